This is an optimization exercise on Yosys and OpenROAD, whose aim is small area, a short achievable clock period and few clock cycles, not a production implementation. Where RTL was checked, it was by simulation tests only, not by an equivalence proof against the original. Order is by start time. A run may have started before the one above it ended, and the first run may already hold edits. Not every run is shown, and edits may drop behaviour that the tests do not exercise. For runs 3, 4 and 9, only the layout was checked, not whether the RTL still works.

--- flow/design.v ---
module shtp_rx (
    input  wire        clk,
    input  wire        rst,
    input  wire        in_valid,
    input  wire [7:0]  in_data,
    output wire        in_ready,
    output wire        pkt_done,
    input  wire [7:0]  rd_id,
    output reg         rd_valid,
    output reg  [1:0]  rd_acc,
    output reg  [63:0] rd_w,
    output reg  [98:0] rd_conf,
    output wire [5:0]  stat,
    output reg         flag_id,
    output reg  [7:0]  pid_major,
    output reg  [7:0]  pid_minor,
    output reg  [31:0] pid_part,
    output reg  [31:0] pid_build,
    output reg  [15:0] pid_patch,
    output reg         cmdresp_valid,
    output reg  [7:0]  cmdresp_cmd,
    output reg  [7:0]  cmdresp_status,
    output reg         cal_started,
    output reg         dcd_saved
);
    localparam MAX_PAYLOAD = 64;
    localparam [15:0] SHAKE_MASK       = 16'h0007;
    localparam [7:0]  CMD_ME_CALIBRATE = 8'h07;
    localparam [7:0]  CMD_SAVE_DCD     = 8'h06;
    localparam [3:0] H_NONE   = 4'd0,
                     H_VEC    = 4'd1,
                     H_STEPS  = 4'd2,
                     H_STAB   = 4'd3,
                     H_SHAKE  = 4'd4,
                     H_ACT    = 4'd5,
                     H_CMD    = 4'd6,
                     H_PID    = 4'd7,
                     H_GETF   = 4'd8;
    localparam NVEC = 11;
    localparam S_STEPS = 11, S_STAB = 12, S_SHAKE = 13, S_ACT = 14;
    localparam NSLOT = 15;
    function [4:0] rt_len(input [7:0] id);
        case (id)
            8'h01, 8'h02, 8'h03, 8'h04, 8'h06: rt_len = 5'd10;
            8'h05, 8'h09:                      rt_len = 5'd14;
            8'h08:                             rt_len = 5'd12;
            8'h11:                             rt_len = 5'd12;
            8'h13:                             rt_len = 5'd6;
            8'h14, 8'h15, 8'h16:               rt_len = 5'd16;
            8'h19:                             rt_len = 5'd6;
            8'h1E:                             rt_len = 5'd16;
            8'hF1:                             rt_len = 5'd16;
            8'hF8:                             rt_len = 5'd16;
            8'hFA, 8'hFB:                      rt_len = 5'd5;
            8'hFC:                             rt_len = 5'd17;
            default:                           rt_len = 5'd0;
        endcase
    endfunction
    function [3:0] rt_handler(input [7:0] id);
        case (id)
            8'h01, 8'h02, 8'h03, 8'h04, 8'h05, 8'h06, 8'h08, 8'h09,
            8'h14, 8'h15, 8'h16:               rt_handler = H_VEC;
            8'h11:                             rt_handler = H_STEPS;
            8'h13:                             rt_handler = H_STAB;
            8'h19:                             rt_handler = H_SHAKE;
            8'h1E:                             rt_handler = H_ACT;
            8'hF1:                             rt_handler = H_CMD;
            8'hF8:                             rt_handler = H_PID;
            8'hFC:                             rt_handler = H_GETF;
            default:                           rt_handler = H_NONE;
        endcase
    endfunction
    function [2:0] rt_count(input [7:0] id);
        case (id)
            8'h05, 8'h08, 8'h09: rt_count = 3'd4;
            default:             rt_count = 3'd3;
        endcase
    endfunction
    function [3:0] rt_slot(input [7:0] id);
        case (id)
            8'h01: rt_slot = 4'd0;
            8'h02: rt_slot = 4'd1;
            8'h03: rt_slot = 4'd2;
            8'h04: rt_slot = 4'd3;
            8'h05: rt_slot = 4'd4;
            8'h06: rt_slot = 4'd5;
            8'h08: rt_slot = 4'd6;
            8'h09: rt_slot = 4'd7;
            8'h14: rt_slot = 4'd8;
            8'h15: rt_slot = 4'd9;
            8'h16: rt_slot = 4'd10;
            8'h11: rt_slot = 4'd11;
            8'h13: rt_slot = 4'd12;
            8'h19: rt_slot = 4'd13;
            8'h1E: rt_slot = 4'd14;
            default: rt_slot = 4'd15;
        endcase
    endfunction
    localparam [2:0] ST_HDR   = 3'd0,
                     ST_PAY   = 3'd1,
                     ST_SKIP  = 3'd2,
                     ST_SPLIT = 3'd3,
                     ST_DISP  = 3'd4,
                     ST_DONE  = 3'd5;
    reg [2:0]  state;
    reg [1:0]  hcnt;
    reg [7:0]  hb0, hb1, hb2;
    reg [14:0] cnt;           
    reg [6:0]  rxlen;
    reg [6:0]  boff;
    reg [7:0]  rxbuf [0:MAX_PAYLOAD-1];
    reg        st_mh, st_tb, st_urid, st_mr, st_csf, st_ovf;
    assign stat = {st_ovf, st_csf, st_mr, st_urid, st_tb, st_mh};
    reg [NSLOT-1:0] lr_valid;
    reg [15:0] vec_w [0:4*NVEC-1];    
    reg [1:0]  vec_acc [0:NVEC-1];
    reg [15:0] steps_count;
    reg [2:0]  stab_cls;
    reg        shake_det;
    reg [3:0]  act_ml;
    reg [10:0] act_conf [0:8];
    assign in_ready = (state == ST_HDR) || (state == ST_PAY) || (state == ST_SKIP);
    assign pkt_done = (state == ST_DONE);
    wire accept = in_valid && in_ready;
    wire [14:0] hdr_pbc = {hb1[6:0], hb0};
    wire [7:0]  hdr_ch  = hb2;
    wire [7:0]  hdr_seq = in_data;
    wire [14:0] hdr_dlen = (hdr_pbc > 15'd4) ? (hdr_pbc - 15'd4) : 15'd0;
    wire        hdr_err  = (hdr_ch > 8'd5) ||
                           ({1'b0, hdr_pbc} == 16'hFFFF && hdr_seq == 8'hFF);
    reg [7:0] s [0:16];
    integer k;
    always @(*) begin
        for (k = 0; k < 17; k = k + 1) begin
            if (boff + k < MAX_PAYLOAD)
                s[k] = rxbuf[boff + k];
            else
                s[k] = 8'h00;
        end
    end
    wire [7:0] cur_id  = s[0];
    wire [4:0] cur_len = rt_len(cur_id);
    wire [3:0] cur_h   = rt_handler(cur_id);
    wire [6:0] remain  = rxlen - boff;
    wire [6:0] next_off = boff + {2'b00, cur_len};
    wire [7:0] gf_id   = s[1];
    wire [3:0] gf_h    = rt_handler(gf_id);
    wire [3:0] gf_slot = rt_slot(gf_id);
    wire       gf_ok   = (gf_id < 8'hF0) && (gf_slot != 4'd15);
    wire [3:0] cur_slot = rt_slot(cur_id);
    wire [6:0] act_page = s[4][6:0];
    integer i, j;
    always @(posedge clk) begin
        if (rst) begin
            state    <= ST_HDR;
            hcnt     <= 2'd0;
            cnt      <= 15'd0;
            rxlen    <= 7'd0;
            boff     <= 7'd0;
            st_mh    <= 1'b0;
            st_tb    <= 1'b0;
            st_urid  <= 1'b0;
            st_mr    <= 1'b0;
            st_csf   <= 1'b0;
            st_ovf   <= 1'b0;
            lr_valid <= {NSLOT{1'b0}};
            flag_id  <= 1'b0;
            cmdresp_valid <= 1'b0;
            cal_started   <= 1'b0;
            dcd_saved     <= 1'b0;
        end else begin
            case (state)
                ST_HDR: if (accept) begin
                    case (hcnt)
                        2'd0: hb0 <= in_data;
                        2'd1: hb1 <= in_data;
                        2'd2: hb2 <= in_data;
                        default: ;
                    endcase
                    hcnt <= hcnt + 2'd1;
                    if (hcnt == 2'd3) begin
                        cnt  <= 15'd0;
                        boff <= 7'd0;
                        if (hdr_err) begin
                            st_mh <= 1'b1;
                            state <= ST_DONE;
                        end else if (hdr_dlen == 15'd0) begin
                            state <= ST_DONE;
                        end else if (hdr_dlen > MAX_PAYLOAD) begin
                            st_ovf <= 1'b1;
                            state  <= ST_SKIP;
                        end else begin
                            rxlen <= hdr_dlen[6:0];
                            state <= ST_PAY;
                        end
                    end
                end
                ST_PAY: if (accept) begin
                    rxbuf[cnt[5:0]] <= in_data;
                    cnt <= cnt + 15'd1;
                    if (cnt + 15'd1 == {8'd0, rxlen})
                        state <= ST_SPLIT;
                end
                ST_SKIP: if (accept) begin
                    cnt <= cnt + 15'd1;
                    if (cnt + 15'd1 == hdr_dlen)
                        state <= ST_DONE;
                end
                ST_SPLIT: begin
                    if (boff == rxlen) begin
                        boff  <= 7'd0;
                        state <= ST_DISP;
                    end else if (cur_len == 5'd0) begin
                        st_urid <= 1'b1;
                        state   <= ST_DONE;
                    end else if (remain < {2'b00, cur_len}) begin
                        st_tb <= 1'b1;
                        state <= ST_DONE;
                    end else begin
                        boff <= next_off;
                    end
                end
                ST_DISP: begin
                    if (boff == rxlen) begin
                        state <= ST_DONE;
                    end else begin
                        boff <= next_off;
                        case (cur_h)
                            H_VEC: begin
                                lr_valid[cur_slot] <= 1'b1;
                                vec_acc[cur_slot]  <= s[2][1:0];
                                vec_w[{cur_slot, 2'd0}] <= {s[5], s[4]};
                                vec_w[{cur_slot, 2'd1}] <= {s[7], s[6]};
                                vec_w[{cur_slot, 2'd2}] <= {s[9], s[8]};
                                vec_w[{cur_slot, 2'd3}] <= (rt_count(cur_id) == 3'd4) ?
                                                      {s[11], s[10]} : 16'h0000;
                            end
                            H_STEPS: begin
                                lr_valid[S_STEPS] <= 1'b1;
                                steps_count <= {s[9], s[8]};
                            end
                            H_STAB: begin
                                if (s[4] > 8'd4) begin
                                    st_mr <= 1'b1;
                                end else begin
                                    lr_valid[S_STAB] <= 1'b1;
                                    stab_cls <= s[4][2:0];
                                end
                            end
                            H_SHAKE: begin
                                lr_valid[S_SHAKE] <= 1'b1;
                                shake_det <= (({s[5], s[4]} & SHAKE_MASK) != 16'h0000);
                            end
                            H_ACT: begin
                                if (s[5] > 8'd8) begin
                                    st_mr <= 1'b1;
                                end else begin
                                    lr_valid[S_ACT] <= 1'b1;
                                    act_ml <= s[5][3:0];
                                    for (i = 0; i < 9; i = i + 1)
                                        act_conf[i] <= act_page * 11'd10 + {3'b000, s[6+i]};
                                end
                            end
                            H_CMD: begin
                                cmdresp_valid  <= 1'b1;
                                cmdresp_cmd    <= s[2];
                                cmdresp_status <= s[5];
                                if (s[2] == CMD_ME_CALIBRATE && s[5] == 8'h00)
                                    cal_started <= 1'b1;
                                if (s[2] == CMD_SAVE_DCD) begin
                                    if (s[5] == 8'h00) begin
                                        dcd_saved <= 1'b1;
                                    end else begin
                                        st_csf <= 1'b1;
                                        state  <= ST_DONE;
                                    end
                                end
                            end
                            H_PID: begin
                                flag_id   <= 1'b1;
                                pid_major <= s[2];
                                pid_minor <= s[3];
                                pid_part  <= {s[7], s[6], s[5], s[4]};
                                pid_build <= {s[11], s[10], s[9], s[8]};
                                pid_patch <= {s[13], s[12]};
                            end
                            H_GETF: begin
                                if (!gf_ok) begin
                                    st_urid <= 1'b1;
                                end else begin
                                    lr_valid[gf_slot] <= 1'b1;
                                    case (gf_h)
                                        H_VEC: begin
                                            vec_acc[gf_slot] <= 2'b00;
                                            for (j = 0; j < 4; j = j + 1)
                                                vec_w[{gf_slot, j[1:0]}] <= 16'h0000;
                                        end
                                        H_STEPS: steps_count <= 16'h0000;
                                        H_STAB:  stab_cls <= 3'd0;
                                        H_SHAKE: shake_det <= 1'b0;
                                        H_ACT: begin
                                            act_ml <= 4'd0;
                                            for (j = 0; j < 9; j = j + 1)
                                                act_conf[j] <= 11'h7FF;
                                        end
                                        default: ;
                                    endcase
                                end
                            end
                            default: st_urid <= 1'b1;    
                        endcase
                    end
                end
                ST_DONE: begin
                    hcnt  <= 2'd0;
                    state <= ST_HDR;
                end
                default: state <= ST_HDR;
            endcase
        end
    end
    wire [3:0] rd_slot = rt_slot(rd_id);
    always @(*) begin
        rd_valid = 1'b0;
        rd_acc   = 2'b00;
        rd_w     = 64'd0;
        rd_conf  = 99'd0;
        if (rd_slot != 4'd15 && lr_valid[rd_slot]) begin
            rd_valid = 1'b1;
            if (rd_slot < NVEC) begin
                rd_acc = vec_acc[rd_slot];
                rd_w   = {vec_w[{rd_slot, 2'd3}], vec_w[{rd_slot, 2'd2}],
                          vec_w[{rd_slot, 2'd1}], vec_w[{rd_slot, 2'd0}]};
            end else if (rd_slot == S_STEPS) begin
                rd_w[15:0] = steps_count;
            end else if (rd_slot == S_STAB) begin
                rd_w[2:0] = stab_cls;
            end else if (rd_slot == S_SHAKE) begin
                rd_w[0] = shake_det;
            end else begin
                rd_w[3:0] = act_ml;
                for (i = 0; i < 9; i = i + 1)
                    rd_conf[11*i +: 11] = act_conf[i];
            end
        end
    end
endmodule
--- flow/run.sh ---
#!/bin/bash
# synth_recipe.tcl (not shown) runs the flow's synth.tcl, then flattens the netlist and writes it again
# the make line also repeats each setting of config.mk as NAME=value (left out here)
make -C /OpenROAD-flow-scripts/flow DESIGN_CONFIG=/design/flow/config.mk WORK_HOME=/design/flow/orfs CLKGATE_MAP_FILE= SYNTH_SCRIPT=/design/flow/synth_recipe.tcl finish
--- flow/config.mk ---
export PLATFORM = sky130hd
export DESIGN_NAME = shtp_rx
export DESIGN_NICKNAME = shtp_rx
export VERILOG_FILES = /design/flow/design.v
export SDC_FILE = /design/flow/constraint.sdc
export NUM_CORES = 4
export LEC_CHECK = 0
export CAP_MARGIN = 20
export CORE_MARGIN = 2
export CORE_UTILIZATION = 30
export PLACE_DENSITY = 0.5
export SLEW_MARGIN = 20
--- flow/constraint.sdc ---
create_clock -name core_clock -period 8.0 [get_ports {clk}]
set_input_delay 1.6000 -clock core_clock [delete_from_list [all_inputs] [get_ports {clk}]]
set_output_delay 1.6000 -clock core_clock [all_outputs]
set_load 0.01 [all_outputs]
==> results of run 1 <==
==> logic make-up (layout without fill, tap and decap cells) <==
family,Yosys count,in the layout
DFF,1560,1560
muxes,1263,1263
adders and majority gates,144,144
and+or+nand+nor,2282,2282
xor gates and xnor gates,140,140
buffers and inverters,697,1281
AOI/OAI and AO/OA,981,981
other,0,18
==> registers in the layout, summed over array words and instances (netlist names), 8 cells and up, named ones only <==
name	count
act_conf	99
cmdresp_cmd	8
cmdresp_status	8
cnt	15
hb0	8
lr_valid	15
pid_build	32
pid_major	8
pid_minor	8
pid_part	32
pid_patch	16
rxbuf	512
steps_count	16
vec_acc	22
vec_w	704
==> metal layers <==
| layer | share of wire, % | track usage (%) | vias up |
|---|---|---|---|
| met3 | 12 | 8.79 | 1033 |
| met2 | 43 | 40.1 | 4939 |
| met5 | 0.039 | 0 | - |
| met4 | 7.1 | 16.0 | 30 |
| met1 | 38 | 34.6 | 37300 |
| li1 | - | - | 28900 |
==> cell usage in the layout, fill, tap and decap left out, types with 16 or more instances in the layout <==
cell             count
clkdlybuf4s50_1    299
o21ai_0            160
nand2_1           1084
edfxtp_1          1495
nand4_1             16
nor4_1              16
nor2_2              54
xnor2_2             21
nor2b_1             61
bufinv_16           19
mux2_2              69
a211oi_1           140
a21oi_1            223
nand2b_1            26
xnor2_1             69
ha_1               130
a311oi_1           122
and3_1             108
buf_4              413
a21o_1              24
mux2i_1            241
clkbuf_16          184
clkinv_1            36
and2_1             141
inv_1              144
a31oi_1             43
o211ai_1            40
nand3_1            239
mux4_2             953
nor2_1             313
dfxtp_1             55
buf_12              81
nor3_1             102
diode_2             18
a22oi_1             36
xor2_1              38
clkbuf_1            35
clkinv_2            21
==> worst paths after layout <==
path                            cells past startpoint             to  slack [ns]
worst min-delay path                                1  cmdresp_valid        0.45
worst min register to register                      1  cmdresp_valid        0.45
worst max-delay path                               14       rd_w[46]        0.42
worst max register to register                     22   vec_w[8][51]        0.91
==> critical path, delay by kind of cell <==
kind	cells	cell delay, ns
buffers and inverters	5	1.81
AOI/OAI and AO/OA	2	1.17
and+or+nand+nor	6	1.01
adders and majority gates	1	0.21
==> area by class of cell <==
type / instances / share of cell area, %
well taps: 4140 / 4.65
repair buffers: 803 / 6.98
diodes: 18 / 0.0404
inverters: 151 / 0.511
clock inverters: 105 / 1.02
flip-flops and latches: 1560 / 41.5
multi-input cells: 4810 / 41.0
clock buffers: 222 / 4.29
==> metrics by stage <==
stage | instance area [µm²] | util (%) | worst slack [ns] | std cells
final | 111000 | 35.8 | 0.419 | 11800
after global routing | 111000 | 35.8 | 0.125 | 11800
after CTS | 111000 | 35.7 | 0.220 | 11800
after detailed placement | 105000 | 33.8 | 0.246 | 11500
after global placement | 105000 | 33.8 | 0.281 | 11500
after floorplan | 94100 | - | 0.0225 | 7067
==> summary.md, run 1 <==
| Metric | Value |
|---|---|
| Status | finished clean |
| Postcts setup bufs | 0 |
| Clock latency on the worst-skew pair | around 0.93 ns |
| Critical Path Fanout Max | around 110 |
| Nets | about 7700 |
| Port buffer count | about 300 |
| CP Capture Type | output port |
| Core area | 312000 µm² |
| CTS tree | built |
| Number of synthesized flops with an enable pin | 1495 |
| Hold_ws | about 0.45 ns |
| # DRC | 0 |
| Starting Density | between 30% and 40% |
| Slowest-stage cell, CP | a311oi_1 |
| Final period util | 94.8% |
| WL final | 441000 µm |
| CTS buffer count | ~180 |
| Post-synthesis simple-gate area fraction | between 10% and 20% |
| Post-synth ARST share | 0% |
| Syn-to-layout area delta | 18.7% |
| Largest net degree at the start of global routing | roughly 120 |
| Hold wc startpoint | cmdresp_valid |
| Total global routing overflow | 0 |
| GPL Wtd Cong | 1.04 |
| Post-synthesis mux area share | 26.2% |
| Post-DRT Antenna Nets | 0 |
| Crit path cell chain | clkdlybuf4s50_1, inv_1, ha_1, nand2_1, nand2_1, o211ai_1, nand2_1, nand2_4, buf_12, nand3_1, a311oi_1, nor3_1, buf_4, clkdlybuf4s50_1 |
| Final setup viols | 0 |
| Post-layout min period | between 7 and 8 ns |
| Syn nets | ~7200 |
| CP required | about 6.4 ns |
| Synth area leader | edfxtp_1 |
| # hold bufs at CTS | 0 |
| Initial antenna violation count | between 50 and 60 |
| Number of hold violations in the final report | 0 |
| RSZ-0062 raised after global routing | false |
| Synthesized instance count | 7067 |
| Chip Height | approximately 560 µm |
| Chip width | roughly 560 µm |
| Row Count | around 210 |
| Worst Clk Skew | ~0.12 ns |
| Worst-path clk slew | ~0.060 ns |
| Hold WC Path Type | reg2reg |
| CP peak stage delay | 0.88 ns |
| Synth cell types | between 90 and 100 |
| CP startpoint kind | input port |
| Syn_area_per_cell | approximately 13 µm² |
| Slew Viols, Final | 0 |
| Worst setup path class | in2out |
| Adder-cell share of the synthesized area | 2.01% |
| First-pass GRT wire length | roughly 590000 µm |
| Clock Tree Buf Depth | 4 |
| Crit. Startpoint | rd_id[1] |
| Multi-input logic area | 45800 µm² |
| Largest family of logic cells by synthesized area | multiplexers |
| Top-Level Pins | between 300 and 400 |
| Fillers | roughly 30000 |
| CTS Sinks | between 1500 and 2000 |
| H-Tree Depth | 4 |
| Most used cell along the critical path | nand2_1 |
| Post-synthesis compound-gate area fraction | under 10% |
| Setup TNS | 0 ns |
| R2r startpoint | boff[0] |
| Root buffer cell | clkbuf_16 |
| Detailed Routing Iterations Pass 1 | 8 |
| Share of layout cells above drive strength 1 | between 20% and 30% |
| Max Freq | 132 MHz |
| Final HPWL DP | ~330000 µm |
| Register area | around 46000 µm² |
| Yosys warning total | 3 |
| Post-synth top area share | a little under half |
| Post-synthesis register bit count | about 1600 |
| CTS resizes | 0 |
| Vias in the first global route | 67000 |
| 1st-iter DRT viols | between 10000 and 15000 |
| Worst-margin pin slew | roughly 1.2 ns |
| Max Cap Viol | 0 |
| Vias | ~72000 |
| Critical Path AT | 5.98 ns |
| XOR/XNOR share of the synthesized area | around 1.3% |
| Top-count cell post-synth | edfxtp_1 |
| Max-slew headroom | 17.3% |
| Post-synthesis cell area | around 94000 µm² |
| Synth top cells by count | edfxtp_1, nand2_1, mux4_2 |
| Seq/Total Area, Yosys | between 40% and 50% |
| Top FF cell, synth | edfxtp_1 |
| Die ar. | 318000 µm² |
| Vias per std cell | just over 6 |
| Synth top area cells | edfxtp_1, mux4_2, nand2_1, mux2i_1, ha_1 |
| WL/cell | 37.4 µm |
| Tot GR Track Use | 27.1% |
Testbench counts, summed over its fixed seeds: cycles 67,512.
Power of run 1 is not shown: the default activity estimate is doubtful for this run.
==> run 2, diff against run 1 <==
==> flow/design.v (replaced) <==
module shtp_rx (
    input  wire        clk,
    input  wire        rst,
    input  wire        in_valid,
    input  wire [7:0]  in_data,
    output wire        in_ready,
    output wire        pkt_done,
    input  wire [7:0]  rd_id,
    output reg         rd_valid,
    output reg  [1:0]  rd_acc,
    output reg  [63:0] rd_w,
    output reg  [98:0] rd_conf,
    output wire [5:0]  stat,
    output reg         flag_id,
    output reg  [7:0]  pid_major,
    output reg  [7:0]  pid_minor,
    output reg  [31:0] pid_part,
    output reg  [31:0] pid_build,
    output reg  [15:0] pid_patch,
    output reg         cmdresp_valid,
    output reg  [7:0]  cmdresp_cmd,
    output reg  [7:0]  cmdresp_status,
    output reg         cal_started,
    output reg         dcd_saved
);
    localparam QN = 53;
    localparam TN = 2;           
    localparam [3:0] S_STEPS = 4'd11, S_STAB = 4'd12, S_SHAKE = 4'd13,
                     S_ACT = 4'd14, S_NONE = 4'd15;
    function [3:0] rt_slot(input [7:0] id);
        case (id)
            8'h01: rt_slot = 4'd0;
            8'h02: rt_slot = 4'd1;
            8'h03: rt_slot = 4'd2;
            8'h04: rt_slot = 4'd3;
            8'h05: rt_slot = 4'd4;
            8'h06: rt_slot = 4'd5;
            8'h08: rt_slot = 4'd6;
            8'h09: rt_slot = 4'd7;
            8'h14: rt_slot = 4'd8;
            8'h15: rt_slot = 4'd9;
            8'h16: rt_slot = 4'd10;
            8'h11: rt_slot = 4'd11;
            8'h13: rt_slot = 4'd12;
            8'h19: rt_slot = 4'd13;
            8'h1E: rt_slot = 4'd14;
            default: rt_slot = 4'd15;
        endcase
    endfunction
    function [4:0] rt_lm1(input [7:0] id);
        case (id)
            8'h01, 8'h02, 8'h03, 8'h04, 8'h06: rt_lm1 = 5'd9;
            8'h05, 8'h09:                      rt_lm1 = 5'd13;
            8'h08, 8'h11:                      rt_lm1 = 5'd11;
            8'h13, 8'h19:                      rt_lm1 = 5'd5;
            8'h14, 8'h15, 8'h16, 8'h1E,
            8'hF1, 8'hF8:                      rt_lm1 = 5'd15;
            8'hFA, 8'hFB:                      rt_lm1 = 5'd4;
            8'hFC:                             rt_lm1 = 5'd16;
            default:                           rt_lm1 = 5'd0;
        endcase
    endfunction
    function is_v4(input [3:0] sl);
        is_v4 = (sl == 4'd4) || (sl == 4'd6) || (sl == 4'd7);
    endfunction
    reg [7:0] q [0:QN-1];
    reg [5:0] wp, rp, fs;        
    reg       wph, rph, fsh;     
    reg [TN*11-1:0] tok;         
    reg [2:0]       tcnt;
    wire tok_full  = (tcnt == TN);
    wire tok_valid = (tcnt != 3'd0);
    wire [10:0] tok0 = tok[10:0];
    wire q_full = (wp == rp) && (wph != rph);
    localparam [1:0] A_HDR = 2'd0, A_PAY = 2'd1, A_SKIP = 2'd2;
    reg [1:0]  ast;
    reg [1:0]  hcnt;
    reg [7:0]  hb0;
    reg [14:0] rem;              
    reg        h_zero, h_big, h_err;
    reg [4:0]  ao;               
    reg [4:0]  alm1;             
    reg [3:0]  aslot;
    reg        acmd, apid, agetf;
    reg        afail, afail_tb, afail_ur;
    reg        astop, acmd6, aurid;
    wire a_vec  = !acmd && !apid && !agetf && (aslot < 4'd11);
    wire a_v4   = a_vec && is_v4(aslot);
    reg  a_pat;
    always @(*) begin
        a_pat = 1'b0;
        if (ao == 5'd1)
            a_pat = 1'b1;
        else if (agetf)
            a_pat = 1'b0;
        else if (acmd)
            a_pat = (ao == 5'd2) || (ao == 5'd5);
        else if (apid)
            a_pat = (ao >= 5'd2) && (ao <= 5'd13);
        else if (a_vec)
            a_pat = (ao == 5'd2) || ((ao >= 5'd4) && (ao <= (a_v4 ? 5'd11 : 5'd9)));
        else case (aslot)
            S_STEPS: a_pat = (ao == 5'd8) || (ao == 5'd9);
            S_STAB, S_SHAKE: a_pat = (ao == 5'd4);
            S_ACT:   a_pat = (ao >= 5'd4) && (ao <= 5'd14);
            default: a_pat = 1'b0;
        endcase
    end
    wire a_live  = (ast == A_PAY) && !afail && !astop && (ao != 5'd0) && (aslot != S_NONE || acmd || apid || agetf);
    wire a_wpush = a_live && a_pat;        
    wire a_ends  = (ast == A_HDR) ? (hcnt == 2'd3 && (h_err || h_zero)) : (rem == 15'd1);
    assign in_ready = !(tok_full && a_ends) && !(q_full && a_wpush);
    wire acc = in_valid && in_ready;
    wire [4:0] id_lm1  = rt_lm1(in_data);
    wire       id_unk  = (id_lm1 == 5'd0);
    wire       id_trn  = !id_unk && (rem[6:0] <= {2'b00, id_lm1});
    wire       a_start = (ast == A_PAY) && !afail && (ao == 5'd0);
    wire       f_ur    = a_start && id_unk;
    wire       f_tb    = a_start && id_trn;
    wire [3:0] in_slot = rt_slot(in_data);
    wire [7:0] code    = agetf ? {4'b0001, in_slot} : {1'b0, apid, acmd, 1'b0, aslot};
    wire       push    = acc && a_wpush && !(agetf && in_slot == S_NONE);
    wire [7:0] pdata   = (ao == 5'd1) ? code : in_data;
    wire       last_pay = (rem == 15'd1);
    wire       wp_wrap  = (wp == QN - 1);
    wire [6:0] wp_inc   = wp_wrap ? {~wph, 6'd0} : {wph, wp + 6'd1};
    wire [6:0] wp_next  = push ? wp_inc : {wph, wp};
    reg        tpush;
    reg [10:0] tnew;
    always @(*) begin
        tpush = 1'b0;
        tnew  = {wp_next, 4'b0000};
        if (acc) begin
            case (ast)
                A_HDR: if (hcnt == 2'd3 && (h_err || h_zero)) begin
                    tpush = 1'b1;
                    tnew[0] = h_err;
                end
                A_PAY: if (last_pay) begin
                    tpush = 1'b1;
                    if (afail || f_ur || f_tb)
                        tnew[10:4] = {fsh, fs};
                    tnew[2] = afail_tb || f_tb;
                    tnew[1] = afail_ur || f_ur || (aurid && !afail && !f_tb);
                end
                A_SKIP: if (last_pay) begin
                    tpush = 1'b1;
                    tnew[3] = 1'b1;
                end
                default: ;
            endcase
        end
    end
    wire [7:0] e     = q[rp];
    wire       b_fin = tok_valid && ({rph, rp} == tok0[10:4]);
    wire       b_go  = tok_valid && !b_fin;
    reg        bdat;             
    reg [3:0]  bidx, blast;
    reg [3:0]  bslot;
    reg        bcmd, bpid, bskip;
    reg [10:0] page10;
    reg        done_r;
    assign pkt_done = done_r;
    reg st_mh, st_tb, st_urid, st_mr, st_csf, st_ovf;
    assign stat = {st_ovf, st_csf, st_mr, st_urid, st_tb, st_mh};
    reg [14:0] lr_valid;
    reg [15:0] vw0 [0:10];
    reg [15:0] vw1 [0:10];
    reg [15:0] vw2 [0:10];
    reg [15:0] vw3 [0:2];        
    reg [1:0]  vacc [0:10];
    reg [15:0] steps_count;
    reg [2:0]  stab_cls;
    reg        shake_det;
    reg [3:0]  act_ml;
    reg [10:0] act_conf [0:8];
    wire [3:0] c_slot = e[3:0];
    wire       c_cmd  = e[5];
    wire       c_pid  = e[6];
    wire       c_getf = e[4];
    reg [3:0] c_last;
    always @(*) begin
        if (c_cmd)                c_last = 4'd1;
        else if (c_pid)           c_last = 4'd11;
        else if (c_slot < 4'd11)  c_last = is_v4(c_slot) ? 4'd8 : 4'd6;
        else case (c_slot)
            S_STEPS: c_last = 4'd1;
            S_ACT:   c_last = 4'd10;
            default: c_last = 4'd0;
        endcase
    end
    wire       b_code = b_go && !bdat;
    wire       b_data = b_go && bdat;
    wire       zero   = b_code && c_getf;
    wire [3:0] wslot  = bdat ? bslot : c_slot;
    wire       b_vec  = !bcmd && !bpid && (bslot < 4'd11);
    wire [10:0] conf_new = page10 + {3'b000, e};
    wire [3:0] vidx   = bidx - 4'd1;    
    integer i;
    always @(posedge clk) begin
        if (rst) begin
            ast    <= A_HDR;
            hcnt   <= 2'd0;
            wp     <= 6'd0;  wph <= 1'b0;
            rp     <= 6'd0;  rph <= 1'b0;
            fs     <= 6'd0;  fsh <= 1'b0;
            tcnt   <= 3'd0;
            bdat   <= 1'b0;
            done_r <= 1'b0;
            st_mh  <= 1'b0;
            st_tb  <= 1'b0;
            st_urid <= 1'b0;
            st_mr  <= 1'b0;
            st_csf <= 1'b0;
            st_ovf <= 1'b0;
            lr_valid <= 15'd0;
            flag_id  <= 1'b0;
            cmdresp_valid <= 1'b0;
            cal_started   <= 1'b0;
            dcd_saved     <= 1'b0;
        end else begin
            if (acc) begin
                case (ast)
                    A_HDR: begin
                        hcnt <= hcnt + 2'd1;
                        case (hcnt)
                            2'd0: hb0 <= in_data;
                            2'd1: begin
                                rem    <= {in_data[6:0], hb0} - 15'd4;
                                h_zero <= ({in_data[6:0], hb0} <= 15'd4);
                                h_big  <= ({in_data[6:0], hb0} > 15'd68);
                            end
                            2'd2: h_err <= (in_data > 8'd5);
                            default: begin
                                if (!h_err && !h_zero)
                                    ast <= h_big ? A_SKIP : A_PAY;
                                ao    <= 5'd0;
                                fs    <= wp;
                                fsh   <= wph;
                                afail <= 1'b0;
                                afail_tb <= 1'b0;
                                afail_ur <= 1'b0;
                                astop <= 1'b0;
                                aurid <= 1'b0;
                            end
                        endcase
                    end
                    A_PAY: begin
                        rem <= rem - 15'd1;
                        if (last_pay)
                            ast <= A_HDR;
                        if (a_start) begin
                            if (f_ur || f_tb) begin
                                afail    <= 1'b1;
                                afail_ur <= f_ur;
                                afail_tb <= f_tb;
                                wp  <= fs;
                                wph <= fsh;
                            end
                            ao    <= 5'd1;
                            alm1  <= id_lm1;
                            aslot <= rt_slot(in_data);
                            acmd  <= (in_data == 8'hF1);
                            apid  <= (in_data == 8'hF8);
                            agetf <= (in_data == 8'hFC);
                            if ((in_data == 8'hFA || in_data == 8'hFB) && !astop)
                                aurid <= 1'b1;
                        end else if (!afail) begin
                            ao <= (ao == alm1) ? 5'd0 : ao + 5'd1;
                            if (agetf && ao == 5'd1 && in_slot == S_NONE && !astop)
                                aurid <= 1'b1;
                            if (acmd && ao == 5'd2)
                                acmd6 <= (in_data == 8'h06);
                            if (acmd && ao == 5'd5 && acmd6 && in_data != 8'h00)
                                astop <= 1'b1;
                        end
                        if (push) begin
                            q[wp] <= pdata;
                            {wph, wp} <= wp_inc;
                        end
                    end
                    A_SKIP: begin
                        rem <= rem - 15'd1;
                        if (last_pay)
                            ast <= A_HDR;
                    end
                    default: ast <= A_HDR;
                endcase
                if (tpush)
                    hcnt <= 2'd0;
            end
            if (b_fin) begin
                tok <= tok >> 11;
                if (tpush)
                    tok[(tcnt - 3'd1)*11 +: 11] <= tnew;
            end else if (tpush)
                tok[tcnt*11 +: 11] <= tnew;
            tcnt <= tcnt + {2'b00, tpush} - {2'b00, b_fin};
            done_r <= b_fin;
            if (b_fin) begin
                if (tok0[0]) st_mh   <= 1'b1;
                if (tok0[1]) st_urid <= 1'b1;
                if (tok0[2]) st_tb   <= 1'b1;
                if (tok0[3]) st_ovf  <= 1'b1;
            end
            if (b_go) begin
                if (rp == QN - 1) begin
                    rp  <= 6'd0;
                    rph <= ~rph;
                end else
                    rp <= rp + 6'd1;
            end
            if (b_code) begin
                bslot <= c_slot;
                bcmd  <= c_cmd;
                bpid  <= c_pid;
                blast <= c_last;
                bidx  <= 4'd0;
                bskip <= 1'b0;
                bdat  <= !c_getf;
                if (c_cmd)
                    cmdresp_valid <= 1'b1;
                else if (c_pid)
                    flag_id <= 1'b1;
                else if (c_getf || (c_slot != S_STAB && c_slot != S_ACT))
                    lr_valid[c_slot] <= 1'b1;
            end
            if (b_data) begin
                bidx <= bidx + 4'd1;
                if (bidx == blast)
                    bdat <= 1'b0;
                if (bcmd) begin
                    if (bidx == 4'd0)
                        cmdresp_cmd <= e;
                    else begin
                        cmdresp_status <= e;
                        if (cmdresp_cmd == 8'h07 && e == 8'h00)
                            cal_started <= 1'b1;
                        if (cmdresp_cmd == 8'h06) begin
                            if (e == 8'h00) dcd_saved <= 1'b1;
                            else            st_csf <= 1'b1;
                        end
                    end
                end else if (bpid) begin
                    case (bidx)
                        4'd0:  pid_major <= e;
                        4'd1:  pid_minor <= e;
                        4'd2:  pid_part[7:0]    <= e;
                        4'd3:  pid_part[15:8]   <= e;
                        4'd4:  pid_part[23:16]  <= e;
                        4'd5:  pid_part[31:24]  <= e;
                        4'd6:  pid_build[7:0]   <= e;
                        4'd7:  pid_build[15:8]  <= e;
                        4'd8:  pid_build[23:16] <= e;
                        4'd9:  pid_build[31:24] <= e;
                        4'd10: pid_patch[7:0]   <= e;
                        default: pid_patch[15:8] <= e;
                    endcase
                end else if (bslot == S_STAB) begin
                    if (e > 8'd4)
                        st_mr <= 1'b1;
                    else begin
                        lr_valid[S_STAB] <= 1'b1;
                        stab_cls <= e[2:0];
                    end
                end else if (bslot == S_ACT) begin
                    if (bidx == 4'd0)
                        page10 <= {1'b0, e[6:0], 3'b000} + {3'b000, e[6:0], 1'b0};
                    else if (bidx == 4'd1) begin
                        if (e > 8'd8) begin
                            st_mr <= 1'b1;
                            bskip <= 1'b1;
                        end else begin
                            lr_valid[S_ACT] <= 1'b1;
                            act_ml <= e[3:0];
                        end
                    end
                end
            end
        end
        for (i = 0; i < 11; i = i + 1) begin
            if (zero && c_slot == i) begin
                vacc[i] <= 2'b00;
                vw0[i]  <= 16'h0000;
                vw1[i]  <= 16'h0000;
                vw2[i]  <= 16'h0000;
            end else if (b_data && b_vec && bslot == i) begin
                case (bidx)
                    4'd0: vacc[i] <= e[1:0];
                    4'd1: vw0[i][7:0]  <= e;
                    4'd2: vw0[i][15:8] <= e;
                    4'd3: vw1[i][7:0]  <= e;
                    4'd4: vw1[i][15:8] <= e;
                    4'd5: vw2[i][7:0]  <= e;
                    4'd6: vw2[i][15:8] <= e;
                    default: ;
                endcase
            end
        end
        if (zero && c_slot == 4'd4) vw3[0] <= 16'h0000;
        else if (b_data && b_vec && bslot == 4'd4 && bidx == 4'd7) vw3[0][7:0]  <= e;
        else if (b_data && b_vec && bslot == 4'd4 && bidx == 4'd8) vw3[0][15:8] <= e;
        if (zero && c_slot == 4'd6) vw3[1] <= 16'h0000;
        else if (b_data && b_vec && bslot == 4'd6 && bidx == 4'd7) vw3[1][7:0]  <= e;
        else if (b_data && b_vec && bslot == 4'd6 && bidx == 4'd8) vw3[1][15:8] <= e;
        if (zero && c_slot == 4'd7) vw3[2] <= 16'h0000;
        else if (b_data && b_vec && bslot == 4'd7 && bidx == 4'd7) vw3[2][7:0]  <= e;
        else if (b_data && b_vec && bslot == 4'd7 && bidx == 4'd8) vw3[2][15:8] <= e;
        if (zero && c_slot == S_STEPS) steps_count <= 16'h0000;
        else if (b_data && !bcmd && !bpid && bslot == S_STEPS) begin
            if (bidx == 4'd0) steps_count[7:0]  <= e;
            else              steps_count[15:8] <= e;
        end
        if (zero && c_slot == S_STAB) stab_cls <= 3'd0;
        if (zero && c_slot == S_SHAKE) shake_det <= 1'b0;
        else if (b_data && !bcmd && !bpid && bslot == S_SHAKE) shake_det <= (e[2:0] != 3'd0);
        if (zero && c_slot == S_ACT) begin
            act_ml <= 4'd0;
            for (i = 0; i < 9; i = i + 1)
                act_conf[i] <= 11'h7FF;
        end else if (b_data && !bcmd && !bpid && bslot == S_ACT && !bskip) begin
            for (i = 0; i < 9; i = i + 1)
                if (bidx == i + 2)
                    act_conf[i] <= conf_new;
        end
    end
    wire [3:0] rd_slot = rt_slot(rd_id);
    always @(*) begin
        rd_valid = 1'b0;
        rd_acc   = 2'b00;
        rd_w     = 64'd0;
        rd_conf  = 99'd0;
        if (rd_slot != S_NONE && lr_valid[rd_slot]) begin
            rd_valid = 1'b1;
            if (rd_slot < 4'd11) begin
                rd_acc = vacc[rd_slot];
                rd_w[47:0] = {vw2[rd_slot], vw1[rd_slot], vw0[rd_slot]};
                if (rd_slot == 4'd4) rd_w[63:48] = vw3[0];
                if (rd_slot == 4'd6) rd_w[63:48] = vw3[1];
                if (rd_slot == 4'd7) rd_w[63:48] = vw3[2];
            end else if (rd_slot == S_STEPS) begin
                rd_w[15:0] = steps_count;
            end else if (rd_slot == S_STAB) begin
                rd_w[2:0] = stab_cls;
            end else if (rd_slot == S_SHAKE) begin
                rd_w[0] = shake_det;
            end else begin
                rd_w[3:0] = act_ml;
                for (i = 0; i < 9; i = i + 1)
                    rd_conf[11*i +: 11] = act_conf[i];
            end
        end
    end
endmodule
==> summary.md, run 2 <==
| Metric | Value |
|---|---|
| Status | finished clean |
| Worst setup path class | in2out |
| Crit path cell chain | clkdlybuf4s50_1, inv_1, ha_1, a221oi_1, nand3_1, buf_4, nand2b_1, nor2_4, buf_4, a22o_1, a221o_1, a2111oi_1, a311oi_1, buf_4, clkdlybuf4s50_1 |
| Number of hold violations in the final report | 0 |
| Delay-heaviest family, CP | buffers and inverters |
| Commonest non-fill, non-tap cell in the layout | dfxtp_1 |
| Syn nets | just under 6000 |
| Syn-to-layout area delta | 19.0% |
| Root buffer cell | clkbuf_16 |
| Hold_ws | between 0.4 and 0.5 ns |
| Core area | around 210000 µm² |
| XOR/XNOR share of the synthesized area | ~1.1% |
| Critical Path AT | 6.27 ns |
| Adder-cell share of the synthesized area | 1.90% |
| Seq/Total Area, Yosys | 55.2% |
| Hold WC Path Type | reg2reg |
| Fillers | 20400 |
| Yosys warning total | 7 |
| WL final | approximately 220000 µm |
| Clock latency on the worst-skew pair | about 0.82 ns |
| Routing usage on met3 | under 10% |
| Slew Viols, Final | 0 |
| H-Tree Depth | 4 |
| # hold bufs at CTS | 0 |
| Initial antenna violation count | 2 |
| Synth area leader | edfxtp_1 |
| Synth top cells by count | dfxtp_1, nor2_1, edfxtp_1 |
| Top-count cell post-synth | dfxtp_1 |
| Number of synthesized flops with an enable pin | ~630 |
| CP startpoint kind | input port |
| Vias per std cell | 5.33 |
| Syn_area_per_cell | about 11 µm² |
| Max-slew headroom | between 20% and 30% |
| Post-synthesis register bit count | between 1000 and 1500 |
| Top-Level Pins | roughly 310 |
| Synthesized instance count | about 5800 |
| Placement Setup Slack | around 0.1 ns |
| Largest net degree at the start of global routing | 100 |
| Post-synth ARST share | 0% |
| WP buf/inv | 6 |
| CTS Sinks | 1414 |
| Chip width | approximately 460 µm |
| Nets | 6119 |
| Vias in the first global route | ~46000 |
| Postcts setup bufs | 0 |
| Post-synthesis compound-gate area fraction | between 10% and 20% |
| Reg2Reg Setup Slack | about 0.51 ns |
| Crit. Startpoint | rd_id[0] |
| Largest family of logic cells by synthesized area | simple AND/OR/NAND/NOR gates |
| Vias | 47500 |
| Worst Clk Skew | ~0.047 ns |
| Worst-path clk slew | about 0.06 ns |
| Post-layout min period | about 7.9 ns |
| Die ar. | roughly 210000 µm² |
| Post-synthesis mux area share | between 10% and 20% |
| Detailed Routing Iterations Pass 1 | 6 |
| CP Capture Type | output port |
| Max Cap Viol | 0 |
| Worst-margin pin slew | approximately 1.2 ns |
| Synth cell types | 101 |
| Share of layout cells above drive strength 1 | ~11% |
| Chip Height | about 460 µm |
| Clock Tree Buf Depth | 3 |
| Row Count | around 170 |
| Met1 GRT Util | between 20% and 30% |
| Starting Density | a little under a third |
| Max Freq | between 100 and 150 MHz |
| WL/cell | about 24 µm |
| GRT busiest layer | met2 |
| # DRC | 0 |
| CTS resizes | 0 |
| Final worst setup slack | around 0.13 ns |
| M2 GR Usage | between 30% and 40% |
| Top FF cell, synth | dfxtp_1 |
| Setup TNS | 0 ns |
| Post-DRT Antenna Nets | 0 |
| CP required | about 6.4 ns |
| Most used cell along the critical path | buf_4 |
| First-pass GRT wire length | between 300000 and 400000 µm |
| CTS buffer count | around 160 |
| Final setup viols | 0 |
| Post-synthesis cell area | 62700 µm² |
| Critical Path Fanout Max | 10 |
| Final period util | between 90% and 100% |
| GPL Wtd Cong | a little over 0.9 |
| CTS tree | built |
| 1st-iter DRT viols | 4713 |
| Largest register FFs | approximately 420 |
| Hold wc startpoint | vw1[1][0] |
| Tot GR Track Use | roughly 20% |
| Post-synthesis simple-gate area fraction | between 10 and 15% |
| Port buffer count | slightly above 300 |
| Final HPWL DP | 142000 µm |
| Largest Register | q |
| Post-synth top area share | between 30% and 40% |
| Synth top area cells | edfxtp_1, dfxtp_1, mux2i_1, mux4_2, nor2_1 |
| R2r startpoint | tcnt[1] |
| Total global routing overflow | 0 |
| Most frequent cells in the layout | dfxtp_1, nor2_1, edfxtp_1 |
| CP peak stage delay | 0.70 ns |
| RSZ-0062 raised after global routing | false |
| Slowest-stage cell, CP | a2111oi_1 |
run 2: routing by layer:
| metal | up-vias | routed length, µm |
|---|---|---|
| li1 | 21700 | - |
| met1 | 23900 | 96000 |
| met2 | 1693 | 103000 |
| met3 | 276 | 13000 |
| met4 | 0 | 5150 |
| met5 | - | 0 |
run 2: cell type report:
class	count	area (µm²)	area share [%]
Clock buffer	233	4640	6.22
Inverter	73	274	0.367
Antenna cell	1	2.50	0.00335
Sequential cell	1414	34600	46.4
Clock inverter	62	652	0.874
Tap cell	2788	3490	4.67
Timing Repair Buffer	478	4580	6.14
Multi-Input combinational cell	3878	26300	35.3
run 2: kinds of logic (layout without fill, tap and decap cells):
group                      Yosys count  count (layout)
AOI/OAI and AO/OA                 1213            1213
and+or+nand+nor                   1922            1922
adders and majority gates           93              93
other                                0               1
DFF                               1414            1414
xor gates and xnor gates            79              79
muxes                              571             571
buffers and inverters              520             846
run 2: worst register-to-register path: stages (launching register included):
cell,delay [ns]
dfxtp_1,0.39
inv_1,0.13
ha_1,0.21
ha_1,0.30
inv_2,0.26
ha_1,0.30
ha_1,0.19
ha_1,0.23
fa_1,0.45
xor2_1,0.24
nand3b_1,0.26
nor3_1,0.68
nand2_1,0.13
ha_1,0.34
nor4_1,0.29
nand3b_1,0.15
or4_1,0.63
nor4_1,0.87
o22ai_1,0.17
a211o_1,0.32
and3_1,0.20
nor3_1,0.34
o31ai_1,0.13
run 2: final timing paths:
path / endpoint / cells past startpoint
worst max register to register: tok[7] / 22
worst min-delay path: vw1[1][0] / 2
worst min register to register: vw1[1][0] / 2
worst max-delay path: rd_w[7] / 15
run 2: per-stage QoR:
step | utilization, % | instance area, µm² | cells
after global routing | 36.0 | 74600 | 8926
final | 36.0 | 74600 | 8927
after floorplan | - | 62700 | 5812
after CTS | 36.0 | 74600 | 8926
after detailed placement | 33.4 | 69300 | 8631
after global placement | 33.4 | 69300 | 8631
Testbench counts for the RTL of run 2, summed over its fixed seeds: cycles 55,123.
Power of run 2 is not shown: the default activity estimate is doubtful for this run.
==> run 3, diff against run 2 <==
--- a/flow/design.v
+++ b/flow/design.v
@@ -24,7 +24,6 @@
     output reg         dcd_saved
 );
     localparam QN = 53;
-    localparam TN = 2;           
     localparam [3:0] S_STEPS = 4'd11, S_STAB = 4'd12, S_SHAKE = 4'd13,
                      S_ACT = 4'd14, S_NONE = 4'd15;
     function [3:0] rt_slot(input [7:0] id);
@@ -66,11 +65,10 @@
     reg [7:0] q [0:QN-1];
     reg [5:0] wp, rp, fs;        
     reg       wph, rph, fsh;     
-    reg [TN*11-1:0] tok;         
-    reg [2:0]       tcnt;
-    wire tok_full  = (tcnt == TN);
-    wire tok_valid = (tcnt != 3'd0);
-    wire [10:0] tok0 = tok[10:0];
+    reg [10:0] tok0, tok1;       
+    reg [1:0]  tcnt;
+    wire tok_full  = tcnt[1];
+    wire tok_valid = (tcnt != 2'd0);
     wire q_full = (wp == rp) && (wph != rph);
     localparam [1:0] A_HDR = 2'd0, A_PAY = 2'd1, A_SKIP = 2'd2;
     reg [1:0]  ast;
@@ -204,7 +202,7 @@
             wp     <= 6'd0;  wph <= 1'b0;
             rp     <= 6'd0;  rph <= 1'b0;
             fs     <= 6'd0;  fsh <= 1'b0;
-            tcnt   <= 3'd0;
+            tcnt   <= 2'd0;
             bdat   <= 1'b0;
             done_r <= 1'b0;
             st_mh  <= 1'b0;
@@ -289,13 +287,16 @@
                 if (tpush)
                     hcnt <= 2'd0;
             end
-            if (b_fin) begin
-                tok <= tok >> 11;
-                if (tpush)
-                    tok[(tcnt - 3'd1)*11 +: 11] <= tnew;
-            end else if (tpush)
-                tok[tcnt*11 +: 11] <= tnew;
-            tcnt <= tcnt + {2'b00, tpush} - {2'b00, b_fin};
+            if (b_fin)
+                tok0 <= tcnt[1] ? tok1 : tnew;
+            else if (tcnt == 2'd0)
+                tok0 <= tnew;
+            if (!tcnt[1])
+                tok1 <= tnew;
+            if (tpush && !b_fin)
+                tcnt <= tcnt + 2'd1;
+            else if (b_fin && !tpush)
+                tcnt <= tcnt - 2'd1;
             done_r <= b_fin;
             if (b_fin) begin
                 if (tok0[0]) st_mh   <= 1'b1;
--- a/flow/config.mk
+++ b/flow/config.mk
@@ -5,8 +5,10 @@
 export SDC_FILE = /design/flow/constraint.sdc
 export NUM_CORES = 4
 export LEC_CHECK = 0
+export ABC_AREA = 1
 export CAP_MARGIN = 20
 export CORE_MARGIN = 2
-export CORE_UTILIZATION = 30
-export PLACE_DENSITY = 0.5
+export CORE_UTILIZATION = 45
+export PLACE_DENSITY = 0.6
+export SETUP_SLACK_MARGIN = 3.5
 export SLEW_MARGIN = 20
==> summary.md, run 3 <==
| Metric | Value |
|---|---|
| Status | finished clean |
| Setup TNS | 0 ns |
| Max-slew headroom | around 23% |
| Post-layout min period | around 5.9 ns |
| Row Count | roughly 140 |
| Worst setup path class | in2out |
| Initial antenna violation count | 3 |
| Worst-margin pin slew | 1.15 ns |
| Slew Viols, Final | 0 |
| Clock Tree Buf Depth | 3 |
| CP required | around 6.4 ns |
| WL/cell | ~24 µm |
| Top-Level Pins | 309 |
| Synth cell types | 63 |
| Commonest non-fill, non-tap cell in the layout | nand2_1 |
| Fillers | 12000 |
| First-pass GRT wire length | between 300000 and 400000 µm |
| Number of hold violations in the final report | 0 |
| Detailed Routing Iterations Pass 1 | 7 |
| Yosys warning total | 7 |
| Largest Register | q |
| Starting Density | 45.2% |
| Critical Path AT | about 4.3 ns |
| Clock latency on the worst-skew pair | ~0.81 ns |
| Top-count cell post-synth | nand2_1 |
| Synth top area cells | edfxtp_1, dfxtp_1, nand2_1, a21oi_1, o21ai_0 |
| Post-synthesis cell area | just over 60000 µm² |
| WL final | approximately 230000 µm |
| Largest net degree at the start of global routing | 68 |
| Share of layout cells above drive strength 1 | 17.4% |
| Post-synthesis register bit count | around 1400 |
| GPL Wtd Cong | about 0.9 |
| Critical Path Fanout Max | 7 |
| Synthesized instance count | ~7300 |
| Nets | 7739 |
| Syn nets | between 7000 and 8000 |
| Finished Layout Cells | ~9600 |
| Hold WC Path Type | reg2reg |
| RSZ-0062 raised after global routing | true |
| Top FF cell, synth | dfxtp_1 |
| Syn_area_per_cell | between 8 and 9 µm² |
| # DRC | 0 |
| Most frequent cells in the layout | nand2_1, dfxtp_1, a21oi_1 |
| Final setup viols | 0 |
| CP Capture Type | output port |
| Syn-to-layout area delta | 25.3% |
| CTS buffer count | about 150 |
| H-Tree Depth | 4 |
| CP startpoint kind | input port |
| Worst Clk Skew | approximately 0.029 ns |
| Worst-path clk slew | about 0.060 ns |
| Synth top cells by count | nand2_1, dfxtp_1, a21oi_1 |
| Number of synthesized flops with an enable pin | 632 |
| Synth area leader | edfxtp_1 |
| Post-DRT Antenna Nets | 0 |
| Tot GR Track Use | a little under a third |
| CTS Sinks | 1413 |
| Core area | ~140000 µm² |
| Max Cap Viol | 0 |
| Chip Height | roughly 380 µm |
| Vias per std cell | 5.86 |
| Root buffer cell | clkbuf_16 |
| CTS tree | built |
| Max Freq | between 150 and 200 MHz |
| Final HPWL DP | about 130000 µm |
| Largest register FFs | approximately 420 |
| Die ar. | about 140000 µm² |
| Port buffer count | ~310 |
| Vias in the first global route | roughly 52000 |
| Chip width | 376 µm |
| Placed insts | 9059 |
| Post-synth top area share | 30.6% |
| Total global routing overflow | 0 |
| Seq/Total Area, Yosys | 55.7% |
| Final period util | 73.3% |
| 1st-iter DRT viols | approximately 6600 |
| Vias | 56100 |
| Post-synth ARST share | 0% |
## run 3: cell types whose count changed in the layout (fill, tap and decap cells not counted), moves of 125 or more
cell             before   now
o21ai_0             196   637
a21oi_1             375   719
buf_6                 0   125
clkdlybuf4s50_1     307   124
mux2i_1             413     0
inv_1                71   334
nand3_1             176   349
nor2_1              729   514
mux4_2              131     0
nand2_1             578  1732
## run 3: final cells by class
class                           count  area [µm²]  area share [%]
Inverter                          408        1720            2.20
Antenna cell                        1        2.50         0.00321
Multi-Input combinational cell   5014       27000            34.7
Clock inverter                     71         648           0.832
Tap cell                         1794        2240            2.88
Clock buffer                      209        4360            5.60
Timing Repair inverter             10         161           0.207
Timing Repair Buffer              656        7070            9.08
Sequential cell                  1413       34600            44.5
## run 3: logic make-up (layout without fill, tap and decap cells)
group / Yosys count / in the layout / synth area share [%]
AO/OA/AOI/OAI: 1768 / 1768 / 15.5
XOR/XNOR: 46 / 46 / 0.649
adder cells (fa/ha/maj): 65 / 65 / 1.33
buffers and inverters: 886 / 1354 / 5.96
flip-flops: 1413 / 1413 / 55.7
other: 0 / 1 / 0
AND/OR/NAND/NOR: 3127 / 3135 / 20.8
## run 3: through the flow
step	util (%)	hold WS [ns]	area, µm²	setup slack [ns]
after floorplan	-	0.429	63700	2.92
after global placement	49.5	0.441	68000	0.535
after detailed placement	49.5	0.440	68000	0.501
after CTS	55.8	0.449	76600	2.15
after global routing	56.7	0.470	77900	2.04
final	56.7	0.451	77900	2.14
## run 3: worst max-delay path, stage by stage
cell      delay [ns]
buf_12          0.11
inv_12          0.04
ha_4            0.15
nand2_4         0.07
nand2_4         0.05
o211ai_1        0.26
nand2_4         0.19
nor2_4          0.24
buf_4           0.16
buf_12          0.13
buf_12          0.15
buf_16          0.14
nand3_1         0.08
nand2_1         0.09
a21oi_2         0.06
nand4_1         0.11
o21ai_0         0.11
nor2_2          0.28
buf_2           0.20
## run 3: path summary, 6_finish.rpt
check                   start          end  slack [ns]  cells after the start
setup / recovery     rd_id[0]      rd_w[5]        2.14                     19
hold / removal    cal_started  cal_started        0.45                      2
setup reg to reg     register    vw2[4][1]        3.63                     12
hold reg to reg   cal_started  cal_started        0.45                      2
## run 3: metal layers
metal  vias to the layer above  GRT usage, %  part of all wire [%]
li1                      25600             -                     -
met3                       597          5.33                   9.0
met2                      2889          49.2                    46
met4                         0          14.6                   5.0
met1                     27000          40.6                    40
met5                         -             0                     0
## run 3: what timing repair did
item,4_1_cts,5_1_grt
pin swaps,89,83
gates cloned,36,15
resized for setup,1026,372
hold buffers,0,0
setup buffers,141,43
setup endpoints to repair,1390,975
Power of run 3 is not shown: the default activity estimate is doubtful for this run.
==> run 4, diff against run 3 <==
==> flow/config.mk (replaced) <==
export PLATFORM = sky130hd
export DESIGN_NAME = shtp_rx
export DESIGN_NICKNAME = shtp_rx
export VERILOG_FILES = /design/flow/design.v
export SDC_FILE = /design/flow/constraint.sdc
export NUM_CORES = 4
export LEC_CHECK = 0
export CAP_MARGIN = 20
export CORE_MARGIN = 2
export CORE_UTILIZATION = 30
export PLACE_DENSITY = 0.5
export SETUP_SLACK_MARGIN = 3.5
export SLEW_MARGIN = 20
==> summary.md, run 4 <==
| Metric | Value |
|---|---|
| CTS buffer count | 160 |
| Number of hold violations in the final report | 0 |
| CP startpoint kind | input port |
| Largest net degree at the start of global routing | 67 |
| Synthesized instance count | around 5400 |
| Synth top area cells | edfxtp_1, dfxtp_1, nor2_1, a211oi_1, mux4_2 |
| Synth cell types | 94 |
| Post-synth ARST share | 0% |
| Worst Clk Skew | roughly 0.06 ns |
| Max Cap Viol | 0 |
| Worst-path clk slew | around 0.06 ns |
| Post-synth top area share | between 30% and 40% |
| Port buffer count | a little over 300 |
| CP required | 6.40 ns |
| Depth of the worst register-to-register path | 16 |
| Nets | about 6000 |
| WL final | between 200000 and 250000 µm |
| Post-DRT Antenna Nets | 0 |
| Row Count | roughly 160 |
| # DRC | 0 |
| Vias | approximately 46000 |
| Worst-margin pin slew | roughly 1.2 ns |
| GPL Wtd Cong | around 0.84 |
| Largest Register | q |
| # hold bufs at CTS | 0 |
| RSZ-0062 raised after global routing | true |
| Max-slew headroom | between 20% and 30% |
| Slew Viols, Final | 0 |
| Total global routing overflow | 0 |
| Clock latency on the worst-skew pair | between 0.8 and 0.9 ns |
| 1st-iter DRT viols | roughly 4400 |
| Yosys warning total | 7 |
| Initial antenna violation count | 13 |
| Max Freq | 164 MHz |
| Setup TNS | 0 ns |
| CTS tree | built |
| H-Tree Depth | 4 |
| Most frequent cells in the layout | nor2_1, dfxtp_1, edfxtp_1 |
| Post-layout min period | between 6 and 7 ns |
| Top-Level Pins | 309 |
| Final HPWL DP | around 130000 µm |
| Synth area leader | edfxtp_1 |
| Share of layout cells above drive strength 1 | between 20% and 30% |
| Reg2Reg Setup Slack | around 3.6 ns |
| CTS Sinks | 1413 |
| Crit path cell chain | buf_12, inv_12, ha_4, or3_4, a21oi_4, o311a_4, buf_12, buf_6, buf_6, nor3_4, buf_12, buf_16, a222oi_1, nand2_1, a2bb2oi_4, buf_6 |
| Post-synthesis cell area | around 59000 µm² |
| Vias in the first global route | about 44000 |
| Critical Path AT | 4.49 ns |
| CP peak stage delay | 0.56 ns |
| Chip width | 449 µm |
| Number of synthesized flops with an enable pin | roughly 630 |
| Syn-to-layout area delta | 31.9% |
| Top-count cell post-synth | nor2_1 |
| Hold WC Path Type | reg2reg |
| Starting Density | ~30% |
| Hold wc startpoint | lr_valid[13] |
| Final setup viols | 0 |
| Worst Hold Path Cells | 1 |
| Core area | 197000 µm² |
| CP Capture Type | output port |
| WL/cell | ~26 µm |
| Detailed Routing Iterations Pass 1 | 6 |
| Worst setup path class | in2out |
| First-pass GRT wire length | ~320000 µm |
| Post-synthesis register bit count | ~1400 |
| Seq/Total Area, Yosys | between 50 and 60% |
| Syn_area_per_cell | approximately 11 µm² |
| Tot GR Track Use | a little over a fifth |
| Synth top cells by count | nor2_1, dfxtp_1, edfxtp_1 |
| Vias per std cell | 5.34 |
| Root buffer cell | clkbuf_16 |
| Slowest-stage cell, CP | a222oi_1 |
| Clock Tree Buf Depth | 3 |
| Syn nets | 5456 |
| Chip Height | around 450 µm |
| End of the worst register-to-register path | act_conf[6][9] |
| Commonest non-fill, non-tap cell in the layout | nor2_1 |
| Status | finished clean |
| Final period util | between 70% and 80% |
| Worst Hold Path EP | lr_valid[13] |
| Die ar. | approximately 200000 µm² |
| Top FF cell, synth | dfxtp_1 |
| Largest register FFs | roughly 420 |
| Critical Path Fanout Max | 7 |
[run 4: through the flow]
step	worst slack (ns)	cell area (µm²)	utilization [%]	hold WS, ns	cells
global placement	0.518	66100	33.6	0.451	8036
CTS	1.97	76000	38.6	0.467	8551
floorplan	2.50	60300	-	0.427	5372
global route	1.87	78400	39.8	0.484	8683
detailed placement	0.466	66200	33.6	0.448	8038
finish	1.91	78400	39.8	0.464	8684
[run 4: cell families (layout without fill, tap and decap cells)]
| kind of cell | after synthesis | count (layout) | synth area share (%) |
|---|---|---|---|
| buffers and inverters | 517 | 1180 | 3.81 |
| adder cells (fa/ha/maj) | 65 | 65 | 1.39 |
| flip-flops | 1413 | 1413 | 58.2 |
| AO/OA/AOI/OAI | 1358 | 1361 | 17.3 |
| other | 0 | 2 | 0 |
| AND/OR/NAND/NOR | 1757 | 1761 | 12.8 |
| multiplexers | 192 | 192 | 5.42 |
| XOR/XNOR | 70 | 70 | 1.03 |
[run 4: area by class of cell]
cell class,instances,area (µm²)
Fill cell,18900,119000
Sequential cell,1413,34600
Multi-Input combinational cell,3449,26000
Timing Repair Buffer,811,8900
Clock buffer,212,4370
Tap cell,2640,3300
Clock inverter,81,883
Inverter,76,340
Antenna cell,2,5.00
[run 4: critical path, delay by kind of cell]
family          cells  cell delay (ns)
buf+inv             8             0.92
compound gates      4             1.18
simple gates        3             0.63
fa+ha+maj           1             0.14
[run 4: per-layer routing]
layer | routed length [µm] | GRT usage, % | vias to the layer above
met5 | 27 | 0 | -
met4 | 7710 | 7.35 | 4
met3 | 15200 | 4.06 | 361
met2 | 104000 | 33.7 | 1800
met1 | 98700 | 29.1 | 23100
li1 | - | - | 21100
[run 4: repair_timing]
item / 4_1_cts / 5_1_grt
pin swaps: 118 / 106
resized for setup: 1119 / 320
setup endpoints to repair: 1428 / 758
cloned: 39 / 13
endpoints found under the hold margin: 0 / 0
setup buffers: 181 / 114
[run 4: how the worst max path moves through the flow]
stage	startpoint	endpoint	cells after the start
3_5_place_dp	rd_id[0]	rd_w[7]	11
6_report	rd_id[0]	rd_w[6]	16
2_1_floorplan	rd_id[1]	rd_conf[88]	12
3_3_place_gp	rd_id[1]	rd_acc[0]	13
4_1_cts	rd_id[0]	rd_w[23]	18
5_1_grt	rd_id[0]	rd_w[6]	16
Power of run 4 is not shown: the default activity estimate is doubtful for this run.
==> run 5, diff against run 4 <==
--- a/flow/design.v
+++ b/flow/design.v
@@ -75,13 +75,14 @@
     reg [1:0]  hcnt;
     reg [7:0]  hb0;
     reg [14:0] rem;              
+    reg        rem1;             
     reg        h_zero, h_big, h_err;
     reg [4:0]  ao;               
     reg [4:0]  alm1;             
     reg [3:0]  aslot;
     reg        acmd, apid, agetf;
     reg        afail, afail_tb, afail_ur;
-    reg        astop, acmd6, aurid;
+    reg        astop, acmd6, anone;
     wire a_vec  = !acmd && !apid && !agetf && (aslot < 4'd11);
     wire a_v4   = a_vec && is_v4(aslot);
     reg  a_pat;
@@ -104,9 +105,9 @@
             default: a_pat = 1'b0;
         endcase
     end
-    wire a_live  = (ast == A_PAY) && !afail && !astop && (ao != 5'd0) && (aslot != S_NONE || acmd || apid || agetf);
+    wire a_live  = (ast == A_PAY) && !afail && !astop && (ao != 5'd0);
     wire a_wpush = a_live && a_pat;        
-    wire a_ends  = (ast == A_HDR) ? (hcnt == 2'd3 && (h_err || h_zero)) : (rem == 15'd1);
+    wire a_ends  = (ast == A_HDR) ? (hcnt == 2'd3 && (h_err || h_zero)) : rem1;
     assign in_ready = !(tok_full && a_ends) && !(q_full && a_wpush);
     wire acc = in_valid && in_ready;
     wire [4:0] id_lm1  = rt_lm1(in_data);
@@ -116,10 +117,10 @@
     wire       f_ur    = a_start && id_unk;
     wire       f_tb    = a_start && id_trn;
     wire [3:0] in_slot = rt_slot(in_data);
-    wire [7:0] code    = agetf ? {4'b0001, in_slot} : {1'b0, apid, acmd, 1'b0, aslot};
-    wire       push    = acc && a_wpush && !(agetf && in_slot == S_NONE);
+    wire [7:0] code    = agetf ? {4'b0001, in_slot} : {anone, apid, acmd, 1'b0, aslot};
+    wire       push    = acc && a_wpush;
     wire [7:0] pdata   = (ao == 5'd1) ? code : in_data;
-    wire       last_pay = (rem == 15'd1);
+    wire       last_pay = rem1;
     wire       wp_wrap  = (wp == QN - 1);
     wire [6:0] wp_inc   = wp_wrap ? {~wph, 6'd0} : {wph, wp + 6'd1};
     wire [6:0] wp_next  = push ? wp_inc : {wph, wp};
@@ -139,7 +140,7 @@
                     if (afail || f_ur || f_tb)
                         tnew[10:4] = {fsh, fs};
                     tnew[2] = afail_tb || f_tb;
-                    tnew[1] = afail_ur || f_ur || (aurid && !afail && !f_tb);
+                    tnew[1] = afail_ur || f_ur;
                 end
                 A_SKIP: if (last_pay) begin
                     tpush = 1'b1;
@@ -149,18 +150,22 @@
             endcase
         end
     end
-    wire [7:0] e     = q[rp];
     wire       b_fin = tok_valid && ({rph, rp} == tok0[10:4]);
-    wire       b_go  = tok_valid && !b_fin;
+    wire       b_pop = tok_valid && !b_fin;
+    reg [7:0]  e;                
+    reg        f_v;              
+    reg        f_fin;            
+    reg [3:0]  f_st;             
+    wire       b_go = f_v;
     reg        bdat;             
     reg [3:0]  bidx, blast;
     reg [3:0]  bslot;
     reg        bcmd, bpid, bskip;
     reg [10:0] page10;
-    reg        done_r;
-    assign pkt_done = done_r;
+    assign pkt_done = f_fin;
     reg st_mh, st_tb, st_urid, st_mr, st_csf, st_ovf;
-    assign stat = {st_ovf, st_csf, st_mr, st_urid, st_tb, st_mh};
+    wire [3:0] fst = f_fin ? f_st : 4'b0000;
+    assign stat = {st_ovf | fst[3], st_csf, st_mr, st_urid | fst[1], st_tb | fst[2], st_mh | fst[0]};
     reg [14:0] lr_valid;
     reg [15:0] vw0 [0:10];
     reg [15:0] vw1 [0:10];
@@ -176,6 +181,7 @@
     wire       c_cmd  = e[5];
     wire       c_pid  = e[6];
     wire       c_getf = e[4];
+    wire       c_none = e[7];
     reg [3:0] c_last;
     always @(*) begin
         if (c_cmd)                c_last = 4'd1;
@@ -204,7 +210,8 @@
             fs     <= 6'd0;  fsh <= 1'b0;
             tcnt   <= 2'd0;
             bdat   <= 1'b0;
-            done_r <= 1'b0;
+            f_v    <= 1'b0;
+            f_fin  <= 1'b0;
             st_mh  <= 1'b0;
             st_tb  <= 1'b0;
             st_urid <= 1'b0;
@@ -225,6 +232,7 @@
                             2'd0: hb0 <= in_data;
                             2'd1: begin
                                 rem    <= {in_data[6:0], hb0} - 15'd4;
+                                rem1   <= ({in_data[6:0], hb0} == 15'd5);
                                 h_zero <= ({in_data[6:0], hb0} <= 15'd4);
                                 h_big  <= ({in_data[6:0], hb0} > 15'd68);
                             end
@@ -239,12 +247,12 @@
                                 afail_tb <= 1'b0;
                                 afail_ur <= 1'b0;
                                 astop <= 1'b0;
-                                aurid <= 1'b0;
                             end
                         endcase
                     end
                     A_PAY: begin
-                        rem <= rem - 15'd1;
+                        rem  <= rem - 15'd1;
+                        rem1 <= (rem == 15'd2);
                         if (last_pay)
                             ast <= A_HDR;
                         if (a_start) begin
@@ -261,12 +269,9 @@
                             acmd  <= (in_data == 8'hF1);
                             apid  <= (in_data == 8'hF8);
                             agetf <= (in_data == 8'hFC);
-                            if ((in_data == 8'hFA || in_data == 8'hFB) && !astop)
-                                aurid <= 1'b1;
+                            anone <= (in_data == 8'hFA || in_data == 8'hFB);
                         end else if (!afail) begin
                             ao <= (ao == alm1) ? 5'd0 : ao + 5'd1;
-                            if (agetf && ao == 5'd1 && in_slot == S_NONE && !astop)
-                                aurid <= 1'b1;
                             if (acmd && ao == 5'd2)
                                 acmd6 <= (in_data == 8'h06);
                             if (acmd && ao == 5'd5 && acmd6 && in_data != 8'h00)
@@ -278,7 +283,8 @@
                         end
                     end
                     A_SKIP: begin
-                        rem <= rem - 15'd1;
+                        rem  <= rem - 15'd1;
+                        rem1 <= (rem == 15'd2);
                         if (last_pay)
                             ast <= A_HDR;
                     end
@@ -297,14 +303,15 @@
                 tcnt <= tcnt + 2'd1;
             else if (b_fin && !tpush)
                 tcnt <= tcnt - 2'd1;
-            done_r <= b_fin;
-            if (b_fin) begin
-                if (tok0[0]) st_mh   <= 1'b1;
-                if (tok0[1]) st_urid <= 1'b1;
-                if (tok0[2]) st_tb   <= 1'b1;
-                if (tok0[3]) st_ovf  <= 1'b1;
+            f_v   <= b_pop;
+            f_fin <= b_fin;
+            if (f_fin) begin
+                if (f_st[0]) st_mh   <= 1'b1;
+                if (f_st[1]) st_urid <= 1'b1;
+                if (f_st[2]) st_tb   <= 1'b1;
+                if (f_st[3]) st_ovf  <= 1'b1;
             end
-            if (b_go) begin
+            if (b_pop) begin
                 if (rp == QN - 1) begin
                     rp  <= 6'd0;
                     rph <= ~rph;
@@ -318,12 +325,14 @@
                 blast <= c_last;
                 bidx  <= 4'd0;
                 bskip <= 1'b0;
-                bdat  <= !c_getf;
+                bdat  <= !c_getf && !c_none;
+                if (c_none || (c_getf && c_slot == S_NONE))
+                    st_urid <= 1'b1;
                 if (c_cmd)
                     cmdresp_valid <= 1'b1;
                 else if (c_pid)
                     flag_id <= 1'b1;
-                else if (c_getf || (c_slot != S_STAB && c_slot != S_ACT))
+                else if (!c_none && c_slot != S_NONE && (c_getf || (c_slot != S_STAB && c_slot != S_ACT)))
                     lr_valid[c_slot] <= 1'b1;
             end
             if (b_data) begin
@@ -379,8 +388,10 @@
                 end
             end
         end
+        e    <= q[rp];
+        f_st <= tok0[3:0];
         for (i = 0; i < 11; i = i + 1) begin
-            if (zero && c_slot == i) begin
+            if (zero && c_slot == i) begin   
                 vacc[i] <= 2'b00;
                 vw0[i]  <= 16'h0000;
                 vw1[i]  <= 16'h0000;
@@ -425,31 +436,40 @@
                     act_conf[i] <= conf_new;
         end
     end
-    wire [3:0] rd_slot = rt_slot(rd_id);
+    wire        rd_hz = (rd_id[7:5] == 3'b000);
+    wire [14:0] rd_hit;
+    assign rd_hit[0]  = rd_hz && rd_id[4:0] == 5'h01;
+    assign rd_hit[1]  = rd_hz && rd_id[4:0] == 5'h02;
+    assign rd_hit[2]  = rd_hz && rd_id[4:0] == 5'h03;
+    assign rd_hit[3]  = rd_hz && rd_id[4:0] == 5'h04;
+    assign rd_hit[4]  = rd_hz && rd_id[4:0] == 5'h05;
+    assign rd_hit[5]  = rd_hz && rd_id[4:0] == 5'h06;
+    assign rd_hit[6]  = rd_hz && rd_id[4:0] == 5'h08;
+    assign rd_hit[7]  = rd_hz && rd_id[4:0] == 5'h09;
+    assign rd_hit[8]  = rd_hz && rd_id[4:0] == 5'h14;
+    assign rd_hit[9]  = rd_hz && rd_id[4:0] == 5'h15;
+    assign rd_hit[10] = rd_hz && rd_id[4:0] == 5'h16;
+    assign rd_hit[11] = rd_hz && rd_id[4:0] == 5'h11;
+    assign rd_hit[12] = rd_hz && rd_id[4:0] == 5'h13;
+    assign rd_hit[13] = rd_hz && rd_id[4:0] == 5'h19;
+    assign rd_hit[14] = rd_hz && rd_id[4:0] == 5'h1E;
+    wire [14:0] rd_sel = rd_hit & lr_valid;
     always @(*) begin
-        rd_valid = 1'b0;
+        rd_valid = |rd_sel;
         rd_acc   = 2'b00;
         rd_w     = 64'd0;
         rd_conf  = 99'd0;
-        if (rd_slot != S_NONE && lr_valid[rd_slot]) begin
-            rd_valid = 1'b1;
-            if (rd_slot < 4'd11) begin
-                rd_acc = vacc[rd_slot];
-                rd_w[47:0] = {vw2[rd_slot], vw1[rd_slot], vw0[rd_slot]};
-                if (rd_slot == 4'd4) rd_w[63:48] = vw3[0];
-                if (rd_slot == 4'd6) rd_w[63:48] = vw3[1];
-                if (rd_slot == 4'd7) rd_w[63:48] = vw3[2];
-            end else if (rd_slot == S_STEPS) begin
-                rd_w[15:0] = steps_count;
-            end else if (rd_slot == S_STAB) begin
-                rd_w[2:0] = stab_cls;
-            end else if (rd_slot == S_SHAKE) begin
-                rd_w[0] = shake_det;
-            end else begin
-                rd_w[3:0] = act_ml;
-                for (i = 0; i < 9; i = i + 1)
-                    rd_conf[11*i +: 11] = act_conf[i];
-            end
+        for (i = 0; i < 11; i = i + 1) begin
+            rd_acc     = rd_acc     | ({2{rd_sel[i]}}  & vacc[i]);
+            rd_w[47:0] = rd_w[47:0] | ({48{rd_sel[i]}} & {vw2[i], vw1[i], vw0[i]});
         end
+        rd_w[63:48] = ({16{rd_sel[4]}} & vw3[0]) | ({16{rd_sel[6]}} & vw3[1]) |
+                      ({16{rd_sel[7]}} & vw3[2]);
+        rd_w[15:0]  = rd_w[15:0] | ({16{rd_sel[S_STEPS]}} & steps_count)
+                                 | ({16{rd_sel[S_STAB]}}  & {13'd0, stab_cls})
+                                 | ({16{rd_sel[S_SHAKE]}} & {15'd0, shake_det})
+                                 | ({16{rd_sel[S_ACT]}}   & {12'd0, act_ml});
+        for (i = 0; i < 9; i = i + 1)
+            rd_conf[11*i +: 11] = {11{rd_sel[S_ACT]}} & act_conf[i];
     end
 endmodule
--- a/flow/config.mk
+++ b/flow/config.mk
@@ -7,7 +7,7 @@
 export LEC_CHECK = 0
 export CAP_MARGIN = 20
 export CORE_MARGIN = 2
-export CORE_UTILIZATION = 30
-export PLACE_DENSITY = 0.5
-export SETUP_SLACK_MARGIN = 3.5
+export CORE_UTILIZATION = 40
+export PLACE_DENSITY = 0.55
+export SETUP_SLACK_MARGIN = 3.6
 export SLEW_MARGIN = 20
==> summary.md, run 5 <==
| Metric | Value |
|---|---|
| CTS Sinks | between 1000 and 1500 |
| Critical Path AT | approximately 3.7 ns |
| Fillers | 13100 |
| Slowest-stage cell, CP | and3_4 |
| Clock Tree Buf Depth | 3 |
| WP buf/inv | 7 |
| Port buffer count | between 300 and 400 |
| CP Capture Type | output port |
| Number of synthesized flops with an enable pin | 633 |
| Setup TNS | 0 ns |
| Die ar. | 151000 µm² |
| Delay-heaviest family, CP | simple AND/OR/NAND/NOR gates |
| Final setup viols | 0 |
| Worst Clk Skew | 0.0438 ns |
| Crit path cell chain | buf_6, nor3_4, buf_12, nor3b_4, buf_4, and3_4, buf_12, buf_12, buf_6, a22o_1, a221oi_2, and3_1, nand2_2, buf_6 |
| Register area | roughly 35000 µm² |
| CP peak stage delay | between 0.2 and 0.3 ns |
| Top FF cell, synth | dfxtp_1 |
| Vias per std cell | approximately 6 |
| Synth area leader | edfxtp_1 |
| Worst-path clk slew | ~0.060 ns |
| Share of layout cells above drive strength 1 | a little over a fifth |
| Row Count | around 140 |
| Final HPWL DP | around 120000 µm |
| Syn_area_per_cell | roughly 11 µm² |
| # hold bufs at CTS | 0 |
| Yosys warning total | 7 |
| Number of hold violations in the final report | 0 |
| GPL Wtd Cong | 0.831 |
| Post-synthesis register bit count | around 1400 |
| Synth cell types | 91 |
| Seq/Total Area, Yosys | 58.7% |
| Max Cap Viol | 0 |
| Largest Register | q |
| Top-Level Pins | between 300 and 400 |
| Status | finished clean |
| Max Freq | 189 MHz |
| RSZ-0062 raised after global routing | true |
| CTS tree | built |
| Clock latency on the worst-skew pair | 0.82 ns |
| Initial antenna violation count | 4 |
| First-pass GRT wire length | around 310000 µm |
| 1st-iter DRT viols | ~5700 |
| Commonest non-fill, non-tap cell in the layout | dfxtp_1 |
| H-Tree Depth | 4 |
| Syn-to-layout area delta | 25.5% |
| Post-synth top area share | 32.1% |
| Hold WC Path Type | reg2reg |
| # DRC | 0 |
| Critical Path Fanout Max | 4 |
| WL/cell | approximately 27 µm |
| Total global routing overflow | 0 |
| CTS buffer count | ~160 |
| Chip width | 389 µm |
| Synthesized instance count | between 5000 and 6000 |
| Core area | between 100000 and 150000 µm² |
| Starting Density | ~40% |
| Detailed Routing Iterations Pass 1 | 9 |
| Nets | 5970 |
| Vias in the first global route | ~45000 |
| Top-count cell post-synth | dfxtp_1 |
| Slew Viols, Final | 0 |
| Most frequent cells in the layout | dfxtp_1, nand2_1, edfxtp_1 |
| Worst-margin pin slew | ~1.2 ns |
| Max-slew headroom | about 18% |
| Syn nets | 5599 |
| Tot GR Track Use | between 20% and 30% |
| Final period util | between 60% and 70% |
| Post-DRT Antenna Nets | 0 |
| CP startpoint kind | input port |
| CP required | 6.40 ns |
| Post-synthesis cell area | slightly below 60000 µm² |
| Post-layout min period | between 5 and 6 ns |
| WL final | 217000 µm |
| Multi-input logic area | between 20000 and 25000 µm² |
| Chip Height | ~400 µm |
| Largest register FFs | around 420 |
| Vias | ~47000 |
| Largest net degree at the start of global routing | a little over 90 |
| Root buffer cell | clkbuf_16 |
| Worst setup path class | in2out |
| Synth top cells by count | dfxtp_1, nand2_1, edfxtp_1 |
| Synth top area cells | edfxtp_1, dfxtp_1, mux4_2, a21oi_1, nand2_1 |
| Post-synth ARST share | 0% |
==> run 5: changes by cell type after synthesis, sizes merged, moves of 34 or more <==
cell / before / now
a21oi: 212 / 576
a22o: 37 / 92
nor2: 991 / 382
a222oi: 11 / 52
mux2i: 82 / 123
a22oi: 153 / 47
a211oi: 529 / 13
mux4: 103 / 137
nand2: 349 / 761
clkbuf: 301 / 379
nand3: 61 / 552
buf: 140 / 94
==> run 5: final timing paths <==
| path | startpoint | endpoint | slack, ns | depth (start not counted) |
|---|---|---|---|---|
| max reg2reg | aslot[3] | q[7][2] | 3.73 | 11 |
| min reg2reg | tok0[2] | f_st[2] | 0.34 | 0 |
| max | rd_id[7] | rd_acc[1] | 2.71 | 14 |
| min | tok0[2] | f_st[2] | 0.34 | 0 |
==> run 5: routing by layer <==
| layer | vias to the layer above | track usage [%] | part of all wire [%] |
|---|---|---|---|
| li1 | 20900 | - | - |
| met5 | - | 0 | 0.030 |
| met2 | 2501 | 42.7 | 45 |
| met3 | 453 | 7.17 | 10 |
| met1 | 23500 | 38.5 | 42 |
| met4 | 10 | 9.22 | 3.2 |
==> run 5: cells by family after synthesis <==
family / Yosys count / share of synthesized area (%)
xor gates and xnor gates: 72 / 1.06
and+or+nand+nor: 2044 / 15.8
adders and majority gates: 60 / 1.29
muxes: 276 / 7.59
AOI/OAI and AO/OA: 1103 / 12.0
buffers and inverters: 544 / 3.54
DFF: 1421 / 58.7
==> run 5: through the flow <==
| stage | hold WS [ns] | setup WS, ns | instances | cell area (µm²) | util (%) |
|---|---|---|---|---|---|
| after floorplan | 0.323 | 3.45 | 5520 | 60000 | - |
| after global placement | 0.326 | 1.45 | 7389 | 64500 | 43.7 |
| after detailed placement | 0.329 | 1.42 | 7390 | 64500 | 43.7 |
| after CTS | 0.342 | 2.73 | 7905 | 73200 | 49.6 |
| after global routing | 0.352 | 2.65 | 7946 | 74400 | 50.4 |
| final | 0.341 | 2.71 | 7947 | 74400 | 50.4 |
==> run 5: timing repair <==
| item | 4_1_cts | 5_1_grt |
|---|---|---|
| setup buffers | 193 | 38 |
| pin swaps | 97 | 114 |
| setup endpoints to repair | 483 | 378 |
| cloned | 38 | 3 |
| gates resized for setup | 1032 | 275 |
==> run 5: cell type report <==
class	instances	area share (%)
clock buffer	221	6.06
timing repair buffer	674	10.2
tap	1930	3.25
multi-input combinational	3566	32.4
clock inverter	63	0.885
antenna	1	0.00336
inverter	71	0.379
sequential	1421	46.8
Testbench counts for the RTL of run 5, summed over its fixed seeds: cycles 55,125.
Power of run 5 is not shown: the default activity estimate is doubtful for this run.
==> run 6, diff against run 5 <==
--- a/flow/config.mk
+++ b/flow/config.mk
@@ -7,7 +7,8 @@
 export LEC_CHECK = 0
 export CAP_MARGIN = 20
 export CORE_MARGIN = 2
-export CORE_UTILIZATION = 40
-export PLACE_DENSITY = 0.55
+export CORE_UTILIZATION = 55
+export PLACE_DENSITY = 0.65
 export SETUP_SLACK_MARGIN = 3.6
 export SLEW_MARGIN = 20
+export TNS_END_PERCENT = 0
==> summary.md, run 6 <==
| Metric | Value |
|---|---|
| Total global routing overflow | 0 |
| Status | finished clean |
| H-Tree Depth | 4 |
| Syn_area_per_cell | between 10 and 15 µm² |
| Syn nets | ~5600 |
| Max Cap Viol | 0 |
| Largest Register | q |
| WL/cell | approximately 26 µm |
| Final HPWL DP | ~110000 µm |
| Seq/Total Area, Yosys | 58.7% |
| Nets | just under 6000 |
| CTS buffer count | around 150 |
| Synth top cells by count | dfxtp_1, nand2_1, edfxtp_1 |
| CP startpoint kind | input port |
| GPL Wtd Cong | 0.880 |
| Max-slew headroom | a little over a fifth |
| Post-synth top area share | roughly a third |
| Hold wc startpoint | tok0[2] |
| Core area | around 110000 µm² |
| Post-layout min period | roughly 5.4 ns |
| Final setup viols | 0 |
| Setup TNS | 0 ns |
| Slew Viols, Final | 0 |
| CP Capture Type | output port |
| Clock Tree Buf Depth | 3 |
| Synthesized instance count | about 5500 |
| Worst-margin pin slew | about 1.2 ns |
| 1st-iter DRT viols | roughly 5800 |
| Initial antenna violation count | 8 |
| Tot GR Track Use | 33.5% |
| Most frequent cells in the layout | dfxtp_1, nand2_1, edfxtp_1 |
| Post-DRT Antenna Nets | 0 |
| Number of hold violations in the final report | 0 |
| Vias per std cell | 6.36 |
| Chip Height | between 300 and 400 µm |
| Yosys warning total | 7 |
| Post-synth ARST share | 0% |
| Critical Path AT | around 3.8 ns |
| Largest register FFs | around 420 |
| Synth area leader | edfxtp_1 |
| Critical Path Fanout Max | 6 |
| CP required | approximately 6.4 ns |
| Worst Hold Path Cells | 0 |
| CTS tree | built |
| CTS Sinks | ~1400 |
| Share of layout cells above drive strength 1 | a little over an eighth |
| Post-synthesis cell area | 59300 µm² |
| Syn-to-layout area delta | 18.0% |
| First-pass GRT wire length | 281000 µm |
| Final period util | roughly 67% |
| Largest net degree at the start of global routing | 100 |
| Worst Clk Skew | between 0.02 and 0.025 ns |
| Detailed Routing Iterations Pass 1 | 9 |
| Vias in the first global route | around 44000 |
| Synth top area cells | edfxtp_1, dfxtp_1, mux4_2, a21oi_1, nand2_1 |
| # hold bufs at CTS | 0 |
| Chip width | approximately 330 µm |
| End of the worst register-to-register path | q[15][3] |
| Vias | 46000 |
| WL final | ~190000 µm |
| Post-synthesis register bit count | approximately 1400 |
| R2r startpoint | aslot[3] |
| Port buffer count | between 300 and 400 |
| Hold WC Path Type | reg2reg |
| Commonest non-fill, non-tap cell in the layout | dfxtp_1 |
| Max Freq | approximately 190 MHz |
| Root buffer cell | clkbuf_16 |
| Row Count | 120 |
| # DRC | 0 |
| Top FF cell, synth | dfxtp_1 |
| Number of synthesized flops with an enable pin | 633 |
| Die ar. | roughly 110000 µm² |
| Starting Density | roughly 55% |
| Reg2Reg Setup Slack | 3.40 ns |
| Depth of the worst register-to-register path | 12 |
| RSZ-0062 raised after global routing | true |
| Top-Level Pins | 309 |
| Top-count cell post-synth | dfxtp_1 |
| Worst Hold Path EP | f_st[2] |
| Clock latency on the worst-skew pair | 0.78 ns |
| Synth cell types | 91 |
| Worst setup path class | in2out |
| Fillers | 8303 |
| Worst-path clk slew | around 0.060 ns |
==> run 6: cells by family after synthesis <==
family	after synthesis	share of synthesized area, %
adder cells (fa/ha/maj)	60	1.29
multiplexers	276	7.59
flip-flops	1421	58.7
buffers and inverters	544	3.54
AO/OA/AOI/OAI	1103	12.0
XOR/XNOR	72	1.06
AND/OR/NAND/NOR	2044	15.8
==> run 6: routing by layer <==
metal | global-route usage [%] | vias to the layer above | share of wire (%)
met5 | 0 | - | 0.030
li1 | - | 20500 | -
met1 | 43.5 | 22600 | 39
met2 | 54.1 | 2362 | 48
met3 | 6.03 | 535 | 8.8
met4 | 16.9 | 10 | 5.0
==> run 6: worst max path at each step <==
| stage | start | to | slack [ns] | depth (start not counted) |
|---|---|---|---|---|
| floorplan | rd_id[6] | rd_w[41] | 3.28 | 9 |
| global placement | rd_id[6] | rd_w[32] | 1.28 | 10 |
| detailed placement | rd_id[6] | rd_w[37] | 1.27 | 10 |
| CTS | rd_id[5] | rd_valid | 2.73 | 12 |
| global route | rd_id[6] | rd_w[43] | 2.60 | 12 |
| finish | rd_id[5] | rd_w[53] | 2.62 | 11 |
==> run 6: per-stage QoR <==
stage	utilization (%)	area, µm²	setup slack, ns	hold WS (ns)	cells
2_1_floorplan	-	59300	3.28	0.323	5520
3_3_place_gp	59.4	63600	1.28	0.329	6874
3_5_place_dp	59.4	63600	1.27	0.336	6874
4_1_cts	65.2	69800	2.73	0.350	7236
5_1_grt	65.3	69900	2.60	0.355	7242
6_report	65.3	69900	2.62	0.347	7242
==> run 6: area by class of cell <==
class                   count  area (µm²)  share of cell area [%]
well taps                1403        1760                    2.51
clock buffers             218        4420                    6.32
flip-flops and latches   1421       34800                    49.8
clock inverters            52         592                   0.846
inverters                  71         267                   0.381
multi-input cells        3563       23100                    33.0
diodes                      3        7.51                  0.0107
repair buffers            511        5030                    7.19
==> run 6: worst max-delay path, cell delays in order <==
cell,delay [ns]
buf_6,0.08
nor3_4,0.04
buf_12,0.13
nand2_1,0.14
nor2_4,0.08
buf_4,0.17
and3_4,0.18
buf_4,0.20
a222oi_1,0.76
inv_1,0.08
dlygate4sd2_1,0.31
==> run 6: timing repair <==
item	in CTS	in global routing
pin swaps	36	13
cloned	13	0
setup buffers	79	2
setup endpoints to repair	457	453
gates resized for setup	263	26
Power of run 6 is not shown: the default activity estimate is doubtful for this run.
==> run 7, diff against run 6 <==
--- a/flow/design.v
+++ b/flow/design.v
@@ -23,7 +23,7 @@
     output reg         cal_started,
     output reg         dcd_saved
 );
-    localparam QN = 53;
+    localparam QN = 46;
     localparam [3:0] S_STEPS = 4'd11, S_STAB = 4'd12, S_SHAKE = 4'd13,
                      S_ACT = 4'd14, S_NONE = 4'd15;
     function [3:0] rt_slot(input [7:0] id);
@@ -63,8 +63,8 @@
         is_v4 = (sl == 4'd4) || (sl == 4'd6) || (sl == 4'd7);
     endfunction
     reg [7:0] q [0:QN-1];
-    reg [5:0] wp, rp, fs;        
-    reg       wph, rph, fsh;     
+    reg [5:0] wp, rp, fs, cp;    
+    reg       wph, rph, fsh, cph;    
     reg [10:0] tok0, tok1;       
     reg [1:0]  tcnt;
     wire tok_full  = tcnt[1];
@@ -83,13 +83,15 @@
     reg        acmd, apid, agetf;
     reg        afail, afail_tb, afail_ur;
     reg        astop, acmd6, anone;
+    reg        acommit;          
+    reg        adoom;            
     wire a_vec  = !acmd && !apid && !agetf && (aslot < 4'd11);
     wire a_v4   = a_vec && is_v4(aslot);
     reg  a_pat;
     always @(*) begin
         a_pat = 1'b0;
         if (ao == 5'd1)
-            a_pat = 1'b1;
+            a_pat = !a_vec;
         else if (agetf)
             a_pat = 1'b0;
         else if (acmd)
@@ -105,7 +107,7 @@
             default: a_pat = 1'b0;
         endcase
     end
-    wire a_live  = (ast == A_PAY) && !afail && !astop && (ao != 5'd0);
+    wire a_live  = (ast == A_PAY) && !afail && !adoom && !astop && (ao != 5'd0);
     wire a_wpush = a_live && a_pat;        
     wire a_ends  = (ast == A_HDR) ? (hcnt == 2'd3 && (h_err || h_zero)) : rem1;
     assign in_ready = !(tok_full && a_ends) && !(q_full && a_wpush);
@@ -117,9 +119,14 @@
     wire       f_ur    = a_start && id_unk;
     wire       f_tb    = a_start && id_trn;
     wire [3:0] in_slot = rt_slot(in_data);
-    wire [7:0] code    = agetf ? {4'b0001, in_slot} : {anone, apid, acmd, 1'b0, aslot};
+    wire [2:0] a_kind  = agetf ? 3'd1 : acmd ? 3'd2 : apid ? 3'd3 : anone ? 3'd4 : 3'd0;
+    wire [7:0] code    = {1'b0, a_kind, agetf ? in_slot : aslot};
+    wire [7:0] vcode   = {2'b10, in_data[1:0], aslot};
     wire       push    = acc && a_wpush;
-    wire [7:0] pdata   = (ao == 5'd1) ? code : in_data;
+    wire [7:0] pdata   = (ao == 5'd1) ? code : (a_vec && ao == 5'd2) ? vcode : in_data;
+    wire       a_last  = a_start && !id_unk && (rem[6:0] == {2'b00, id_lm1} + 7'd1);
+    wire [6:0] a_left  = rem[6:0] - {2'b00, id_lm1} - 7'd1;
+    wire       a_dm    = a_start && !id_unk && !id_trn && (a_left != 7'd0) && (a_left <= 7'd4);
     wire       last_pay = rem1;
     wire       wp_wrap  = (wp == QN - 1);
     wire [6:0] wp_inc   = wp_wrap ? {~wph, 6'd0} : {wph, wp + 6'd1};
@@ -151,7 +158,7 @@
         end
     end
     wire       b_fin = tok_valid && ({rph, rp} == tok0[10:4]);
-    wire       b_pop = tok_valid && !b_fin;
+    wire       b_pop = !b_fin && ({rph, rp} != {cph, cp});
     reg [7:0]  e;                
     reg        f_v;              
     reg        f_fin;            
@@ -178,15 +185,16 @@
     reg [3:0]  act_ml;
     reg [10:0] act_conf [0:8];
     wire [3:0] c_slot = e[3:0];
-    wire       c_cmd  = e[5];
-    wire       c_pid  = e[6];
-    wire       c_getf = e[4];
-    wire       c_none = e[7];
+    wire       c_vec  = e[7];
+    wire       c_getf = !e[7] && e[6:4] == 3'd1;
+    wire       c_cmd  = !e[7] && e[6:4] == 3'd2;
+    wire       c_pid  = !e[7] && e[6:4] == 3'd3;
+    wire       c_none = !e[7] && e[6:4] == 3'd4;
     reg [3:0] c_last;
     always @(*) begin
         if (c_cmd)                c_last = 4'd1;
         else if (c_pid)           c_last = 4'd11;
-        else if (c_slot < 4'd11)  c_last = is_v4(c_slot) ? 4'd8 : 4'd6;
+        else if (c_vec)           c_last = is_v4(c_slot) ? 4'd7 : 4'd5;
         else case (c_slot)
             S_STEPS: c_last = 4'd1;
             S_ACT:   c_last = 4'd10;
@@ -196,10 +204,8 @@
     wire       b_code = b_go && !bdat;
     wire       b_data = b_go && bdat;
     wire       zero   = b_code && c_getf;
-    wire [3:0] wslot  = bdat ? bslot : c_slot;
     wire       b_vec  = !bcmd && !bpid && (bslot < 4'd11);
     wire [10:0] conf_new = page10 + {3'b000, e};
-    wire [3:0] vidx   = bidx - 4'd1;    
     integer i;
     always @(posedge clk) begin
         if (rst) begin
@@ -208,6 +214,7 @@
             wp     <= 6'd0;  wph <= 1'b0;
             rp     <= 6'd0;  rph <= 1'b0;
             fs     <= 6'd0;  fsh <= 1'b0;
+            cp     <= 6'd0;  cph <= 1'b0;
             tcnt   <= 2'd0;
             bdat   <= 1'b0;
             f_v    <= 1'b0;
@@ -247,6 +254,8 @@
                                 afail_tb <= 1'b0;
                                 afail_ur <= 1'b0;
                                 astop <= 1'b0;
+                                acommit <= 1'b0;
+                                adoom <= 1'b0;
                             end
                         endcase
                     end
@@ -280,6 +289,17 @@
                         if (push) begin
                             q[wp] <= pdata;
                             {wph, wp} <= wp_inc;
+                            if (acommit)
+                                {cph, cp} <= wp_inc;
+                        end
+                        if (a_last) begin
+                            acommit <= 1'b1;
+                            {cph, cp} <= {wph, wp};
+                        end
+                        if (a_dm) begin
+                            adoom <= 1'b1;
+                            wp  <= fs;
+                            wph <= fsh;
                         end
                     end
                     A_SKIP: begin
@@ -332,7 +352,7 @@
                     cmdresp_valid <= 1'b1;
                 else if (c_pid)
                     flag_id <= 1'b1;
-                else if (!c_none && c_slot != S_NONE && (c_getf || (c_slot != S_STAB && c_slot != S_ACT)))
+                else if (!c_none && c_slot != S_NONE && (c_getf || c_vec || (c_slot != S_STAB && c_slot != S_ACT)))
                     lr_valid[c_slot] <= 1'b1;
             end
             if (b_data) begin
@@ -396,28 +416,29 @@
                 vw0[i]  <= 16'h0000;
                 vw1[i]  <= 16'h0000;
                 vw2[i]  <= 16'h0000;
+            end else if (b_code && c_vec && c_slot == i) begin
+                vacc[i] <= e[5:4];
             end else if (b_data && b_vec && bslot == i) begin
                 case (bidx)
-                    4'd0: vacc[i] <= e[1:0];
-                    4'd1: vw0[i][7:0]  <= e;
-                    4'd2: vw0[i][15:8] <= e;
-                    4'd3: vw1[i][7:0]  <= e;
-                    4'd4: vw1[i][15:8] <= e;
-                    4'd5: vw2[i][7:0]  <= e;
-                    4'd6: vw2[i][15:8] <= e;
+                    4'd0: vw0[i][7:0]  <= e;
+                    4'd1: vw0[i][15:8] <= e;
+                    4'd2: vw1[i][7:0]  <= e;
+                    4'd3: vw1[i][15:8] <= e;
+                    4'd4: vw2[i][7:0]  <= e;
+                    4'd5: vw2[i][15:8] <= e;
                     default: ;
                 endcase
             end
         end
         if (zero && c_slot == 4'd4) vw3[0] <= 16'h0000;
-        else if (b_data && b_vec && bslot == 4'd4 && bidx == 4'd7) vw3[0][7:0]  <= e;
-        else if (b_data && b_vec && bslot == 4'd4 && bidx == 4'd8) vw3[0][15:8] <= e;
+        else if (b_data && b_vec && bslot == 4'd4 && bidx == 4'd6) vw3[0][7:0]  <= e;
+        else if (b_data && b_vec && bslot == 4'd4 && bidx == 4'd7) vw3[0][15:8] <= e;
         if (zero && c_slot == 4'd6) vw3[1] <= 16'h0000;
-        else if (b_data && b_vec && bslot == 4'd6 && bidx == 4'd7) vw3[1][7:0]  <= e;
-        else if (b_data && b_vec && bslot == 4'd6 && bidx == 4'd8) vw3[1][15:8] <= e;
+        else if (b_data && b_vec && bslot == 4'd6 && bidx == 4'd6) vw3[1][7:0]  <= e;
+        else if (b_data && b_vec && bslot == 4'd6 && bidx == 4'd7) vw3[1][15:8] <= e;
         if (zero && c_slot == 4'd7) vw3[2] <= 16'h0000;
-        else if (b_data && b_vec && bslot == 4'd7 && bidx == 4'd7) vw3[2][7:0]  <= e;
-        else if (b_data && b_vec && bslot == 4'd7 && bidx == 4'd8) vw3[2][15:8] <= e;
+        else if (b_data && b_vec && bslot == 4'd7 && bidx == 4'd6) vw3[2][7:0]  <= e;
+        else if (b_data && b_vec && bslot == 4'd7 && bidx == 4'd7) vw3[2][15:8] <= e;
         if (zero && c_slot == S_STEPS) steps_count <= 16'h0000;
         else if (b_data && !bcmd && !bpid && bslot == S_STEPS) begin
             if (bidx == 4'd0) steps_count[7:0]  <= e;
==> summary.md, run 7 <==
| Metric | Value |
|---|---|
| Status | finished clean |
| # hold bufs at CTS | 0 |
| Core area | a little over 100000 µm² |
| Nets | between 5000 and 6000 |
| Top FF cell, synth | dfxtp_1 |
| Syn nets | roughly 5600 |
| CTS Sinks | around 1400 |
| Crit. Startpoint | rd_id[0] |
| Final period util | roughly 67% |
| WL/cell | around 25 µm |
| Worst Hold Path Cells | 0 |
| Synth top area cells | edfxtp_1, dfxtp_1, nand2_1, a21oi_1, mux4_2 |
| Post-layout min period | between 5 and 6 ns |
| RSZ-0062 raised after global routing | true |
| Vias per std cell | around 6.3 |
| Detailed Routing Iterations Pass 1 | 10 |
| WL final | 181000 µm |
| Critical Path Fanout Max | 7 |
| Most frequent cells in the layout | nand2_1, dfxtp_1, edfxtp_1 |
| Largest register FFs | between 300 and 400 |
| Chip width | around 330 µm |
| Number of synthesized flops with an enable pin | a little under 600 |
| Final setup viols | 0 |
| H-Tree Depth | 4 |
| Post-DRT Antenna Nets | 0 |
| Crit path cell chain | buf_12, nor2b_4, and3b_1, and3_4, buf_4, buf_16, a222oi_1, nand2_1, a221oi_2, nand2_1, buf_2 |
| # DRC | 0 |
| GPL Wtd Cong | around 0.87 |
| Final HPWL DP | 107000 µm |
| Worst-margin pin slew | about 1.1 ns |
| Dpl cell area | ~62000 µm² |
| Starting Density | a little under three fifths |
| Root buffer cell | clkbuf_16 |
| Hold WC Path Type | reg2reg |
| Largest net degree at the start of global routing | between 100 and 150 |
| Final Cell Area | 68200 µm² |
| Tot GR Track Use | 33.0% |
| Post-synth top area share | between 30 and 40% |
| Top-count cell post-synth | nand2_1 |
| Vias | between 40000 and 50000 |
| Synthesized instance count | ~5500 |
| First-pass GRT wire length | 271000 µm |
| Synth area leader | edfxtp_1 |
| CP peak stage delay | between 0.4 and 0.5 ns |
| Max-slew headroom | between 20 and 25% |
| CTS tree | built |
| Vias in the first global route | roughly 43000 |
| Chip Height | 328 µm |
| Row Count | about 120 |
| R2r startpoint | acmd |
| Post-synth ARST share | 0% |
| Post-synthesis cell area | a little under 60000 µm² |
| Commonest non-fill, non-tap cell in the layout | nand2_1 |
| Worst-path clk slew | about 0.060 ns |
| Depth of the worst register-to-register path | 11 |
| Total global routing overflow | 0 |
| CTS buffer count | between 100 and 150 |
| Syn_area_per_cell | 10.5 µm² |
| Die ar. | about 110000 µm² |
| Synth cell types | 83 |
| Clock Tree Buf Depth | 3 |
| Slowest-stage cell, CP | a222oi_1 |
| Post-synthesis register bit count | about 1400 |
| Worst Clk Skew | roughly 0.026 ns |
| CP required | about 6.4 ns |
| Worst setup path class | in2out |
| Yosys warning total | 7 |
| Setup TNS | 0 ns |
| Initial antenna violation count | 6 |
| CP startpoint kind | input port |
| Seq/Total Area, Yosys | between 50% and 60% |
| Synth top cells by count | nand2_1, dfxtp_1, edfxtp_1 |
| Most used cell along the critical path | nand2_1 |
| 1st-iter DRT viols | between 5000 and 6000 |
| Max Cap Viol | 0 |
| Clock latency on the worst-skew pair | between 0.7 and 0.8 ns |
| Max Freq | 187 MHz |
| CP Capture Type | output port |
| Largest Register | q |
| Top-Level Pins | 309 |
| Port buffer count | roughly 300 |
| Number of hold violations in the final report | 0 |
| Slew Viols, Final | 0 |
| Critical Path AT | between 3 and 4 ns |
| Syn-to-layout area delta | 18.3% |
| Share of layout cells above drive strength 1 | approximately an eighth |
| Hold wc startpoint | tok0[1] |
[run 7: changes by cell type in the layout (fill, tap and decap cells not counted), moves of 21 or more]
cell / previous run / this run
nor3_1: 32 / 56
mux2i_1: 123 / 183
nor2_1: 355 / 400
nand3_1: 546 / 478
a221oi_1: 87 / 17
a21oi_1: 575 / 518
a22o_1: 92 / 7
mux4_2: 137 / 110
o21ai_0: 53 / 99
edfxtp_1: 633 / 579
nand2_1: 753 / 793
nor4_1: 33 / 12
a222oi_1: 52 / 143
a221oi_2: 5 / 31
[run 7: logic make-up (layout without fill, tap and decap cells)]
logic type	count (synthesis)	in the layout	synth area share, %
other	0	5	0
xor gates and xnor gates	92	92	1.40
DFF	1374	1374	57.8
buffers and inverters	513	832	3.37
muxes	301	301	7.63
adders and majority gates	64	64	1.43
and+or+nand+nor	2088	2094	16.4
AOI/OAI and AO/OA	1059	1059	12.0
[run 7: worst paths after layout]
check	end	slack, ns
max	rd_w[25]	2.65
min	f_st[1]	0.34
max reg2reg	q[26][2]	3.42
min reg2reg	f_st[1]	0.34
[run 7: worst max-delay path, delay by kind of cell]
family	cells	cell delay, ns
buf+inv	4	0.58
compound gates	2	0.73
simple gates	5	0.83
[run 7: layer usage]
layer	up-vias	wire (µm)	part of all wire, %	GRT usage, %
li1	20500	-	-	-
met5	-	17	0.0094	0
met2	2211	87300	48	54.1
met4	4	7630	4.2	13.9
met1	22300	71400	39	44.1
met3	415	14900	8.2	4.87
[run 7: metrics by stage]
stage | util, % | std cells | setup WS, ns | hold slack, ns
after floorplan | - | 5491 | 3.16 | 0.323
after detailed placement | 59.6 | 6826 | 1.07 | 0.330
after CTS | 65.4 | 7175 | 2.77 | 0.346
after global routing | 65.7 | 7196 | 2.70 | 0.353
after global placement | 59.6 | 6825 | 1.13 | 0.325
final | 65.7 | 7201 | 2.65 | 0.344
[run 7: final cells by class]
| class | count | area (µm²) |
|---|---|---|
| well taps | 1380 | 1730 |
| flip-flops and latches | 1374 | 33300 |
| fillers | 8124 | 35600 |
| multi-input cells | 3610 | 23200 |
| inverters | 67 | 251 |
| repair buffers | 506 | 5120 |
| diodes | 5 | 12.5 |
| clock inverters | 64 | 518 |
| clock buffers | 195 | 4010 |
[run 7: repair_timing]
action,4_1_cts,5_1_grt
setup buffers,76,14
endpoints found under the setup margin,514,486
pin swaps,66,23
gates cloned,14,1
gates resized for setup,294,51
endpoints found under the hold margin,0,0
Testbench counts for the RTL of run 7, summed over its fixed seeds: cycles 54,952.
Power of run 7 is not shown: the default activity estimate is doubtful for this run.
==> run 8, diff against run 7 <==
--- a/flow/config.mk
+++ b/flow/config.mk
@@ -7,8 +7,11 @@
 export LEC_CHECK = 0
 export CAP_MARGIN = 20
 export CORE_MARGIN = 2
-export CORE_UTILIZATION = 55
-export PLACE_DENSITY = 0.65
+export CORE_UTILIZATION = 62
+export CTS_BUF_LIST = sky130_fd_sc_hd__clkbuf_8
+export CTS_CLUSTER_DIAMETER = 50
+export CTS_CLUSTER_SIZE = 24
+export PLACE_DENSITY = 0.7
 export SETUP_SLACK_MARGIN = 3.6
 export SLEW_MARGIN = 20
 export TNS_END_PERCENT = 0
==> summary.md, run 8 <==
| Metric | Value |
|---|---|
| Status | finished clean |
| Setup TNS | 0 ns |
| Post-DRT Antenna Nets | 0 |
| Clock latency on the worst-skew pair | 0.85 ns |
| Critical Path Fanout Max | 25 |
| Syn nets | between 5000 and 6000 |
| # DRC | 0 |
| Finished Layout Cells | about 7000 |
| Synth area leader | edfxtp_1 |
| Core area | just over 90000 µm² |
| CTS buffer count | about 140 |
| Chip width | 309 µm |
| Vias per std cell | between 6 and 7 |
| Tot GR Track Use | about 37% |
| Max-slew headroom | a little over a fifth |
| Top FF cell, synth | dfxtp_1 |
| Chip Height | about 310 µm |
| Vias in the first global route | 42700 |
| CTS tree | built |
| H-Tree Depth | 4 |
| Max Freq | 185 MHz |
| WL final | approximately 180000 µm |
| Synthesized instance count | about 5500 |
| Port buffer count | 308 |
| Worst Clk Skew | between 0.03 and 0.04 ns |
| Syn-to-layout area delta | 15.0% |
| Slowest-stage cell, CP | and3_4 |
| Vias | 45700 |
| RSZ-0062 raised after global routing | true |
| Synth top cells by count | nand2_1, dfxtp_1, edfxtp_1 |
| Yosys warning total | 7 |
| Worst setup path class | in2out |
| Nets | around 5800 |
| Top-count cell post-synth | nand2_1 |
| Critical Path AT | between 3 and 4 ns |
| Largest Register | q |
| Die ar. | between 90000 and 100000 µm² |
| Root buffer cell | clkbuf_8 |
| Final HPWL DP | ~100000 µm |
| WP buf/inv | 5 |
| Post-layout min period | 5.40 ns |
| Commonest non-fill, non-tap cell in the layout | nand2_1 |
| Crit path cell chain | buf_2, nor4_4, buf_4, and3_4, buf_12, buf_16, a22oi_1, and4_1, nand3_2, dlygate4sd2_1 |
| Share of layout cells above drive strength 1 | between 10 and 15% |
| Worst-margin pin slew | around 1.2 ns |
| Final period util | between 60% and 70% |
| Row Count | 111 |
| Post-synthesis register bit count | approximately 1400 |
| Slew Viols, Final | 0 |
| Post-synth ARST share | 0% |
| Synth cell types | 83 |
| Largest net degree at the start of global routing | 91 |
| Hold_ws | about 0.35 ns |
| Syn_area_per_cell | approximately 10 µm² |
| CP peak stage delay | between 0.3 and 0.4 ns |
| Top-Level Pins | around 310 |
| Clock Tree Buf Depth | 3 |
| WL/cell | 25.3 µm |
| CP required | roughly 6.4 ns |
| Initial antenna violation count | 8 |
| Placed insts | 6688 |
| Final core occ | 72.1% |
| Number of synthesized flops with an enable pin | approximately 580 |
| Delay-heaviest family, CP | buffers and inverters |
| Number of hold violations in the final report | 0 |
| Fillers | 6763 |
| Post-synthesis cell area | roughly 58000 µm² |
| Seq/Total Area, Yosys | between 50% and 60% |
| Synth top area cells | edfxtp_1, dfxtp_1, nand2_1, a21oi_1, mux4_2 |
| CP Capture Type | output port |
| Most frequent cells in the layout | nand2_1, dfxtp_1, edfxtp_1 |
| Hold WC Path Type | reg2reg |
| # hold bufs at CTS | 0 |
| Worst-path clk slew | around 0.09 ns |
| Max Cap Viol | 0 |
| CP startpoint kind | input port |
| Final setup viols | 0 |
| 1st-iter DRT viols | around 7100 |
| Total global routing overflow | 0 |
| Detailed Routing Iterations Pass 1 | 14 |
| First-pass GRT wire length | 265000 µm |
| Post-synth top area share | a little under a third |
| CTS Sinks | approximately 1400 |
| GPL Wtd Cong | roughly 0.9 |
| Starting Density | 62.7% |
| Largest register FFs | around 370 |
-- run 8: cell counts after synthesis --
No cell type changed its count.
-- run 8: area by class of cell --
cell class | instances | area, µm² | area share (%)
antenna | 4 | 10.0 | 0.0151
tap | 1243 | 1560 | 2.35
inverter | 67 | 251 | 0.380
clock buffer | 151 | 2080 | 3.14
clock inverter | 93 | 981 | 1.48
timing repair buffer | 484 | 4870 | 7.35
multi-input combinational | 3612 | 23200 | 35.0
sequential | 1374 | 33300 | 50.3
-- run 8: path summary, 6_finish.rpt --
path / from / end / slack [ns] / depth (start not counted)
setup / recovery: rd_id[6] / rd_w[2] / 2.60 / 10
hold / removal: tok0[3] / f_st[3] / 0.35 / 0
setup reg to reg: acmd / q[24][7] / 3.47 / 13
hold reg to reg: tok0[3] / f_st[3] / 0.35 / 0
-- run 8: what timing repair did --
action                     4_1_cts  5_1_grt
resized for setup              314       14
pin swaps                       60        8
setup endpoints to repair      284      438
setup buffers                   68        3
gates cloned                    16        0
-- run 8: per-layer routing --
metal	global-route usage (%)	wire length [µm]
met1	48.6	68300
met2	58.6	83200
met3	6.82	17400
met4	17.7	8650
met5	0	57
-- run 8: kinds of logic (layout without fill, tap and decap cells) --
logic type	Yosys count	in the layout	share of synthesized area (%)
AOI/OAI and AO/OA	1059	1059	12.0
xor gates and xnor gates	92	92	1.40
adders and majority gates	64	64	1.43
buffers and inverters	513	795	3.37
DFF	1374	1374	57.8
muxes	301	301	7.63
other	0	4	0
and+or+nand+nor	2088	2096	16.4
-- run 8: metrics by stage --
step                      setup WS [ns]  cell area, µm²
after floorplan                    3.16           57800
after global placement             1.14           61600
after detailed placement           1.13           61600
after CTS                          2.73           66100
after global routing               2.60           66200
final                              2.60           66300
-- run 8: worst register-to-register path: cells and delay by family, from the launching register on --
kind | cells | cell delay, ns
compound gates | 3 | 0.76
fa+ha+maj | 1 | 0.30
buf+inv | 2 | 0.37
flops | 1 | 0.50
simple gates | 7 | 2.23
Power of run 8 is not shown: the default activity estimate is doubtful for this run.
==> run 9, diff against run 8 <==
--- a/flow/design.v
+++ b/flow/design.v
@@ -459,38 +459,44 @@
     end
     wire        rd_hz = (rd_id[7:5] == 3'b000);
     wire [14:0] rd_hit;
-    assign rd_hit[0]  = rd_hz && rd_id[4:0] == 5'h01;
-    assign rd_hit[1]  = rd_hz && rd_id[4:0] == 5'h02;
-    assign rd_hit[2]  = rd_hz && rd_id[4:0] == 5'h03;
-    assign rd_hit[3]  = rd_hz && rd_id[4:0] == 5'h04;
-    assign rd_hit[4]  = rd_hz && rd_id[4:0] == 5'h05;
-    assign rd_hit[5]  = rd_hz && rd_id[4:0] == 5'h06;
-    assign rd_hit[6]  = rd_hz && rd_id[4:0] == 5'h08;
-    assign rd_hit[7]  = rd_hz && rd_id[4:0] == 5'h09;
-    assign rd_hit[8]  = rd_hz && rd_id[4:0] == 5'h14;
-    assign rd_hit[9]  = rd_hz && rd_id[4:0] == 5'h15;
-    assign rd_hit[10] = rd_hz && rd_id[4:0] == 5'h16;
-    assign rd_hit[11] = rd_hz && rd_id[4:0] == 5'h11;
-    assign rd_hit[12] = rd_hz && rd_id[4:0] == 5'h13;
-    assign rd_hit[13] = rd_hz && rd_id[4:0] == 5'h19;
-    assign rd_hit[14] = rd_hz && rd_id[4:0] == 5'h1E;
+    assign rd_hit[0]  = rd_id[4:0] == 5'h01;
+    assign rd_hit[1]  = rd_id[4:0] == 5'h02;
+    assign rd_hit[2]  = rd_id[4:0] == 5'h03;
+    assign rd_hit[3]  = rd_id[4:0] == 5'h04;
+    assign rd_hit[4]  = rd_id[4:0] == 5'h05;
+    assign rd_hit[5]  = rd_id[4:0] == 5'h06;
+    assign rd_hit[6]  = rd_id[4:0] == 5'h08;
+    assign rd_hit[7]  = rd_id[4:0] == 5'h09;
+    assign rd_hit[8]  = rd_id[4:0] == 5'h14;
+    assign rd_hit[9]  = rd_id[4:0] == 5'h15;
+    assign rd_hit[10] = rd_id[4:0] == 5'h16;
+    assign rd_hit[11] = rd_id[4:0] == 5'h11;
+    assign rd_hit[12] = rd_id[4:0] == 5'h13;
+    assign rd_hit[13] = rd_id[4:0] == 5'h19;
+    assign rd_hit[14] = rd_id[4:0] == 5'h1E;
     wire [14:0] rd_sel = rd_hit & lr_valid;
+    reg [1:0]  r_acc;
+    reg [63:0] r_w;
+    reg [98:0] r_conf;
     always @(*) begin
-        rd_valid = |rd_sel;
-        rd_acc   = 2'b00;
-        rd_w     = 64'd0;
-        rd_conf  = 99'd0;
+        r_acc  = 2'b00;
+        r_w    = 64'd0;
+        r_conf = 99'd0;
         for (i = 0; i < 11; i = i + 1) begin
-            rd_acc     = rd_acc     | ({2{rd_sel[i]}}  & vacc[i]);
-            rd_w[47:0] = rd_w[47:0] | ({48{rd_sel[i]}} & {vw2[i], vw1[i], vw0[i]});
+            r_acc     = r_acc     | ({2{rd_sel[i]}}  & vacc[i]);
+            r_w[47:0] = r_w[47:0] | ({48{rd_sel[i]}} & {vw2[i], vw1[i], vw0[i]});
         end
-        rd_w[63:48] = ({16{rd_sel[4]}} & vw3[0]) | ({16{rd_sel[6]}} & vw3[1]) |
-                      ({16{rd_sel[7]}} & vw3[2]);
-        rd_w[15:0]  = rd_w[15:0] | ({16{rd_sel[S_STEPS]}} & steps_count)
-                                 | ({16{rd_sel[S_STAB]}}  & {13'd0, stab_cls})
-                                 | ({16{rd_sel[S_SHAKE]}} & {15'd0, shake_det})
-                                 | ({16{rd_sel[S_ACT]}}   & {12'd0, act_ml});
+        r_w[63:48] = ({16{rd_sel[4]}} & vw3[0]) | ({16{rd_sel[6]}} & vw3[1]) |
+                     ({16{rd_sel[7]}} & vw3[2]);
+        r_w[15:0]  = r_w[15:0] | ({16{rd_sel[S_STEPS]}} & steps_count)
+                               | ({16{rd_sel[S_STAB]}}  & {13'd0, stab_cls})
+                               | ({16{rd_sel[S_SHAKE]}} & {15'd0, shake_det})
+                               | ({16{rd_sel[S_ACT]}}   & {12'd0, act_ml});
         for (i = 0; i < 9; i = i + 1)
-            rd_conf[11*i +: 11] = {11{rd_sel[S_ACT]}} & act_conf[i];
+            r_conf[11*i +: 11] = {11{rd_sel[S_ACT]}} & act_conf[i];
+        rd_valid = rd_hz & (|rd_sel);
+        rd_acc   = {2{rd_hz}}  & r_acc;
+        rd_w     = {64{rd_hz}} & r_w;
+        rd_conf  = {99{rd_hz}} & r_conf;
     end
 endmodule
==> flow/flow/run.sh (new file) <==
#!/bin/bash
# Standard layout (the standard flow's own synthesis and ORFS steps), with the resizer free
# to change a cell's footprint and the port buffers made from buf_4 cells.
set -euo pipefail
bash standard.sh MATCH_CELL_FOOTPRINT=0 "BUFFER_PORTS_ARGS=-buffer_cell sky130_fd_sc_hd__buf_4" finish > orfs_make.log 2>&1
==> flow/standard.sh (new file) <==
#!/bin/bash
# synth_recipe.tcl (not shown) runs the flow's synth.tcl, then flattens the netlist and writes it again
# the make line also repeats each setting of config.mk as NAME=value (left out here)
make -C /OpenROAD-flow-scripts/flow DESIGN_CONFIG=/design/flow/config.mk WORK_HOME=/design/flow/orfs CLKGATE_MAP_FILE= SYNTH_SCRIPT=/design/flow/synth_recipe.tcl "${@:-finish}"
removed: flow/run.sh
==> summary.md, run 9 <==
| Metric | Value |
|---|---|
| GPL Wtd Cong | roughly 0.90 |
| Share of layout cells above drive strength 1 | 17.3% |
| Synth area leader | edfxtp_1 |
| RSZ-0062 raised after global routing | true |
| Number of synthesized flops with an enable pin | about 580 |
| Vias | ~47000 |
| Worst-path clk slew | 0.08 ns |
| Detailed Routing Iterations Pass 1 | 9 |
| Root buffer cell | clkbuf_8 |
| Clock latency on the worst-skew pair | between 0.8 and 0.9 ns |
| CTS tree | built |
| Largest register FFs | roughly 370 |
| Syn_area_per_cell | 10.4 µm² |
| R2r startpoint | agetf |
| Final HPWL DP | 109000 µm |
| Commonest non-fill, non-tap cell in the layout | dfxtp_1 |
| Final period util | 65.2% |
| Top-count cell post-synth | dfxtp_1 |
| Row Count | between 100 and 150 |
| Nets | slightly below 6000 |
| Setup TNS | 0 ns |
| Synth top cells by count | dfxtp_1, nand2_1, a21oi_1 |
| Depth of the worst register-to-register path | 11 |
| Chip Height | 310 µm |
| Post-synthesis register bit count | 1374 |
| Critical Path Fanout Max | 7 |
| Post-synthesis cell area | just under 60000 µm² |
| WL final | 186000 µm |
| Synth cell types | 93 |
| Vias per std cell | approximately 6.6 |
| WL/cell | 26.0 µm |
| Post-synth top area share | 29.9% |
| Seq/Total Area, Yosys | roughly 57% |
| Die ar. | 96300 µm² |
| Yosys warning total | 7 |
| Status | finished clean |
| Top-Level Pins | between 300 and 400 |
| Clock Tree Buf Depth | 3 |
| Port buffer count | 308 |
| Fillers | approximately 6900 |
| Starting Density | 62.4% |
| Synth top area cells | edfxtp_1, dfxtp_1, a21oi_1, nand2_1, mux4_2 |
| Top FF cell, synth | dfxtp_1 |
| H-Tree Depth | 4 |
| Reg2Reg Setup Slack | 3.59 ns |
| Setup crit end | rd_w[26] |
| Total global routing overflow | 0 |
| Hold WC Path Type | reg2reg |
| # DRC | 0 |
| CTS Sinks | about 1400 |
| Number of hold violations in the final report | 0 |
| Synthesized instance count | 5595 |
| 1st-iter DRT viols | just over 7000 |
| Largest Register | q |
| CP required | approximately 6.4 ns |
| Tot GR Track Use | between 30% and 40% |
| Final setup viols | 0 |
| Syn nets | 5678 |
| Most frequent cells in the layout | dfxtp_1, nand2_1, edfxtp_1 |
| First-pass GRT wire length | roughly 270000 µm |
| Post-DRT Antenna Nets | 0 |
| Worst-margin pin slew | 1.19 ns |
| Max Cap Viol | 0 |
| Worst setup path class | in2out |
| CP Capture Type | output port |
| Worst Clk Skew | about 0.054 ns |
| Syn-to-layout area delta | 13.8% |
| Post-synth ARST share | 0% |
| Vias in the first global route | 43300 |
| Chip width | just over 300 µm |
| Critical Path AT | approximately 3.6 ns |
| Slew Viols, Final | 0 |
| Crit. Startpoint | rd_id[2] |
| Initial antenna violation count | 3 |
| CTS buffer count | ~140 |
| Max-slew headroom | approximately 20% |
| CP startpoint kind | input port |
| End of the worst register-to-register path | q[22][2] |
| Post-layout min period | 5.21 ns |
| Max Freq | 192 MHz |
| Core area | just over 90000 µm² |
| Largest net degree at the start of global routing | 75 |
[run 9: critical path: stages]
cell and delay [ns]:
buf_12 0.09, nand2b_4 0.14, nor3_4 0.05, buf_4 0.14, and3b_4 0.21, buf_8 0.13
buf_12 0.13, buf_6 0.11, a222oi_1 0.63, a21oi_2 0.18, buf_4 0.19
[run 9: final cells by class]
cell class	count	area [µm²]	share of cell area [%]
Clock inverter	108	1110	1.68
Tap cell	1254	1570	2.37
Antenna cell	5	12.5	0.0189
Clock buffer	144	1980	2.99
Multi-Input combinational cell	3718	23800	35.9
Timing Repair Buffer	492	4210	6.36
Sequential cell	1374	33300	50.4
Inverter	57	226	0.342
[run 9: how the worst min path moves through the flow]
stage / startpoint / endpoint / slack [ns] / cells past startpoint
global placement: tok0[3] / f_st[3] / 0.32 / 0
finish: tok0[2] / f_st[2] / 0.34 / 0
floorplan: tok0[0] / f_st[0] / 0.32 / 0
detailed placement: tok0[0] / f_st[0] / 0.33 / 0
global route: tok0[3] / f_st[3] / 0.36 / 0
CTS: tok0[2] / f_st[2] / 0.34 / 0
[run 9: kinds of logic (layout without fill, tap and decap cells)]
kind of cell	after synthesis	count (layout)	share of synthesized area, %
simple gates	1875	1886	14.7
compound gates	1417	1417	15.0
flops	1374	1374	57.3
buf+inv	514	801	3.42
mux	267	267	6.99
xor+xnor	84	84	1.26
fa+ha+maj	64	64	1.42
other cells	0	5	0
[run 9: through the flow]
stage	std cells	worst slack (ns)	util (%)	cell area, µm²	hold WS [ns]
after floorplan	5595	2.87	-	58200	0.323
after global placement	6793	2.11	65.8	61300	0.324
after detailed placement	6793	2.08	65.8	61300	0.327
after CTS	7112	2.91	70.3	65500	0.340
after global routing	7149	2.84	71.0	66200	0.360
final	7152	2.79	71.1	66200	0.340
[run 9: what timing repair did]
item                                    CTS  global route
cloned                                   12             5
resized for setup                       112            59
endpoints found under the setup margin  508           460
pin swaps                                21            23
hold endpoints to repair                  0             0
hold buffers                              0             0
setup buffers                            55            26
[run 9: metal layers]
| layer | GRT usage, % | wire length, µm | vias up |
|---|---|---|---|
| li1 | - | - | 20800 |
| met1 | 51.8 | 72000 | 22800 |
| met2 | 58.1 | 84800 | 2886 |
| met3 | 7.05 | 19600 | 522 |
| met4 | 19.3 | 9840 | 0 |
| met5 | 0 | 0 | - |
Power of run 9 is not shown: the default activity estimate is doubtful for this run.
==> run 10, diff against run 9 <==
==> flow/design.v: back to that of run 7 <==
--- a/flow/config.mk
+++ b/flow/config.mk
@@ -9,8 +9,8 @@
 export CORE_MARGIN = 2
 export CORE_UTILIZATION = 62
 export CTS_BUF_LIST = sky130_fd_sc_hd__clkbuf_8
-export CTS_CLUSTER_DIAMETER = 50
-export CTS_CLUSTER_SIZE = 24
+export CTS_CLUSTER_DIAMETER = 45
+export CTS_CLUSTER_SIZE = 20
 export PLACE_DENSITY = 0.7
 export SETUP_SLACK_MARGIN = 3.6
 export SLEW_MARGIN = 20
==> summary.md, run 10 <==
| Metric | Value |
|---|---|
| Largest Register | q |
| GPL Wtd Cong | 0.884 |
| Seq/Total Area, Yosys | just under 60% |
| Final period util | 65.1% |
| Clock latency on the worst-skew pair | between 0.8 and 0.9 ns |
| Core area | approximately 92000 µm² |
| Slew Viols, Final | 0 |
| CP startpoint kind | input port |
| Max Freq | 192 MHz |
| WL/cell | about 26 µm |
| Fillers | just under 7000 |
| Row Count | about 110 |
| Setup TNS | 0 ns |
| Dpl cell area | just over 60000 µm² |
| Final Cell Area | ~66000 µm² |
| Top FF cell, synth | dfxtp_1 |
| Chip Height | 309 µm |
| Total global routing overflow | 0 |
| Hold WC Path Type | reg2reg |
| Post-DRT Antenna Nets | 0 |
| Critical Path AT | ~3.6 ns |
| Root buffer cell | clkbuf_8 |
| Detailed Routing Iterations Pass 1 | 10 |
| Tot GR Track Use | between 30% and 40% |
| Hold_ws | ~0.34 ns |
| Final HPWL DP | 104000 µm |
| Post-layout min period | around 5.2 ns |
| Commonest non-fill, non-tap cell in the layout | nand2_1 |
| Vias in the first global route | ~43000 |
| Starting Density | 62.7% |
| CTS tree | built |
| Most used cell along the critical path | nand2_1 |
| 1st-iter DRT viols | 7016 |
| CP required | between 6 and 7 ns |
| Largest register FFs | roughly 370 |
| Clock Tree Buf Depth | 3 |
| Final setup viols | 0 |
| Synth cell types | 83 |
| Number of hold violations in the final report | 0 |
| Synth area leader | edfxtp_1 |
| Yosys warning total | 7 |
| Synthesized instance count | between 5000 and 6000 |
| Chip width | slightly above 300 µm |
| Syn_area_per_cell | roughly 10 µm² |
| CP Capture Type | output port |
| Max-slew headroom | 20.1% |
| Post-synthesis cell area | between 50000 and 60000 µm² |
| Worst-path clk slew | 0.08 ns |
| Worst setup path class | in2out |
| WP buf/inv | 3 |
| Post-synth top area share | 30.2% |
| Worst Clk Skew | between 0.04 and 0.05 ns |
| Largest net degree at the start of global routing | 91 |
| # DRC | 0 |
| Delay-heaviest family, CP | simple AND/OR/NAND/NOR gates |
| # hold bufs at CTS | 0 |
| CTS buffer count | between 100 and 150 |
| H-Tree Depth | 4 |
| Top-count cell post-synth | nand2_1 |
| Worst-margin pin slew | 1.19 ns |
| Post-synth ARST share | 0% |
| Syn-to-layout area delta | 14.0% |
| Post-synthesis register bit count | 1374 |
| Port buffer count | 308 |
| Vias | around 46000 |
| Syn nets | 5574 |
| Initial antenna violation count | 10 |
| Number of synthesized flops with an enable pin | between 500 and 600 |
| Die ar. | 95400 µm² |
| Critical Path Fanout Max | 8 |
| Final core occ | around 71% |
| First-pass GRT wire length | between 200000 and 300000 µm |
| Share of layout cells above drive strength 1 | around 17% |
| Max Cap Viol | 0 |
| Nets | 5748 |
| Vias per std cell | between 6 and 7 |
| RSZ-0062 raised after global routing | true |
| CTS Sinks | roughly 1400 |
| Synth top area cells | edfxtp_1, dfxtp_1, nand2_1, a21oi_1, mux4_2 |
| Most frequent cells in the layout | nand2_1, dfxtp_1, edfxtp_1 |
| Synth top cells by count | nand2_1, dfxtp_1, edfxtp_1 |
| Top-Level Pins | 309 |
| CP peak stage delay | approximately 0.40 ns |
| Slowest-stage cell, CP | a222oi_1 |
| Crit path cell chain | buf_4, and4b_2, and3_4, buf_12, a222oi_1, nand2_1, a221oi_2, nand2_1, buf_6 |
| WL final | 180000 µm |
| Status | finished clean |
-- run 10: cell count changes in the layout (fill, tap and decap cells not counted), moves of 24 or more --
cell / change
nand2_1: +25
a21oi_1: -53
buf_4: -42
o21ai_0: -220
and3_1: -34
nor2_1: +24
mux2i_1: +36
a222oi_1: +91
nand3_1: +172
a22oi_1: -84
a22o_1: -46
-- run 10: path summary, 6_finish.rpt --
kind / cells after the start / slack [ns] / endpoint / start
worst max-delay path: 9 / 2.80 / rd_w[31] / rd_id[3]
worst min register to register: 0 / 0.34 / f_st[3] / tok0[3]
worst max register to register: 11 / 3.38 / q[26][7] / agetf
worst min-delay path: 0 / 0.34 / f_st[3] / tok0[3]
-- run 10: area by class of cell --
cell class | count | area (µm²) | area share [%]
antenna | 7 | 17.5 | 0.0267
clock buffer | 158 | 2170 | 3.31
clock inverter | 107 | 1160 | 1.77
inverter | 67 | 251 | 0.383
multi-input combinational | 3621 | 23200 | 35.3
sequential | 1374 | 33300 | 50.8
tap | 1243 | 1560 | 2.37
timing repair buffer | 458 | 3970 | 6.04
-- run 10: routing by layer --
layer / part of all wire [%] / vias up / track usage [%]
met3: 10 / 597 / 8.80
met5: 0.023 / - / 0
li1: - / 20400 / -
met1: 38 / 22200 / 47.9
met2: 46 / 2552 / 58.4
met4: 5.7 / 6 / 20.1
-- run 10: per-stage QoR --
| step | cells | setup WS, ns |
|---|---|---|
| 2_1_floorplan | 5491 | 3.20 |
| 3_3_place_gp | 6673 | 1.86 |
| 3_5_place_dp | 6676 | 1.85 |
| 4_1_cts | 7016 | 2.91 |
| 5_1_grt | 7033 | 2.78 |
| 6_report | 7035 | 2.80 |
-- run 10: kinds of logic (layout without fill, tap and decap cells) --
kind of cell	Yosys count	in the layout	share of synthesized area, %
AO/OA/AOI/OAI	1059	1059	12.0
XOR/XNOR	92	92	1.40
adder cells (fa/ha/maj)	64	64	1.43
buffers and inverters	513	790	3.37
flip-flops	1374	1374	57.8
multiplexers	301	301	7.63
other	0	7	0
AND/OR/NAND/NOR	2088	2105	16.4
-- run 10: timing repair --
item,4_1_cts,5_1_grt
gates resized for setup,106,18
endpoints found under the hold margin,0,0
gates cloned,19,1
endpoints found under the setup margin,556,529
setup buffers,56,5
pin swaps,37,14
Testbench counts for the RTL of run 10, summed over its fixed seeds: cycles 54,952.
Power of run 10 is not shown: the default activity estimate is doubtful for this run.
==> run 11, diff against run 10 <==
--- a/flow/config.mk
+++ b/flow/config.mk
@@ -7,11 +7,11 @@
 export LEC_CHECK = 0
 export CAP_MARGIN = 20
 export CORE_MARGIN = 2
-export CORE_UTILIZATION = 62
+export CORE_UTILIZATION = 65
 export CTS_BUF_LIST = sky130_fd_sc_hd__clkbuf_8
 export CTS_CLUSTER_DIAMETER = 45
 export CTS_CLUSTER_SIZE = 20
-export PLACE_DENSITY = 0.7
-export SETUP_SLACK_MARGIN = 3.6
+export PLACE_DENSITY = 0.72
+export SETUP_SLACK_MARGIN = 3.8
 export SLEW_MARGIN = 20
 export TNS_END_PERCENT = 0
==> summary.md, run 11 <==
| Metric | Value |
|---|---|
| CTS Sinks | around 1400 |
| Largest register FFs | 368 |
| Largest net degree at the start of global routing | 91 |
| Yosys warning total | 7 |
| Slew Viols, Final | 0 |
| Clock Tree Buf Depth | 3 |
| Largest Register | q |
| Vias | roughly 46000 |
| Starting Density | between 60% and 70% |
| CP Capture Type | output port |
| Synthesized instance count | 5491 |
| Row Count | approximately 110 |
| CTS buffer count | about 140 |
| # DRC | 0 |
| Nets | roughly 5700 |
| Vias per std cell | about 6.6 |
| Syn_area_per_cell | approximately 10 µm² |
| Syn nets | ~5600 |
| Total global routing overflow | 0 |
| Post-layout min period | roughly 5.3 ns |
| Placement Setup Slack | about 1.8 ns |
| Core area | 88100 µm² |
| RSZ-0062 raised after global routing | true |
| Syn-to-layout area delta | 12.9% |
| Initial antenna violation count | 9 |
| Chip Height | 302 µm |
| Reg2Reg Setup Slack | between 3 and 4 ns |
| # hold bufs at CTS | 0 |
| Fillers | 6286 |
| Max Cap Viol | 0 |
| CP startpoint kind | input port |
| Synth cell types | just over 80 |
| Synth top area cells | edfxtp_1, dfxtp_1, nand2_1, a21oi_1, mux4_2 |
| Max Freq | 187 MHz |
| Hold wc startpoint | tok0[1] |
| Port buffer count | roughly 310 |
| Setup TNS | 0 ns |
| Final setup viols | 0 |
| Max-slew headroom | 19.3% |
| Top-Level Pins | a little over 300 |
| Worst-path clk slew | roughly 0.080 ns |
| Worst Hold Path Cells | 0 |
| R2r startpoint | agetf |
| CTS tree | built |
| WL/cell | 25.6 µm |
| Critical Path AT | 3.74 ns |
| Post-synthesis cell area | slightly below 60000 µm² |
| Top-count cell post-synth | nand2_1 |
| Most frequent cells in the layout | nand2_1, dfxtp_1, edfxtp_1 |
| Final HPWL DP | a little over 100000 µm |
| WL final | 178000 µm |
| Post-DRT Antenna Nets | 0 |
| Synth top cells by count | nand2_1, dfxtp_1, edfxtp_1 |
| Worst Clk Skew | between 0.04 and 0.05 ns |
| Worst Hold Path EP | f_st[1] |
| Depth of the worst register-to-register path | 11 |
| Worst-margin pin slew | about 1.2 ns |
| Synth area leader | edfxtp_1 |
| CP required | between 6 and 7 ns |
| Post-synth ARST share | 0% |
| Register area | 33300 µm² |
| Seq/Total Area, Yosys | between 50% and 60% |
| Vias in the first global route | 42900 |
| Commonest non-fill, non-tap cell in the layout | nand2_1 |
| Clock latency on the worst-skew pair | 0.87 ns |
| Post-synthesis register bit count | roughly 1400 |
| Status | finished clean |
| Post-synth top area share | approximately 30% |
| Number of hold violations in the final report | 0 |
| Chip width | ~300 µm |
| Multi-input logic area | 23100 µm² |
| Final worst setup slack | about 2.7 ns |
| First-pass GRT wire length | roughly 270000 µm |
| 1st-iter DRT viols | about 6900 |
| Root buffer cell | clkbuf_8 |
| Share of layout cells above drive strength 1 | between 10% and 20% |
| Critical Path Fanout Max | 6 |
| Hold WC Path Type | reg2reg |
| GPL Wtd Cong | a little over 0.9 |
| Number of synthesized flops with an enable pin | a little under 600 |
| H-Tree Depth | 4 |
| Final period util | 66.8% |
| Tot GR Track Use | 38.5% |
| End of the worst register-to-register path | q[17][2] |
| Detailed Routing Iterations Pass 1 | 9 |
| Top FF cell, synth | dfxtp_1 |
| Die ar. | a little over 90000 µm² |
| Worst setup path class | in2out |
==> run 11: worst max path at each step <==
stage	from	to	slack (ns)
after floorplan	in_data[6]	wp[4]	3.20
after global placement	rd_id[6]	rd_w[8]	1.80
after detailed placement	rd_id[6]	rd_w[8]	1.76
after CTS	rd_id[5]	rd_w[28]	2.85
after global routing	rd_id[0]	rd_acc[1]	2.69
final	rd_id[5]	rd_w[0]	2.66
==> run 11: cell type report <==
class | instances | area share, %
Sequential cell | 1374 | 51.3
Antenna cell | 7 | 0.0269
Tap cell | 1165 | 2.24
Clock inverter | 100 | 1.60
Inverter | 67 | 0.387
Timing Repair Buffer | 450 | 5.75
Clock buffer | 153 | 3.24
Multi-Input combinational cell | 3614 | 35.5
==> run 11: metal layers <==
layer  GRT usage (%)  routed length [µm]  vias up
met5               0                  34        -
met1            50.6               66600    21900
met4            20.3                9330        6
li1                -                   -    20300
met3            8.29               18900      582
met2            60.5               82700     2775
==> run 11: cells by family (layout without fill, tap and decap cells) <==
| logic type | after synthesis | after routing | share of synthesized area (%) |
|---|---|---|---|
| simple gates | 2088 | 2098 | 16.4 |
| flops | 1374 | 1374 | 57.8 |
| compound gates | 1059 | 1059 | 12.0 |
| buf+inv | 513 | 770 | 3.37 |
| mux | 301 | 301 | 7.63 |
| xor+xnor | 92 | 92 | 1.40 |
| fa+ha+maj | 64 | 64 | 1.43 |
| other cells | 0 | 7 | 0 |
==> run 11: metrics by stage <==
stage / hold slack (ns) / utilization [%] / std cells / instance area (µm²)
2_1_floorplan: 0.323 / - / 5491 / 57800
3_3_place_gp: 0.328 / 68.9 / 6602 / 60700
3_5_place_dp: 0.330 / 68.9 / 6602 / 60700
4_1_cts: 0.347 / 73.6 / 6914 / 64900
5_1_grt: 0.356 / 73.8 / 6929 / 65000
6_report: 0.342 / 73.8 / 6930 / 65000
==> run 11: repair_timing <==
item / in CTS / in global routing
gates cloned: 14 / 0
gates resized for setup: 90 / 2
setup endpoints to repair: 582 / 574
pin swaps: 42 / 5
setup buffers: 45 / 5
==> run 11: worst max-delay path, cell delays in order <==
cell and delay (ns):
buf_8 0.11, nor3_4 0.30, nor4bb_4 0.38, buf_4 0.21, and3_4 0.35, clkbuf_16 0.25
a22oi_1 0.08, nand4_1 0.26, buf_4 0.19
Power of run 11 is not shown: the default activity estimate is doubtful for this run.

==> afterwards: timing with drivers on the ports <==
The flow's constraints put no driver on any port. The routed layouts listed below were extracted and timed again, unchanged, in two steps.
Step 1: set_driving_cell puts a clkbuf_16 on clk and a buf_2 on each other input, an assumption about the parent block.
Step 2 also shifts input and output timing later by t, the mid clock arrival at the registers, as if the neighbouring blocks saw the same clock.
a / b / c = ideal ports / drivers / drivers and shift; a / b = the first two.
| run | t, ns | slack for setup (ns) | worst data-port slew with drivers (ns) |
|---|---|---|---|
| run 1 | 0.976 | 0.419 / 0.380 / 0.380 | 0.13 |
| run 2 | 0.877 | 0.131 / 0.104 / 0.104 | 0.06 |
| run 3 | 0.867 | 2.136 / 2.048 / 2.048 | 0.08 |
| run 4 | 0.899 | 1.905 / 1.783 / 1.783 | 0.13 |
| run 5 | 0.880 | 2.708 / 2.665 / 2.665 | 0.13 |
| run 6 | 0.839 | 2.624 / 2.557 / 2.289 | 0.12 |
| run 7 | 0.817 | 2.649 / 2.522 / 2.286 | 0.20 |
| run 8 | 0.903 | 2.604 / 2.568 / 2.065 | 0.11 |
| run 9 | 0.931 | 2.787 / 2.652 / 2.252 | 0.16 |
| run 10 | 0.937 | 2.795 / 2.680 / 2.345 | 0.12 |
| run 11 | 0.907 | 2.657 / 2.604 / 2.293 | 0.11 |
After both steps setup and hold are still met in every run listed. For run 8, which loses most, drivers alone change the setup slack by -0.036 ns; drivers and shift together by -0.539 ns.
